Context: an optimization exercise on an open-source flow, tuned for small area, a short achievable clock period and few clock cycles per item. The choices shown serve that exercise and are no tape-out recipe. Only simulation tests tie the RTL to the original design; equivalence was not proved. The runs stand in the order in which they began. Some may have run side by side, so a run need not build on the results above it, and the first need not be the original design. Not every run is shown, and edits may drop behaviour that the tests do not exercise. No activity file was given, so power comes from the tool's default toggle rates.

==> design/flow/design.v <==
module md5_xform (
    input  wire         clk,
    input  wire         rst,
    input  wire         start,      
    input  wire [127:0] h_in,       
    input  wire [511:0] block_in,   
    output reg          busy,
    output reg          done,       
    output wire [127:0] h_out
);
    reg [31:0] X [0:15];
    reg [31:0] H [0:3];
    reg [31:0] a, b, c, d;
    reg [5:0]  step;
    reg        fin;                  
    localparam [2047:0] T_TAB = {
        32'hEB86D391, 32'h2AD7D2BB, 32'hBD3AF235, 32'hF7537E82,
        32'h4E0811A1, 32'hA3014314, 32'hFE2CE6E0, 32'h6FA87E4F,
        32'h85845DD1, 32'hFFEFF47D, 32'h8F0CCC92, 32'h655B59C3,
        32'hFC93A039, 32'hAB9423A7, 32'h432AFF97, 32'hF4292244,
        32'hC4AC5665, 32'h1FA27CF8, 32'hE6DB99E5, 32'hD9D4D039,
        32'h04881D05, 32'hD4EF3085, 32'hEAA127FA, 32'h289B7EC6,
        32'hBEBFBC70, 32'hF6BB4B60, 32'h4BDECFA9, 32'hA4BEEA44,
        32'hFDE5380C, 32'h6D9D6122, 32'h8771F681, 32'hFFFA3942,
        32'h8D2A4C8A, 32'h676F02D9, 32'hFCEFA3F8, 32'hA9E3E905,
        32'h455A14ED, 32'hF4D50D87, 32'hC33707D6, 32'h21E1CDE6,
        32'hE7D3FBC8, 32'hD8A1E681, 32'h02441453, 32'hD62F105D,
        32'hE9B6C7AA, 32'h265E5A51, 32'hC040B340, 32'hF61E2562,
        32'h49B40821, 32'hA679438E, 32'hFD987193, 32'h6B901122,
        32'h895CD7BE, 32'hFFFF5BB1, 32'h8B44F7AF, 32'h698098D8,
        32'hFD469501, 32'hA8304613, 32'h4787C62A, 32'hF57C0FAF,
        32'hC1BDCEEE, 32'h242070DB, 32'hE8C7B756, 32'hD76AA478
    };
    wire [1:0] stage = step[5:4];
    wire [3:0] r     = step[3:0];
    reg  [3:0] k;
    always @(*) begin
        case (stage)
            2'd0: k = r;
            2'd1: k = 4'd1 + 4'd5 * r;
            2'd2: k = 4'd5 + 4'd3 * r;
            default: k = 4'd7 * r;
        endcase
    end
    reg [4:0] s;
    always @(*) begin
        case ({stage, step[1:0]})
            4'h0: s = 5'd7;  4'h1: s = 5'd12; 4'h2: s = 5'd17; 4'h3: s = 5'd22;
            4'h4: s = 5'd5;  4'h5: s = 5'd9;  4'h6: s = 5'd14; 4'h7: s = 5'd20;
            4'h8: s = 5'd4;  4'h9: s = 5'd11; 4'hA: s = 5'd16; 4'hB: s = 5'd23;
            4'hC: s = 5'd6;  4'hD: s = 5'd10; 4'hE: s = 5'd15; default: s = 5'd21;
        endcase
    end
    reg [31:0] g;
    always @(*) begin
        case (stage)
            2'd0: g = (b & c) | (~b & d);
            2'd1: g = (b & d) | (c & ~d);
            2'd2: g = b ^ c ^ d;
            default: g = c ^ (b | ~d);
        endcase
    end
    wire [31:0] tmp = a + g + X[k] + T_TAB[32*step +: 32];
    wire [63:0] dbl = {tmp, tmp} << s;
    wire [31:0] rot = dbl[63:32];
    integer n;
    always @(posedge clk) begin
        if (rst) begin
            busy <= 1'b0;
            done <= 1'b0;
            fin  <= 1'b0;
            step <= 6'd0;
        end else begin
            done <= 1'b0;
            if (!busy) begin
                if (start) begin
                    for (n = 0; n < 16; n = n + 1)
                        X[n] <= block_in[32*n +: 32];
                    for (n = 0; n < 4; n = n + 1)
                        H[n] <= h_in[32*n +: 32];
                    a <= h_in[31:0];
                    b <= h_in[63:32];
                    c <= h_in[95:64];
                    d <= h_in[127:96];
                    step <= 6'd0;
                    fin  <= 1'b0;
                    busy <= 1'b1;
                end
            end else if (fin) begin
                H[0] <= H[0] + a;
                H[1] <= H[1] + b;
                H[2] <= H[2] + c;
                H[3] <= H[3] + d;
                fin  <= 1'b0;
                busy <= 1'b0;
                done <= 1'b1;
            end else begin
                a <= d;
                b <= b + rot;
                c <= b;
                d <= c;
                step <= step + 6'd1;
                if (step == 6'd63)
                    fin <= 1'b1;
            end
        end
    end
    assign h_out = {H[3], H[2], H[1], H[0]};
endmodule
module sha1_xform (
    input  wire         clk,
    input  wire         rst,
    input  wire         start,      
    input  wire [159:0] h_in,       
    input  wire [511:0] block_in,   
    output reg          busy,
    output reg          done,       
    output wire [159:0] h_out
);
    reg [31:0] W [0:15];            
    reg [31:0] H [0:4];
    reg [31:0] a, b, c, d, e;
    reg [6:0]  t;
    reg        fin;
    function [31:0] rotl(input [31:0] x, input integer n);
        rotl = (x << n) | (x >> (32 - n));
    endfunction
    function [31:0] bswap(input [31:0] x);
        bswap = {x[7:0], x[15:8], x[23:16], x[31:24]};
    endfunction
    reg [31:0] f, kc;
    always @(*) begin
        if (t < 7'd20) begin
            f  = (b & c) | (~b & d);
            kc = 32'h5A827999;
        end else if (t < 7'd40) begin
            f  = b ^ c ^ d;
            kc = 32'h6ED9EBA1;
        end else if (t < 7'd60) begin
            f  = (b & c) | (b & d) | (c & d);
            kc = 32'h8F1BBCDC;
        end else begin
            f  = b ^ c ^ d;
            kc = 32'hCA62C1D6;
        end
    end
    wire [31:0] tmp   = rotl(a, 5) + f + e + W[0] + kc;
    wire [31:0] w_new = rotl(W[13] ^ W[8] ^ W[2] ^ W[0], 1);
    integer n;
    always @(posedge clk) begin
        if (rst) begin
            busy <= 1'b0;
            done <= 1'b0;
            fin  <= 1'b0;
            t    <= 7'd0;
        end else begin
            done <= 1'b0;
            if (!busy) begin
                if (start) begin
                    for (n = 0; n < 16; n = n + 1)
                        W[n] <= bswap(block_in[32*n +: 32]);
                    for (n = 0; n < 5; n = n + 1)
                        H[n] <= h_in[32*n +: 32];
                    a <= h_in[31:0];
                    b <= h_in[63:32];
                    c <= h_in[95:64];
                    d <= h_in[127:96];
                    e <= h_in[159:128];
                    t    <= 7'd0;
                    fin  <= 1'b0;
                    busy <= 1'b1;
                end
            end else if (fin) begin
                H[0] <= H[0] + a;
                H[1] <= H[1] + b;
                H[2] <= H[2] + c;
                H[3] <= H[3] + d;
                H[4] <= H[4] + e;
                fin  <= 1'b0;
                busy <= 1'b0;
                done <= 1'b1;
            end else begin
                e <= d;
                d <= c;
                c <= rotl(b, 30);
                b <= a;
                a <= tmp;
                for (n = 0; n < 15; n = n + 1)
                    W[n] <= W[n+1];
                W[15] <= w_new;
                t <= t + 7'd1;
                if (t == 7'd79)
                    fin <= 1'b1;
            end
        end
    end
    assign h_out = {H[4], H[3], H[2], H[1], H[0]};
endmodule
module hash_xform (
    input  wire         clk,
    input  wire         rst,        
    input  wire         start,
    input  wire         alg,        
    input  wire [159:0] h_in,
    input  wire [511:0] block_in,
    output wire         ready,
    output wire         done,
    output wire [159:0] h_out
);
    wire         md5_busy, md5_done;
    wire         sha1_busy, sha1_done;
    wire [127:0] md5_h;
    wire [159:0] sha1_h;
    assign ready = !md5_busy && !sha1_busy;
    md5_xform u_md5 (
        .clk      (clk),
        .rst      (rst),
        .start    (start && ready && !alg),
        .h_in     (h_in[127:0]),
        .block_in (block_in),
        .busy     (md5_busy),
        .done     (md5_done),
        .h_out    (md5_h)
    );
    sha1_xform u_sha1 (
        .clk      (clk),
        .rst      (rst),
        .start    (start && ready && alg),
        .h_in     (h_in),
        .block_in (block_in),
        .busy     (sha1_busy),
        .done     (sha1_done),
        .h_out    (sha1_h)
    );
    assign done  = md5_done || sha1_done;
    assign h_out = md5_done ? {32'd0, md5_h} : sha1_h;
endmodule
==> design/flow/run.sh <==
#!/bin/bash
# synth_recipe.tcl (not shown) runs the flow's synth.tcl, then flattens the netlist and writes it again
# the make line also repeats each setting of config.mk as NAME=value (left out here)
make -C /OpenROAD-flow-scripts/flow DESIGN_CONFIG=/design/flow/config.mk WORK_HOME=/design/flow/orfs CLKGATE_MAP_FILE= SYNTH_SCRIPT=/design/flow/synth_recipe.tcl finish
==> design/flow/config.mk <==
export PLATFORM = sky130hd
export DESIGN_NAME = hash_xform
export DESIGN_NICKNAME = hash_xform
export VERILOG_FILES = /design/flow/design.v
export SDC_FILE = /design/flow/constraint.sdc
export NUM_CORES = 4
export LEC_CHECK = 0
export CAP_MARGIN = 20
export CORE_MARGIN = 2
export CORE_UTILIZATION = 40
export PLACE_DENSITY = 0.6
export SETUP_SLACK_MARGIN = 0.4
export SLEW_MARGIN = 35
==> design/flow/constraint.sdc <==
create_clock -name core_clock -period 12.0 [get_ports {clk}]
set_input_delay 2.4000 -clock core_clock [delete_from_list [all_inputs] [get_ports {clk}]]
set_output_delay 2.4000 -clock core_clock [all_outputs]
set_load 0.01 [all_outputs]
==> flow_summary.ini, run 1 <==
[worst_setup_path]
worstSetupPathType = flop to flop
crit_slowest_cell = fa_1
cp-start-kind = flop
endpoint_kind = flop
cp.arrival_ns = 11.74
path_max_fanout = 14
r2r-start = u_md5.step[2]
path_common_cell = ha_1
r2r_end = u_md5.b[28]
reg2regPathDepth = 49
worst_ep_required_time_ns = 12.56
r2r_slack_ns = 0.83
slowest_delay_ns = 0.53

[routing]
drt_first_pass_iters = 6
vias = 74218
drt_iter0_markers = 8935
drcViolationCount = 0
finalWirelength_um = 413500
via_per_inst = 6.061
wire_per_inst_um = 33.77
route.antenna.remaining_nets = 0

[cts]
cts_setup_buffers = 0
clock_path_buffers = 3
ctsHoldBuffers = 0
cts_sinks = 1624
cts_made_buffers = 182
clockRootBuffer = clkbuf_16
cts_tree = built
path_clk_slew_ns = 0.06
h-tree-depth = 4
clk_latency_ns = 0.91

[place]
place_congestion = 1.011
dp_cells = 11874
numPortBuffers = 837
dp_hpwl_um = 323800

[logic_synthesis]
synth.top_cells.by_area = edfxtp_1, mux2_2, ha_1
syn-num-nets = 9327
yosys.area.top_type = edfxtp_1
async_flop_share_pct = 0
synth_area_per_cell_um2 = 11.96
yosys_warnings = 6
yosysUniqueCellTypes = 92
synth-edff-count = 1600
synth_ff_type = edfxtp_1
synth_seq_cells = 1624
synthTopCellsByCount = edfxtp_1, mux2_2, nand2_1, a21oi_1, inv_1
synth_top_area_share_pct = 49.93
yosysMostFrequentCell = edfxtp_1
syn_inst = 8045
syn_area_um2 = 96230
ys_seq_area_share_pct = 50.43

[grt]
grt.overflow.total = 0
grt_pass1_vias = 71177
grtUsageTotal_pct = 32.87
grt_max_degree = 167
grt_pass1_wl_um = 561500
antenna_found_initial = 70

[timing]
skew_ns = 0.1166
period_needed_ns = 11.17
setup_violations = 0
period_share_pct = 93.11
tightest_slew_ns = 1.044
drv_slew = 0
hold_violations = 0
rsz0062_at_grt = no
slew_headroom_pct = 30.40
clock.fmax_mhz = 89.50

[power_and_ir_drop]
finalPower_mw = 19.22
vdd_drop_max_mv = 0.1339
p_per_area_nw_per_um2 = 166.3
static-leakage-power_nw = 42.21

[hold_path]
holdCritPathClass = flop to flop
min_path_cells = 1
min_from = u_sha1.W[12][7]
hold_path_end = u_sha1.W[11][7]

[run_status]
status = timing/DRC/antenna clean

[final_layout]
layout.cells.non_filler = 12245
syn_to_final_growth_pct = 20.15
drive_above_1_share_pct = 16.15
fillCellCount = 21427
final_nets = 10160

[die]
die_w_um = 494.5
start_util_pct = 40.12
dieArea_um2 = 244500
io_pins = 838
core_um2 = 239900
rows = 180
die_h_um = 494.5

[run]
maxCapViolCount = 0
## critical path, delay by kind of cell, from the launching register on
| kind | cells | cell delay (ns) |
|---|---|---|
| compound gates | 21 | 4.40 |
| xor+xnor | 4 | 0.58 |
| fa+ha+maj | 7 | 2.50 |
| buf+inv | 7 | 0.97 |
| flops | 1 | 0.38 |
| mux | 2 | 0.43 |
| simple gates | 8 | 1.59 |
## power breakdown
group          leakage [nW]  switching (mW)  internal, mW  total (mW)
sequential             14.9           0.302          6.62        6.92
clock                  2.97            2.55          3.28        5.83
combinational          24.3            3.75          2.72        6.47
total                  42.2            6.60          12.6        19.2
## per-stage QoR
stage / setup TNS (ns) / instance area [um^2] / hold slack [ns] / utilization, % / setup WS (ns)
after floorplan: -790.23 / 96280 / 0.4626 / - / -1.022
after global placement: 0 / 109000 / 0.4801 / 45.44 / 0.6812
after detailed placement: 0 / 109100 / 0.4890 / 45.49 / 0.6026
after CTS: 0 / 115300 / 0.4962 / 48.06 / 0.4567
after global routing: 0 / 115600 / 0.5222 / 48.18 / 0.3923
final: 0 / 115600 / 0.4987 / 48.20 / 0.8271
## cell usage in the layout, fill, tap and decap left out, drive strengths merged, types with 29 or more instances in the layout
| cell | instances |
|---|---|
| o21bai | 43 |
| a22o | 68 |
| fa | 194 |
| a21o | 190 |
| o21a | 67 |
| nand2b | 57 |
| maj3 | 30 |
| o221a | 32 |
| or3 | 35 |
| mux2 | 858 |
| a31oi | 100 |
| a22oi | 100 |
| nand2 | 650 |
| a221oi | 79 |
| clkdlybuf4s50 | 837 |
| xor2 | 162 |
| a211oi | 42 |
| o21ai | 414 |
| inv | 441 |
| nor3 | 86 |
| xnor2 | 313 |
| a21oi | 467 |
| edfxtp | 1600 |
| nor2 | 382 |
| nor2b | 99 |
| mux2i | 97 |
| buf | 175 |
| o221ai | 42 |
| nand4 | 60 |
| diode | 30 |
| ha | 412 |
| clkbuf | 219 |
| clkinv | 91 |
| o22a | 29 |
| nand3 | 122 |
## cells by family (layout without fill, tap and decap cells)
logic type | Yosys count | in the layout | synth area share [%]
AOI/OAI and AO/OA | 1919 | 1919 | 13.24
xor gates and xnor gates | 475 | 475 | 4.323
adders and majority gates | 636 | 636 | 9.705
buffers and inverters | 805 | 1790 | 3.171
DFF | 1624 | 1624 | 50.43
muxes | 974 | 974 | 11.50
other | 0 | 30 | 0
and+or+nand+nor | 1612 | 1612 | 7.625
## cell type report
class	instances	area (um^2)	area share (%)
multi-input cells	5616	44950	38.88
clock inverters	117	1455	1.259
clock buffers	219	4703	4.068
inverters	442	1667	1.441
repair buffers	1012	10220	8.843
well taps	3185	3985	3.447
diodes	30	75.07	0.06493
flip-flops and latches	1624	48560	42.00
## repair_timing
| item | CTS | global route |
|---|---|---|
| endpoints found under the hold margin | 0 | 0 |
| gates resized for setup | 0 | 31 |
| endpoints found under the setup margin | 0 | 10 |
## registers in the layout, summed over array words and instances (netlist names), 128 cells and up
register  flops
u_md5.H     128
u_md5.X     512
u_sha1.H    160
u_sha1.W    512
## per-layer routing
layer  wire length [um]  track usage [%]  up-vias
met1             162500            42.46    37424
met2             189100            51.78     4068
met5                136                0        -
met4              28240            19.58       20
met3              33520            5.635      759
li1                   -                -    31947
## worst max path at each step
stage / slack (ns) / startpoint / to
after floorplan: -1.02 / rst / u_sha1.W[0][0]
after CTS: 0.46 / u_md5.step[2] / u_md5.b[31]
after global routing: 0.39 / u_md5.step[2] / u_md5.b[28]
after detailed placement: 0.60 / u_md5.step[0] / u_md5.b[31]
after global placement: 0.68 / u_md5.step[2] / u_md5.b[31]
final: 0.83 / u_md5.step[2] / u_md5.b[28]
Testbench counts, summed over its fixed seeds: cycles 94,904, blocks 1,280.
==> inputs of run 2 (changes only) <==
==> design/flow/design.v (replaced) <==
module hash_xform (
    input  wire         clk,
    input  wire         rst,        
    input  wire         start,
    input  wire         alg,        
    input  wire [159:0] h_in,
    input  wire [511:0] block_in,
    output wire         ready,
    output wire         done,
    output wire [159:0] h_out
);
    reg         busy, done_r, alg_r;
    reg  [5:0]  cnt;
    reg  [31:0] R0, R1, R2, R3, R4;
    reg  [31:0] P1, P2;
    reg  [159:0] H;
    reg  [31:0] W [0:15];
    function [31:0] bswap(input [31:0] x);
        bswap = {x[7:0], x[15:8], x[23:16], x[31:24]};
    endfunction
    function [31:0] rotl5(input [31:0] x);
        rotl5 = {x[26:0], x[31:27]};
    endfunction
    function [31:0] rotl30(input [31:0] x);
        rotl30 = {x[1:0], x[31:2]};
    endfunction
    function [31:0] rotl1(input [31:0] x);
        rotl1 = {x[30:0], x[31]};
    endfunction
    reg [31:0] cst_md5, cst_sha;
    reg [3:0]  xpos;
    always @(*) begin
        case (cnt)
            6'd0: begin cst_md5 = 32'hE8C7B756; xpos = 4'd1; end
            6'd1: begin cst_md5 = 32'h242070DB; xpos = 4'd0; end
            6'd2: begin cst_md5 = 32'hC1BDCEEE; xpos = 4'd15; end
            6'd3: begin cst_md5 = 32'hF57C0FAF; xpos = 4'd14; end
            6'd4: begin cst_md5 = 32'h4787C62A; xpos = 4'd13; end
            6'd5: begin cst_md5 = 32'hA8304613; xpos = 4'd12; end
            6'd6: begin cst_md5 = 32'hFD469501; xpos = 4'd11; end
            6'd7: begin cst_md5 = 32'h698098D8; xpos = 4'd10; end
            6'd8: begin cst_md5 = 32'h8B44F7AF; xpos = 4'd9; end
            6'd9: begin cst_md5 = 32'hFFFF5BB1; xpos = 4'd8; end
            6'd10: begin cst_md5 = 32'h895CD7BE; xpos = 4'd7; end
            6'd11: begin cst_md5 = 32'h6B901122; xpos = 4'd6; end
            6'd12: begin cst_md5 = 32'hFD987193; xpos = 4'd5; end
            6'd13: begin cst_md5 = 32'hA679438E; xpos = 4'd4; end
            6'd14: begin cst_md5 = 32'h49B40821; xpos = 4'd3; end
            6'd15: begin cst_md5 = 32'hF61E2562; xpos = 4'd3; end
            6'd16: begin cst_md5 = 32'hC040B340; xpos = 4'd6; end
            6'd17: begin cst_md5 = 32'h265E5A51; xpos = 4'd9; end
            6'd18: begin cst_md5 = 32'hE9B6C7AA; xpos = 4'd12; end
            6'd19: begin cst_md5 = 32'hD62F105D; xpos = 4'd15; end
            6'd20: begin cst_md5 = 32'h02441453; xpos = 4'd2; end
            6'd21: begin cst_md5 = 32'hD8A1E681; xpos = 4'd5; end
            6'd22: begin cst_md5 = 32'hE7D3FBC8; xpos = 4'd8; end
            6'd23: begin cst_md5 = 32'h21E1CDE6; xpos = 4'd11; end
            6'd24: begin cst_md5 = 32'hC33707D6; xpos = 4'd14; end
            6'd25: begin cst_md5 = 32'hF4D50D87; xpos = 4'd1; end
            6'd26: begin cst_md5 = 32'h455A14ED; xpos = 4'd4; end
            6'd27: begin cst_md5 = 32'hA9E3E905; xpos = 4'd7; end
            6'd28: begin cst_md5 = 32'hFCEFA3F8; xpos = 4'd10; end
            6'd29: begin cst_md5 = 32'h676F02D9; xpos = 4'd13; end
            6'd30: begin cst_md5 = 32'h8D2A4C8A; xpos = 4'd0; end
            6'd31: begin cst_md5 = 32'hFFFA3942; xpos = 4'd7; end
            6'd32: begin cst_md5 = 32'h8771F681; xpos = 4'd8; end
            6'd33: begin cst_md5 = 32'h6D9D6122; xpos = 4'd9; end
            6'd34: begin cst_md5 = 32'hFDE5380C; xpos = 4'd10; end
            6'd35: begin cst_md5 = 32'hA4BEEA44; xpos = 4'd11; end
            6'd36: begin cst_md5 = 32'h4BDECFA9; xpos = 4'd12; end
            6'd37: begin cst_md5 = 32'hF6BB4B60; xpos = 4'd13; end
            6'd38: begin cst_md5 = 32'hBEBFBC70; xpos = 4'd14; end
            6'd39: begin cst_md5 = 32'h289B7EC6; xpos = 4'd15; end
            6'd40: begin cst_md5 = 32'hEAA127FA; xpos = 4'd0; end
            6'd41: begin cst_md5 = 32'hD4EF3085; xpos = 4'd1; end
            6'd42: begin cst_md5 = 32'h04881D05; xpos = 4'd2; end
            6'd43: begin cst_md5 = 32'hD9D4D039; xpos = 4'd3; end
            6'd44: begin cst_md5 = 32'hE6DB99E5; xpos = 4'd4; end
            6'd45: begin cst_md5 = 32'h1FA27CF8; xpos = 4'd5; end
            6'd46: begin cst_md5 = 32'hC4AC5665; xpos = 4'd6; end
            6'd47: begin cst_md5 = 32'hF4292244; xpos = 4'd2; end
            6'd48: begin cst_md5 = 32'h432AFF97; xpos = 4'd7; end
            6'd49: begin cst_md5 = 32'hAB9423A7; xpos = 4'd12; end
            6'd50: begin cst_md5 = 32'hFC93A039; xpos = 4'd1; end
            6'd51: begin cst_md5 = 32'h655B59C3; xpos = 4'd6; end
            6'd52: begin cst_md5 = 32'h8F0CCC92; xpos = 4'd11; end
            6'd53: begin cst_md5 = 32'hFFEFF47D; xpos = 4'd0; end
            6'd54: begin cst_md5 = 32'h85845DD1; xpos = 4'd5; end
            6'd55: begin cst_md5 = 32'h6FA87E4F; xpos = 4'd10; end
            6'd56: begin cst_md5 = 32'hFE2CE6E0; xpos = 4'd15; end
            6'd57: begin cst_md5 = 32'hA3014314; xpos = 4'd4; end
            6'd58: begin cst_md5 = 32'h4E0811A1; xpos = 4'd9; end
            6'd59: begin cst_md5 = 32'hF7537E82; xpos = 4'd14; end
            6'd60: begin cst_md5 = 32'hBD3AF235; xpos = 4'd3; end
            6'd61: begin cst_md5 = 32'h2AD7D2BB; xpos = 4'd8; end
            6'd62: begin cst_md5 = 32'hEB86D391; xpos = 4'd13; end
            6'd63: begin cst_md5 = 32'h00000000; xpos = 4'd0; end
            default: begin cst_md5 = 32'h0; xpos = 4'd0; end
        endcase
        case (cnt)
            6'd0: cst_sha = 32'h5A827999;
            6'd1: cst_sha = 32'h5A827999;
            6'd2: cst_sha = 32'h5A827999;
            6'd3: cst_sha = 32'h5A827999;
            6'd4: cst_sha = 32'h5A827999;
            6'd5: cst_sha = 32'h5A827999;
            6'd6: cst_sha = 32'h5A827999;
            6'd7: cst_sha = 32'h5A827999;
            6'd8: cst_sha = 32'h5A827999;
            6'd9: cst_sha = 32'h6ED9EBA1;
            6'd10: cst_sha = 32'h6ED9EBA1;
            6'd11: cst_sha = 32'h6ED9EBA1;
            6'd12: cst_sha = 32'h6ED9EBA1;
            6'd13: cst_sha = 32'h6ED9EBA1;
            6'd14: cst_sha = 32'h6ED9EBA1;
            6'd15: cst_sha = 32'h6ED9EBA1;
            6'd16: cst_sha = 32'h6ED9EBA1;
            6'd17: cst_sha = 32'h6ED9EBA1;
            6'd18: cst_sha = 32'h6ED9EBA1;
            6'd19: cst_sha = 32'h8F1BBCDC;
            6'd20: cst_sha = 32'h8F1BBCDC;
            6'd21: cst_sha = 32'h8F1BBCDC;
            6'd22: cst_sha = 32'h8F1BBCDC;
            6'd23: cst_sha = 32'h8F1BBCDC;
            6'd24: cst_sha = 32'h8F1BBCDC;
            6'd25: cst_sha = 32'h8F1BBCDC;
            6'd26: cst_sha = 32'h8F1BBCDC;
            6'd27: cst_sha = 32'h8F1BBCDC;
            6'd28: cst_sha = 32'h8F1BBCDC;
            6'd29: cst_sha = 32'hCA62C1D6;
            6'd30: cst_sha = 32'hCA62C1D6;
            6'd31: cst_sha = 32'hCA62C1D6;
            6'd32: cst_sha = 32'hCA62C1D6;
            6'd33: cst_sha = 32'hCA62C1D6;
            6'd34: cst_sha = 32'hCA62C1D6;
            6'd35: cst_sha = 32'hCA62C1D6;
            6'd36: cst_sha = 32'hCA62C1D6;
            6'd37: cst_sha = 32'hCA62C1D6;
            6'd38: cst_sha = 32'hCA62C1D6;
            6'd39: cst_sha = 32'hCA62C1D6;
            default: cst_sha = 32'hCA62C1D6;
        endcase
    end
    reg [31:0] g;
    always @(*) begin
        case (cnt[5:4])
            2'd0: g = (R0 & R1) | (~R0 & R2);
            2'd1: g = (R0 & R2) | (R1 & ~R2);
            2'd2: g = R0 ^ R1 ^ R2;
            default: g = R1 ^ (R0 | ~R2);
        endcase
    end
    wire [31:0] tmp = P1 + g;
    reg [31:0] rot;
    always @(*) begin
        case ({cnt[5:4], cnt[1:0]})
            4'd0: rot = {tmp[24:0], tmp[31:25]};
            4'd1: rot = {tmp[19:0], tmp[31:20]};
            4'd2: rot = {tmp[14:0], tmp[31:15]};
            4'd3: rot = {tmp[9:0], tmp[31:10]};
            4'd4: rot = {tmp[26:0], tmp[31:27]};
            4'd5: rot = {tmp[22:0], tmp[31:23]};
            4'd6: rot = {tmp[17:0], tmp[31:18]};
            4'd7: rot = {tmp[11:0], tmp[31:12]};
            4'd8: rot = {tmp[27:0], tmp[31:28]};
            4'd9: rot = {tmp[20:0], tmp[31:21]};
            4'd10: rot = {tmp[15:0], tmp[31:16]};
            4'd11: rot = {tmp[8:0], tmp[31:9]};
            4'd12: rot = {tmp[25:0], tmp[31:26]};
            4'd13: rot = {tmp[21:0], tmp[31:22]};
            4'd14: rot = {tmp[16:0], tmp[31:17]};
            4'd15: rot = {tmp[10:0], tmp[31:11]};
        endcase
    end
    wire [31:0] nb = R0 + rot;
    wire [1:0] sj = (cnt < 6'd10) ? 2'd0 : (cnt < 6'd20) ? 2'd1 : (cnt < 6'd30) ? 2'd2 : 2'd3;
    function [31:0] sf(input [1:0] j, input [31:0] b, input [31:0] c, input [31:0] d);
        case (j)
            2'd0: sf = (b & c) | (~b & d);
            2'd2: sf = (b & c) | (b & d) | (c & d);
            default: sf = b ^ c ^ d;
        endcase
    endfunction
    wire [31:0] a1 = rotl5(R3) + sf(sj, R0, R1, R2) + P1;
    wire [31:0] a2 = rotl5(a1) + sf(sj, R3, rotl30(R0), R1) + P2;
    wire [31:0] pa_s = busy ? (alg_r ? R1 : R2) : (alg ? h_in[159:128] : h_in[31:0]);
    wire [31:0] pa_w = busy ? (alg_r ? bswap(W[2]) : W[xpos]) : (alg ? bswap(block_in[31:0]) : block_in[31:0]);
    wire [31:0] pa_k = busy ? (alg_r ? cst_sha : cst_md5) : (alg ? 32'h5A827999 : 32'hD76AA478);
    wire [31:0] p1n  = pa_s + pa_w + pa_k;
    wire [31:0] p2n  = busy ? rotl30(R0) + bswap(W[3]) + cst_sha
                            : h_in[127:96] + bswap(block_in[63:32]) + 32'h5A827999;
    wire [31:0] wn0 = bswap(rotl1(bswap(W[13] ^ W[8] ^ W[2] ^ W[0])));
    wire [31:0] wn1 = bswap(rotl1(bswap(W[14] ^ W[9] ^ W[3] ^ W[1])));
    wire last = alg_r ? (cnt == 6'd39) : (cnt == 6'd63);
    integer n;
    always @(posedge clk) begin
        if (rst) begin
            busy   <= 1'b0;
            done_r <= 1'b0;
        end else begin
            done_r <= busy && last;
            if (!busy)
                busy <= start;
            else if (last)
                busy <= 1'b0;
        end
    end
    always @(posedge clk) begin
        P1 <= p1n;
        P2 <= p2n;
        if (!busy) begin
            alg_r <= alg;
            cnt   <= 6'd0;
            H     <= h_in;
            R3    <= h_in[31:0];
            R0    <= h_in[63:32];
            R1    <= h_in[95:64];
            R2    <= h_in[127:96];
            R4    <= h_in[159:128];
            for (n = 0; n < 16; n = n + 1)
                W[n] <= block_in[32*n +: 32];
        end else begin
            cnt <= cnt + 6'd1;
            R0  <= alg_r ? a1 : nb;
            R1  <= alg_r ? rotl30(R3) : R0;
            R2  <= alg_r ? rotl30(R0) : R1;
            R3  <= alg_r ? a2 : R2;
            R4  <= R1;
            for (n = 0; n < 14; n = n + 1)
                W[n] <= W[n+2];
            W[14] <= alg_r ? wn0 : W[0];
            W[15] <= alg_r ? wn1 : W[1];
        end
    end
    assign ready = !busy;
    assign done  = done_r;
    assign h_out = {alg_r ? H[159:128] + R4 : 32'd0,
                    H[127:96] + R2, H[95:64] + R1, H[63:32] + R0, H[31:0] + R3};
endmodule
==> run 2 against run 1 <==
Net effect:
- maximum frequency up 8.1%
- highest routed layer unchanged
- largest cell class is now multi-input combinational cells
- final cell count down 9.8%
- first-iteration DRC count down 19%
- routed wire length down 13%
- global-route usage up 5.6 points
- critical path type unchanged
==> flow_summary.ini, run 2 <==
[worst_setup_path]
slowest_delay_ns = 0.65
path_max_fanout = 48
cp.arrival_ns = 10.99
r2r_slack_ns = 1.66
cp-start-kind = flop
crit_slowest_cell = a211oi_1
worstSetupPathType = flop to flop
worst_ep_required_time_ns = 12.65
endpoint_kind = flop

[logic_synthesis]
synth-simple-area-share_pct = 11.38
synth_top_area_share_pct = 22.70
synth_seq_cells = 954
synthTopCellsByCount = dfxtp_1, a21oi_1, nor2_1, nand2_1, mux2_2
synth-xor-area-share_pct = 7.105
synth_mux_area_share_pct = 10.40
syn_inst = 7909
synth_comb_area_leader = compound AO/OA/AOI/OAI gates
synth.top_cells.by_area = dfxtp_1, ha_1, mux2_2
async_flop_share_pct = 0
syn_area_um2 = 69930
syn-num-nets = 9221
synth_area_per_cell_um2 = 8.842
yosysUniqueCellTypes = 98
yosys_warnings = 2
yosys.area.top_type = dfxtp_1
synth-edff-count = 161
ys_seq_area_share_pct = 29.61
synth_ff_type = dfxtp_1
synth_compound_area_share_pct = 23.35
yosysMostFrequentCell = dfxtp_1
synthAdderAreaFrac_pct = 13.48

[grt]
grt_max_degree = 149
grt_pass1_vias = 66986
antenna_found_initial = 74
grt_pass1_wl_um = 497200
grt.overflow.total = 0
grtUsageTotal_pct = 38.47

[final_layout]
final_nets = 9892
syn_to_final_growth_pct = 21.83
largest_reg_flops = 512
fillCellCount = 16675
layout.cells.non_filler = 11050
reg.largest.list = W (512), H (160)
drive_above_1_share_pct = 11.37
mostFrequentLayoutCells = clkdlybuf4s50_1, dfxtp_1, a21oi_1
ff_latch_area_um2 = 20720
layout_commonest_cell = clkdlybuf4s50_1
multi_input_comb_area_um2 = 46320
regMostFlops = W

[die]
die_w_um = 422.1
rows = 153
start_util_pct = 40.23
die_h_um = 422.1
io_pins = 838
dieArea_um2 = 178200
core_um2 = 173800

[cts]
h-tree-depth = 3
path_clk_slew_ns = 0.06
cts_sinks = 954
cts_setup_buffers = 0
clk_latency_ns = 0.83
cts_resized = 0
ctsHoldBuffers = 0
clockRootBuffer = clkbuf_16
cts_made_buffers = 108
clock_path_buffers = 3
cts_tree = built

[timing]
clock.fmax_mhz = 96.73
timing.hold.ws_ns = 0.4550
tightest_slew_ns = 1.086
period_share_pct = 86.15
period_needed_ns = 10.34
finalSetupTns_ns = 0
skew_ns = 0.08863
rsz0062_at_grt = no
final.setup.worst_slack_ns = 1.662
drv_slew = 0
hold_violations = 0
setup_violations = 0
slew_headroom_pct = 26.82

[run]
maxCapViolCount = 0

[routing]
vias = 68540
drt_first_pass_iters = 6
wire_per_inst_um = 32.38
drt_iter0_markers = 7273
finalWirelength_um = 357800
route.antenna.remaining_nets = 0
drcViolationCount = 0
via_per_inst = 6.203

[place]
pre_cts_slack_ns = 1.843
place_congestion = 1.024
dp_hpwl_um = 279600
dp_cells = 10795
numPortBuffers = 837

[hold_path]
holdCritPathClass = flop to flop

[run_status]
status = timing/DRC/antenna clean
==> run 2: path summary, 6_finish.rpt <==
check / start / to / depth (start not counted)
worst max register to register: cnt[5] / R3[31] / 35
worst min-delay path: W[15][2] / W[13][2] / 1
worst max-delay path: cnt[5] / R3[31] / 35
worst min register to register: W[15][2] / W[13][2] / 1
==> run 2: kinds of logic after synthesis <==
family	Yosys count
AOI/OAI and AO/OA	2478
and+or+nand+nor	1753
DFF	954
buffers and inverters	861
muxes	666
adders and majority gates	636
xor gates and xnor gates	561
==> run 2: metrics by stage <==
| step | instance area [um^2] | utilization, % |
|---|---|---|
| 6_report | 85200 | 49.02 |
| 5_1_grt | 85160 | 48.99 |
| 4_1_cts | 85040 | 48.92 |
| 3_5_place_dp | 81270 | 46.76 |
| 3_3_place_gp | 81190 | 46.71 |
| 2_1_floorplan | 69930 | - |
==> run 2: worst max-delay path, delay by kind of cell, from the launching register on <==
kind	cells	cell delay, ns
AO/OA/AOI/OAI	14	3.87
AND/OR/NAND/NOR	10	2.08
adder cells (fa/ha/maj)	5	1.88
buffers and inverters	4	1.13
XOR/XNOR	2	0.88
flip-flops	1	0.33
==> run 2: final cells by class <==
cell class / instances / share of cell area [%]
antenna: 52 / 0.1527
clock buffer: 157 / 3.759
clock inverter: 46 / 0.6623
inverter: 387 / 1.717
multi-input combinational: 6094 / 54.36
sequential: 954 / 24.32
tap: 2325 / 3.414
timing repair buffer: 1035 / 11.62
==> run 2: per-layer routing <==
layer	wire (um)	GRT usage, %
met1	136400	46.04
met5	157	0
met2	163500	62.17
met4	30730	28.32
met3	27090	6.479
Testbench counts for the RTL of run 2, summed over its fixed seeds: cycles 67,584, blocks 1,280.
Power of run 2 is not shown: the default activity estimate is doubtful for this run.
==> inputs of run 3 (changes only) <==
==> design/flow/design.v (replaced) <==
module hash_xform (
    input  wire         clk,
    input  wire         rst,        
    input  wire         start,
    input  wire         alg,        
    input  wire [159:0] h_in,
    input  wire [511:0] block_in,
    output wire         ready,
    output wire         done,
    output wire [159:0] h_out
);
    reg         busy, prep, done_r, alg_r;
    reg  [6:0]  cnt;
    reg  [31:0] R0, R1, R2, R3, R4;
    reg  [31:0] P1, P2;
    reg  [31:0] H0, H1, H2, H3, H4;
    reg  [511:0] W;                 
    reg  [4:0]  fs;                 
    reg  [4:0]  rc;                 
    reg  [3:0]  rf;                 
    function [31:0] bswap(input [31:0] x);
        bswap = {x[7:0], x[15:8], x[23:16], x[31:24]};
    endfunction
    function [31:0] rotl5(input [31:0] x);
        rotl5 = {x[26:0], x[31:27]};
    endfunction
    function [31:0] rotl30(input [31:0] x);
        rotl30 = {x[1:0], x[31:2]};
    endfunction
    function [31:0] rotl1(input [31:0] x);
        rotl1 = {x[30:0], x[31]};
    endfunction
    function [31:0] rl(input [31:0] x, input integer n);
        rl = (x << n) | (x >> (32 - n));
    endfunction
    function [31:0] add32(input [31:0] x, input [31:0] y);
        reg [31:0] gg, pp;
        integer l, i;
        begin
            gg = x & y;
            pp = x ^ y;
            for (l = 0; l < 5; l = l + 1)
                for (i = 0; i < 32; i = i + 1)
                    if (((i >> l) & 1) == 1) begin
                        gg[i] = gg[i] | (pp[i] & gg[((i >> l) << l) - 1]);
                        pp[i] = pp[i] & pp[((i >> l) << l) - 1];
                    end
            add32 = (x ^ y) ^ {gg[30:0], 1'b0};
        end
    endfunction
    function [31:0] addbk(input [31:0] x, input [31:0] y);
        reg [31:0] gg, pp;
        integer l, i;
        begin
            gg = x & y;
            pp = x ^ y;
            for (l = 0; l < 5; l = l + 1)
                for (i = 0; i < 32; i = i + 1)
                    if ((i + 1) % (2 << l) == 0) begin
                        gg[i] = gg[i] | (pp[i] & gg[i - (1 << l)]);
                        pp[i] = pp[i] & pp[i - (1 << l)];
                    end
            for (l = 3; l >= 0; l = l - 1)
                for (i = 0; i < 32; i = i + 1)
                    if (i >= (2 << l) && (i + 1) % (2 << l) == (1 << l)) begin
                        gg[i] = gg[i] | (pp[i] & gg[i - (1 << l)]);
                        pp[i] = pp[i] & pp[i - (1 << l)];
                    end
            addbk = (x ^ y) ^ {gg[30:0], 1'b0};
        end
    endfunction
    function [31:0] add3bk(input [31:0] x, input [31:0] y, input [31:0] z);
        reg [31:0] mj;
        begin
            mj = (x & y) | (x & z) | (y & z);
            add3bk = addbk(x ^ y ^ z, {mj[30:0], 1'b0});
        end
    endfunction
    function [31:0] bf(input [4:0] s, input [31:0] b, input [31:0] c, input [31:0] d);
        bf = ({32{s[0]}} & ((b & c) | (~b & d)))
           | ({32{s[1]}} & ((b & d) | (c & ~d)))
           | ({32{s[2]}} & (b ^ c ^ d))
           | ({32{s[3]}} & (c ^ (b | ~d)))
           | ({32{s[4]}} & ((b & c) | (b & d) | (c & d)));
    endfunction
    wire [6:0] cnt_n = busy ? cnt + 7'd1 : 7'd0;
    wire       alg_n = busy ? alg_r : alg;
    reg  [4:0] fs_m, rc_m, fs_s;
    reg  [3:0] rf_m;
    always @(*) begin
        case (cnt_n[5:0])
            6'd0: begin fs_m = 5'd0; rc_m = 5'd0; rf_m = 4'd0; end
            6'd1: begin fs_m = 5'd1; rc_m = 5'd1; rf_m = 4'd8; end
            6'd2: begin fs_m = 5'd1; rc_m = 5'd4; rf_m = 4'd1; end
            6'd3: begin fs_m = 5'd1; rc_m = 5'd8; rf_m = 4'd2; end
            6'd4: begin fs_m = 5'd1; rc_m = 5'd16; rf_m = 4'd4; end
            6'd5: begin fs_m = 5'd1; rc_m = 5'd1; rf_m = 4'd8; end
            6'd6: begin fs_m = 5'd1; rc_m = 5'd4; rf_m = 4'd1; end
            6'd7: begin fs_m = 5'd1; rc_m = 5'd8; rf_m = 4'd2; end
            6'd8: begin fs_m = 5'd1; rc_m = 5'd16; rf_m = 4'd4; end
            6'd9: begin fs_m = 5'd1; rc_m = 5'd1; rf_m = 4'd8; end
            6'd10: begin fs_m = 5'd1; rc_m = 5'd4; rf_m = 4'd1; end
            6'd11: begin fs_m = 5'd1; rc_m = 5'd8; rf_m = 4'd2; end
            6'd12: begin fs_m = 5'd1; rc_m = 5'd16; rf_m = 4'd4; end
            6'd13: begin fs_m = 5'd1; rc_m = 5'd1; rf_m = 4'd8; end
            6'd14: begin fs_m = 5'd1; rc_m = 5'd4; rf_m = 4'd1; end
            6'd15: begin fs_m = 5'd1; rc_m = 5'd8; rf_m = 4'd2; end
            6'd16: begin fs_m = 5'd1; rc_m = 5'd16; rf_m = 4'd4; end
            6'd17: begin fs_m = 5'd2; rc_m = 5'd1; rf_m = 4'd2; end
            6'd18: begin fs_m = 5'd2; rc_m = 5'd2; rf_m = 4'd2; end
            6'd19: begin fs_m = 5'd2; rc_m = 5'd4; rf_m = 4'd4; end
            6'd20: begin fs_m = 5'd2; rc_m = 5'd16; rf_m = 4'd1; end
            6'd21: begin fs_m = 5'd2; rc_m = 5'd1; rf_m = 4'd2; end
            6'd22: begin fs_m = 5'd2; rc_m = 5'd2; rf_m = 4'd2; end
            6'd23: begin fs_m = 5'd2; rc_m = 5'd4; rf_m = 4'd4; end
            6'd24: begin fs_m = 5'd2; rc_m = 5'd16; rf_m = 4'd1; end
            6'd25: begin fs_m = 5'd2; rc_m = 5'd1; rf_m = 4'd2; end
            6'd26: begin fs_m = 5'd2; rc_m = 5'd2; rf_m = 4'd2; end
            6'd27: begin fs_m = 5'd2; rc_m = 5'd4; rf_m = 4'd4; end
            6'd28: begin fs_m = 5'd2; rc_m = 5'd16; rf_m = 4'd1; end
            6'd29: begin fs_m = 5'd2; rc_m = 5'd1; rf_m = 4'd2; end
            6'd30: begin fs_m = 5'd2; rc_m = 5'd2; rf_m = 4'd2; end
            6'd31: begin fs_m = 5'd2; rc_m = 5'd4; rf_m = 4'd4; end
            6'd32: begin fs_m = 5'd2; rc_m = 5'd16; rf_m = 4'd1; end
            6'd33: begin fs_m = 5'd4; rc_m = 5'd1; rf_m = 4'd1; end
            6'd34: begin fs_m = 5'd4; rc_m = 5'd2; rf_m = 4'd8; end
            6'd35: begin fs_m = 5'd4; rc_m = 5'd8; rf_m = 4'd1; end
            6'd36: begin fs_m = 5'd4; rc_m = 5'd16; rf_m = 4'd8; end
            6'd37: begin fs_m = 5'd4; rc_m = 5'd1; rf_m = 4'd1; end
            6'd38: begin fs_m = 5'd4; rc_m = 5'd2; rf_m = 4'd8; end
            6'd39: begin fs_m = 5'd4; rc_m = 5'd8; rf_m = 4'd1; end
            6'd40: begin fs_m = 5'd4; rc_m = 5'd16; rf_m = 4'd8; end
            6'd41: begin fs_m = 5'd4; rc_m = 5'd1; rf_m = 4'd1; end
            6'd42: begin fs_m = 5'd4; rc_m = 5'd2; rf_m = 4'd8; end
            6'd43: begin fs_m = 5'd4; rc_m = 5'd8; rf_m = 4'd1; end
            6'd44: begin fs_m = 5'd4; rc_m = 5'd16; rf_m = 4'd8; end
            6'd45: begin fs_m = 5'd4; rc_m = 5'd1; rf_m = 4'd1; end
            6'd46: begin fs_m = 5'd4; rc_m = 5'd2; rf_m = 4'd8; end
            6'd47: begin fs_m = 5'd4; rc_m = 5'd8; rf_m = 4'd1; end
            6'd48: begin fs_m = 5'd4; rc_m = 5'd16; rf_m = 4'd8; end
            6'd49: begin fs_m = 5'd8; rc_m = 5'd1; rf_m = 4'd4; end
            6'd50: begin fs_m = 5'd8; rc_m = 5'd2; rf_m = 4'd4; end
            6'd51: begin fs_m = 5'd8; rc_m = 5'd4; rf_m = 4'd8; end
            6'd52: begin fs_m = 5'd8; rc_m = 5'd16; rf_m = 4'd2; end
            6'd53: begin fs_m = 5'd8; rc_m = 5'd1; rf_m = 4'd4; end
            6'd54: begin fs_m = 5'd8; rc_m = 5'd2; rf_m = 4'd4; end
            6'd55: begin fs_m = 5'd8; rc_m = 5'd4; rf_m = 4'd8; end
            6'd56: begin fs_m = 5'd8; rc_m = 5'd16; rf_m = 4'd2; end
            6'd57: begin fs_m = 5'd8; rc_m = 5'd1; rf_m = 4'd4; end
            6'd58: begin fs_m = 5'd8; rc_m = 5'd2; rf_m = 4'd4; end
            6'd59: begin fs_m = 5'd8; rc_m = 5'd4; rf_m = 4'd8; end
            6'd60: begin fs_m = 5'd8; rc_m = 5'd16; rf_m = 4'd2; end
            6'd61: begin fs_m = 5'd8; rc_m = 5'd1; rf_m = 4'd4; end
            6'd62: begin fs_m = 5'd8; rc_m = 5'd2; rf_m = 4'd4; end
            6'd63: begin fs_m = 5'd8; rc_m = 5'd4; rf_m = 4'd8; end
        endcase
        case (cnt_n[5:0])
            6'd1: fs_s = 5'd1;
            6'd2: fs_s = 5'd1;
            6'd3: fs_s = 5'd1;
            6'd4: fs_s = 5'd1;
            6'd5: fs_s = 5'd1;
            6'd6: fs_s = 5'd1;
            6'd7: fs_s = 5'd1;
            6'd8: fs_s = 5'd1;
            6'd9: fs_s = 5'd1;
            6'd10: fs_s = 5'd1;
            6'd11: fs_s = 5'd4;
            6'd12: fs_s = 5'd4;
            6'd13: fs_s = 5'd4;
            6'd14: fs_s = 5'd4;
            6'd15: fs_s = 5'd4;
            6'd16: fs_s = 5'd4;
            6'd17: fs_s = 5'd4;
            6'd18: fs_s = 5'd4;
            6'd19: fs_s = 5'd4;
            6'd20: fs_s = 5'd4;
            6'd21: fs_s = 5'd16;
            6'd22: fs_s = 5'd16;
            6'd23: fs_s = 5'd16;
            6'd24: fs_s = 5'd16;
            6'd25: fs_s = 5'd16;
            6'd26: fs_s = 5'd16;
            6'd27: fs_s = 5'd16;
            6'd28: fs_s = 5'd16;
            6'd29: fs_s = 5'd16;
            6'd30: fs_s = 5'd16;
            6'd31: fs_s = 5'd4;
            6'd32: fs_s = 5'd4;
            6'd33: fs_s = 5'd4;
            6'd34: fs_s = 5'd4;
            6'd35: fs_s = 5'd4;
            6'd36: fs_s = 5'd4;
            6'd37: fs_s = 5'd4;
            6'd38: fs_s = 5'd4;
            6'd39: fs_s = 5'd4;
            6'd40: fs_s = 5'd4;
            default: fs_s = 5'd0;
        endcase
    end
    wire [4:0] fs_n = cnt_n[6] ? ((cnt_n[5:0] == 6'd0 && !alg_n) ? 5'd8 : 5'd0) : alg_n ? fs_s : fs_m;
    wire [4:0] rc_n = (cnt_n[6] && !alg_n && cnt_n[5:0] == 6'd0) ? 5'd16 : (cnt_n[6] || alg_n) ? 5'd0 : rc_m;
    wire [3:0] rf_n = (cnt_n[6] && !alg_n && cnt_n[5:0] == 6'd0) ? 4'd2 : (cnt_n[6] || alg_n) ? 4'd0 : rf_m;
    reg [31:0] cst_m, cst_s;
    reg [3:0]  xpos;
    always @(*) begin
        case (cnt[5:0])
            6'd0: begin cst_m = 32'hD76AA478; xpos = 4'd0; end
            6'd1: begin cst_m = 32'hE8C7B756; xpos = 4'd15; end
            6'd2: begin cst_m = 32'h242070DB; xpos = 4'd14; end
            6'd3: begin cst_m = 32'hC1BDCEEE; xpos = 4'd13; end
            6'd4: begin cst_m = 32'hF57C0FAF; xpos = 4'd12; end
            6'd5: begin cst_m = 32'h4787C62A; xpos = 4'd11; end
            6'd6: begin cst_m = 32'hA8304613; xpos = 4'd10; end
            6'd7: begin cst_m = 32'hFD469501; xpos = 4'd9; end
            6'd8: begin cst_m = 32'h698098D8; xpos = 4'd8; end
            6'd9: begin cst_m = 32'h8B44F7AF; xpos = 4'd7; end
            6'd10: begin cst_m = 32'hFFFF5BB1; xpos = 4'd6; end
            6'd11: begin cst_m = 32'h895CD7BE; xpos = 4'd5; end
            6'd12: begin cst_m = 32'h6B901122; xpos = 4'd4; end
            6'd13: begin cst_m = 32'hFD987193; xpos = 4'd3; end
            6'd14: begin cst_m = 32'hA679438E; xpos = 4'd2; end
            6'd15: begin cst_m = 32'h49B40821; xpos = 4'd1; end
            6'd16: begin cst_m = 32'hF61E2562; xpos = 4'd1; end
            6'd17: begin cst_m = 32'hC040B340; xpos = 4'd4; end
            6'd18: begin cst_m = 32'h265E5A51; xpos = 4'd7; end
            6'd19: begin cst_m = 32'hE9B6C7AA; xpos = 4'd10; end
            6'd20: begin cst_m = 32'hD62F105D; xpos = 4'd13; end
            6'd21: begin cst_m = 32'h02441453; xpos = 4'd0; end
            6'd22: begin cst_m = 32'hD8A1E681; xpos = 4'd3; end
            6'd23: begin cst_m = 32'hE7D3FBC8; xpos = 4'd6; end
            6'd24: begin cst_m = 32'h21E1CDE6; xpos = 4'd9; end
            6'd25: begin cst_m = 32'hC33707D6; xpos = 4'd12; end
            6'd26: begin cst_m = 32'hF4D50D87; xpos = 4'd15; end
            6'd27: begin cst_m = 32'h455A14ED; xpos = 4'd2; end
            6'd28: begin cst_m = 32'hA9E3E905; xpos = 4'd5; end
            6'd29: begin cst_m = 32'hFCEFA3F8; xpos = 4'd8; end
            6'd30: begin cst_m = 32'h676F02D9; xpos = 4'd11; end
            6'd31: begin cst_m = 32'h8D2A4C8A; xpos = 4'd14; end
            6'd32: begin cst_m = 32'hFFFA3942; xpos = 4'd5; end
            6'd33: begin cst_m = 32'h8771F681; xpos = 4'd6; end
            6'd34: begin cst_m = 32'h6D9D6122; xpos = 4'd7; end
            6'd35: begin cst_m = 32'hFDE5380C; xpos = 4'd8; end
            6'd36: begin cst_m = 32'hA4BEEA44; xpos = 4'd9; end
            6'd37: begin cst_m = 32'h4BDECFA9; xpos = 4'd10; end
            6'd38: begin cst_m = 32'hF6BB4B60; xpos = 4'd11; end
            6'd39: begin cst_m = 32'hBEBFBC70; xpos = 4'd12; end
            6'd40: begin cst_m = 32'h289B7EC6; xpos = 4'd13; end
            6'd41: begin cst_m = 32'hEAA127FA; xpos = 4'd14; end
            6'd42: begin cst_m = 32'hD4EF3085; xpos = 4'd15; end
            6'd43: begin cst_m = 32'h04881D05; xpos = 4'd0; end
            6'd44: begin cst_m = 32'hD9D4D039; xpos = 4'd1; end
            6'd45: begin cst_m = 32'hE6DB99E5; xpos = 4'd2; end
            6'd46: begin cst_m = 32'h1FA27CF8; xpos = 4'd3; end
            6'd47: begin cst_m = 32'hC4AC5665; xpos = 4'd4; end
            6'd48: begin cst_m = 32'hF4292244; xpos = 4'd0; end
            6'd49: begin cst_m = 32'h432AFF97; xpos = 4'd5; end
            6'd50: begin cst_m = 32'hAB9423A7; xpos = 4'd10; end
            6'd51: begin cst_m = 32'hFC93A039; xpos = 4'd15; end
            6'd52: begin cst_m = 32'h655B59C3; xpos = 4'd4; end
            6'd53: begin cst_m = 32'h8F0CCC92; xpos = 4'd9; end
            6'd54: begin cst_m = 32'hFFEFF47D; xpos = 4'd14; end
            6'd55: begin cst_m = 32'h85845DD1; xpos = 4'd3; end
            6'd56: begin cst_m = 32'h6FA87E4F; xpos = 4'd8; end
            6'd57: begin cst_m = 32'hFE2CE6E0; xpos = 4'd13; end
            6'd58: begin cst_m = 32'hA3014314; xpos = 4'd2; end
            6'd59: begin cst_m = 32'h4E0811A1; xpos = 4'd7; end
            6'd60: begin cst_m = 32'hF7537E82; xpos = 4'd12; end
            6'd61: begin cst_m = 32'hBD3AF235; xpos = 4'd1; end
            6'd62: begin cst_m = 32'h2AD7D2BB; xpos = 4'd6; end
            6'd63: begin cst_m = 32'hEB86D391; xpos = 4'd11; end
        endcase
        case (cnt[5:0])
            6'd0: cst_s = 32'h5A827999;
            6'd1: cst_s = 32'h5A827999;
            6'd2: cst_s = 32'h5A827999;
            6'd3: cst_s = 32'h5A827999;
            6'd4: cst_s = 32'h5A827999;
            6'd5: cst_s = 32'h5A827999;
            6'd6: cst_s = 32'h5A827999;
            6'd7: cst_s = 32'h5A827999;
            6'd8: cst_s = 32'h5A827999;
            6'd9: cst_s = 32'h5A827999;
            6'd10: cst_s = 32'h6ED9EBA1;
            6'd11: cst_s = 32'h6ED9EBA1;
            6'd12: cst_s = 32'h6ED9EBA1;
            6'd13: cst_s = 32'h6ED9EBA1;
            6'd14: cst_s = 32'h6ED9EBA1;
            6'd15: cst_s = 32'h6ED9EBA1;
            6'd16: cst_s = 32'h6ED9EBA1;
            6'd17: cst_s = 32'h6ED9EBA1;
            6'd18: cst_s = 32'h6ED9EBA1;
            6'd19: cst_s = 32'h6ED9EBA1;
            6'd20: cst_s = 32'h8F1BBCDC;
            6'd21: cst_s = 32'h8F1BBCDC;
            6'd22: cst_s = 32'h8F1BBCDC;
            6'd23: cst_s = 32'h8F1BBCDC;
            6'd24: cst_s = 32'h8F1BBCDC;
            6'd25: cst_s = 32'h8F1BBCDC;
            6'd26: cst_s = 32'h8F1BBCDC;
            6'd27: cst_s = 32'h8F1BBCDC;
            6'd28: cst_s = 32'h8F1BBCDC;
            6'd29: cst_s = 32'h8F1BBCDC;
            6'd30: cst_s = 32'hCA62C1D6;
            6'd31: cst_s = 32'hCA62C1D6;
            6'd32: cst_s = 32'hCA62C1D6;
            6'd33: cst_s = 32'hCA62C1D6;
            6'd34: cst_s = 32'hCA62C1D6;
            6'd35: cst_s = 32'hCA62C1D6;
            6'd36: cst_s = 32'hCA62C1D6;
            6'd37: cst_s = 32'hCA62C1D6;
            6'd38: cst_s = 32'hCA62C1D6;
            6'd39: cst_s = 32'hCA62C1D6;
            default: cst_s = 32'h0;
        endcase
    end
    wire [31:0] cst = cnt[6] ? 32'd0 : alg_r ? cst_s : cst_m;
    reg [31:0] xw;                  
    always @(*) begin
        case (xpos)
            4'd0: xw = W[31:0];
            4'd1: xw = W[63:32];
            4'd2: xw = W[95:64];
            4'd3: xw = W[127:96];
            4'd4: xw = W[159:128];
            4'd5: xw = W[191:160];
            4'd6: xw = W[223:192];
            4'd7: xw = W[255:224];
            4'd8: xw = W[287:256];
            4'd9: xw = W[319:288];
            4'd10: xw = W[351:320];
            4'd11: xw = W[383:352];
            4'd12: xw = W[415:384];
            4'd13: xw = W[447:416];
            4'd14: xw = W[479:448];
            4'd15: xw = W[511:480];
        endcase
    end
    wire [31:0] g   = bf(fs, R0, R1, R2);
    wire [31:0] tmp = ({32{alg_r}} & rotl5(R3)) + g + P1;
    wire [31:0] rt1 = ({32{rc[0]}} & rl(tmp, 4)) | ({32{rc[1]}} & rl(tmp, 8))
                    | ({32{rc[2]}} & rl(tmp, 12)) | ({32{rc[3]}} & rl(tmp, 16))
                    | ({32{rc[4]}} & rl(tmp, 20));
    wire [31:0] rot = ({32{rf[0]}} & rt1) | ({32{rf[1]}} & rl(rt1, 1))
                    | ({32{rf[2]}} & rl(rt1, 2)) | ({32{rf[3]}} & rl(rt1, 3));
    wire [31:0] nb  = R0 + rot;
    wire [31:0] a1 = tmp;
    wire [31:0] z2 = addbk(bf(fs, R3, rotl30(R0), R1), P2);
    wire [31:0] a2 = rotl5(a1) + z2;
    wire m61 = !alg_r && cnt == 7'd62;
    wire m62 = !alg_r && cnt == 7'd63;
    wire m63 = !alg_r && cnt == 7'd64;
    wire mf  = !alg_r && cnt == 7'd65;
    wire s39 = alg_r && cnt == 7'd40;
    wire sf1 = alg_r && cnt == 7'd41;
    wire sf2 = alg_r && cnt == 7'd42;
    wire mfin = m61 || m62 || m63 || mf;
    wire [31:0] p1a = prep ? (alg_r ? H4 : H0)
                    : !alg_r ? R2 : sf1 ? R3 : sf2 ? R4 : R1;
    wire [31:0] p1b = !alg_r ? xw : s39 ? H4 : sf1 ? H0 : sf2 ? H2 : bswap(W[31:0]);
    wire [31:0] p1c = cst;
    wire [31:0] p1n = add3bk(p1a, p1b, p1c);
    wire [31:0] p2a = prep ? H3 : (mfin || sf1) ? R0 : rotl30(R0);
    wire [31:0] p2b = m61 ? H0 : (m62 || s39) ? H3 : m63 ? H2 : (mf || sf1) ? H1 : bswap(W[63:32]);
    wire [31:0] p2c = alg_r ? cst : 32'd0;
    wire [31:0] p2n = add3bk(p2a, p2b, p2c);
    wire [31:0] wn0 = bswap(rotl1(bswap(W[447:416] ^ W[287:256] ^ W[95:64] ^ W[31:0])));
    wire [31:0] wn1 = bswap(rotl1(bswap(W[479:448] ^ W[319:288] ^ W[127:96] ^ W[63:32])));
    wire last = alg_r ? sf2 : mf;
    always @(posedge clk) begin
        if (rst) begin
            busy   <= 1'b0;
            done_r <= 1'b0;
        end else begin
            done_r <= busy && last;
            if (!busy)
                busy <= start;
            else if (last)
                busy <= 1'b0;
        end
    end
    always @(posedge clk) begin
        if (!busy) begin
            W <= block_in;
        end else begin
            W[447:0] <= W[511:64];
            W[479:448] <= alg_r ? wn0 : W[31:0];
            W[511:480] <= alg_r ? wn1 : W[63:32];
        end
    end
    always @(posedge clk) begin
        P1  <= p1n;
        P2  <= p2n;
        fs  <= fs_n;
        rc  <= rc_n;
        rf  <= rf_n;
        cnt <= cnt_n;
        prep <= !busy;
        if (!busy) begin
            alg_r <= alg;
            {H4, H3, H2, H1, H0} <= h_in;
        end
        if (!busy || prep) begin
            R3 <= H0;
            R0 <= H1;
            R1 <= H2;
            R2 <= H3;
            R4 <= H4;
        end else begin
            R0 <= alg_r ? a1 : nb;
            R1 <= alg_r ? rotl30(R3) : R0;
            R2 <= alg_r ? rotl30(R0) : R1;
            R3 <= alg_r ? a2 : R2;
            R4 <= R1;
            if (m61 || sf1) H0 <= m61 ? p2n : p1n;
            if (mf || sf1)  H1 <= p2n;
            if (m63 || sf2) H2 <= m63 ? p2n : p1n;
            if (m62 || s39) H3 <= p2n;
            if (s39)        H4 <= p1n;
        end
    end
    assign ready = !busy;
    assign done  = done_r;
    assign h_out = {alg_r ? H4 : 32'd0, H3, H2, H1, H0};
endmodule
--- a/design/flow/config.mk
+++ b/design/flow/config.mk
@@ -6,8 +6,9 @@
 export NUM_CORES = 4
 export LEC_CHECK = 0
+export ABC_AREA = 1
 export CAP_MARGIN = 20
 export CORE_MARGIN = 2
-export CORE_UTILIZATION = 40
-export PLACE_DENSITY = 0.6
-export SETUP_SLACK_MARGIN = 0.4
+export CORE_UTILIZATION = 50
+export PLACE_DENSITY = 0.65
+export SETUP_SLACK_MARGIN = 5
 export SLEW_MARGIN = 35
==> run 3 against run 2 <==
Net effect:
- utilization rose by 14 points
- die area fell by 27%
- first-iteration DRC count rose by 100%
- synthesized cell count rose by 19%
- sequential share of layout area rose by 0.29 points
- via count rose by 13%
- sequential cell count rose by 17
- still clean on timing, DRC and antenna
- setup slack improved by 3.2 ns
- register-to-register slack improved by 3.2 ns
- clock-buffer cell count fell by 13
- routed wire length rose by 5.9%
- worst hold slack got worse by 0.014 ns
==> flow_summary.ini, run 3 <==
[logic_synthesis]
synth_comb_area_leader = simple AND/OR/NAND/NOR gates
ys_seq_area_share_pct = 30.49
yosysUniqueCellTypes = 61
yosys.area.top_type = dfxtp_1
synth-xor-area-share_pct = 4.063
synth_ff_type = dfxtp_1
synthTopCellsByCount = nand2_1, inv_1, dfxtp_1, o21ai_0, nor2_1
synth_compound_area_share_pct = 22.04
yosysMostFrequentCell = nand2_1
synth-simple-area-share_pct = 23.64
synth_seq_cells = 971
yosys_warnings = 1
synth_area_per_cell_um2 = 6.792
syn_inst = 9386
syn_area_um2 = 63750
async_flop_share_pct = 0
synthAdderAreaFrac_pct = 10.45
synth_mux_area_share_pct = 0
synth_top_area_share_pct = 30.49
syn-num-nets = 10471
synth-edff-count = 0
synth.top_cells.by_area = dfxtp_1, nand2_1, o21ai_0

[timing]
timing.hold.ws_ns = 0.4412
slew_headroom_pct = 27.35
drv_slew = 0
finalSetupTns_ns = 0
clock.fmax_mhz = 139.9
skew_ns = 0.06491
period_share_pct = 59.58
rsz0062_at_grt = yes
hold_violations = 0
period_needed_ns = 7.149
setup_violations = 0
tightest_slew_ns = 1.086

[grt]
antenna_found_initial = 42
grt_pass1_vias = 71869
grt_max_degree = 271
grt.overflow.total = 0
grtUsageTotal_pct = 55.41
grt_pass1_wl_um = 520500

[worst_setup_path]
cp-start-kind = flop
crit_start = fs[3]
crit_slowest_cell = o211ai_1
path_common_cell = inv_1
path_max_fanout = 22
slowest_delay_ns = 0.93
worstSetupPathType = flop to flop
cp.arrival_ns = 7.74
worst_ep_required_time_ns = 12.59
r2r-start = fs[3]
endpoint_kind = flop

[routing]
vias = 77547
drt_iter0_markers = 14713
wl_met2_um = 147500
route.antenna.remaining_nets = 0
via_per_inst = 6.590
top_layer_used = met5
drt_first_pass_iters = 17
wire_per_inst_um = 32.21
wl_met1_um = 123600
met3_length_um = 60380
finalWirelength_um = 379000
drcViolationCount = 0

[cts]
clk_latency_ns = 0.79
ctsHoldBuffers = 0
clockRootBuffer = clkbuf_16
h-tree-depth = 3
clock_path_buffers = 3
cts_sinks = 971
cts_tree = built
cts_made_buffers = 106
path_clk_slew_ns = 0.07

[power_and_ir_drop]
vdd_drop_max_mv = 0.2147
power.internal_mw = 9.206
pwr-share-seq_pct = 23.1
static-leakage-power_nw = 35.86
combPwrFrac_pct = 57.1
power_switching_mw = 10.05
switching_share_pct = 52.19
clkPwrFrac_pct = 19.8
p_per_area_nw_per_um2 = 242.2

[final_layout]
mostFrequentLayoutCells = nand2_1, inv_1, dfxtp_1
syn_to_final_growth_pct = 24.71
largest_reg_flops = 512
layout_commonest_cell = nand2_1
fillCellCount = 11193
regMostFlops = W
post-route-util_pct = 62.58
drive_above_1_share_pct = 7.016
final_nets = 11083

[run_status]
status = timing/DRC/antenna clean

[die]
rows = 131
die_w_um = 361.1
core_um2 = 127000
die_h_um = 361.1
start_util_pct = 50.18
dieArea_um2 = 130400
io_pins = 838

[place]
numPortBuffers = 837
place_congestion = 1.161
dp_hpwl_um = 283900

[run]
maxCapViolCount = 0

[hold_path]
holdCritPathClass = flop to flop
min_from = W[130]
==> run 3: cell types whose count changed after synthesis, sizes merged, moves of 179 or more <==
cell   previous run  this run
nand2           491      2856
a21o            209        12
mux2i           179         0
a21oi           718       458
xnor2           438       217
mux2            487         0
o21ai           398       952
ha              440       203
inv             380      1041
==> run 3: power groups by stage <==
stage / Clock, mW / Combinational, mW / Sequential, mW
floorplan: 0 / 5.55 / 4.15
global placement: 0 / 9.59 / 4.44
detailed placement: 0 / 9.69 / 4.45
CTS: 3.75 / 9.86 / 4.39
global route: 3.89 / 11.3 / 4.45
finish: 3.81 / 11.0 / 4.45
==> run 3: final timing paths <==
kind | endpoint | slack, ns | cells past startpoint
max reg2reg | R3[30] | 4.85 | 26
min | W[66] | 0.44 | 2
min reg2reg | W[66] | 0.44 | 2
max | R3[30] | 4.85 | 26
==> run 3: timing repair <==
item,in CTS,in global routing
resized for setup,109,255
setup buffers,21,36
endpoints found under the setup margin,152,73
gates cloned,9,4
pin swaps,9,26
==> run 3: area by class of cell <==
class                           instances  area (um^2)  area share [%]
Tap cell                             1662         2079           2.616
Multi-Input combinational cell       6848        39520           49.71
Sequential cell                       971        19560           24.60
Inverter                             1051         4023           5.060
Clock buffer                          144         3047           3.832
Antenna cell                           15        37.54         0.04722
Timing Repair inverter                  1        5.005        0.006295
Timing Repair Buffer                 1019        10300           12.95
Clock inverter                         57        935.9           1.177
==> run 3: cell families (layout without fill, tap and decap cells) <==
| logic type | Yosys count | after routing |
|---|---|---|
| DFF | 971 | 971 |
| xor gates and xnor gates | 294 | 294 |
| buffers and inverters | 1574 | 2272 |
| AOI/OAI and AO/OA | 2339 | 2339 |
| other | 1 | 16 |
| and+or+nand+nor | 3798 | 3805 |
| adders and majority gates | 409 | 409 |
==> run 3: layer usage <==
metal	up-vias	global-route usage (%)
met4	50	51.89
met1	35416	63.27
li1	32321	-
met5	-	0
met3	2319	23.04
met2	7441	77.88
==> run 3: worst max-delay path: cells and delay by family (launching register included) <==
kind                     cells  cell delay (ns)
AO/OA/AOI/OAI               10             2.81
adder cells (fa/ha/maj)      4             1.71
AND/OR/NAND/NOR              4             0.90
flip-flops                   1             0.34
buffers and inverters        8             1.19
==> run 3: stage by stage <==
stage | setup slack [ns] | total power, mW | area, um^2 | cells
final | 4.851 | 19.26 | 79500 | 11768
after global placement | 3.247 | 14.03 | 73270 | 11478
after detailed placement | 3.211 | 14.14 | 73440 | 11481
after global routing | 4.824 | 19.61 | 79470 | 11755
after floorplan | 5.947 | 9.703 | 63750 | 9386
after CTS | 4.963 | 18.00 | 78160 | 11712
Testbench counts for the RTL of run 3, summed over its fixed seeds: cycles 70,795, blocks 1,280.
==> inputs of run 4 (changes only) <==
--- a/design/flow/design.v
+++ b/design/flow/design.v
@@ -200,6 +200,6 @@
     end
     wire [4:0] fs_n = cnt_n[6] ? ((cnt_n[5:0] == 6'd0 && !alg_n) ? 5'd8 : 5'd0) : alg_n ? fs_s : fs_m;
-    wire [4:0] rc_n = (cnt_n[6] && !alg_n && cnt_n[5:0] == 6'd0) ? 5'd16 : (cnt_n[6] || alg_n) ? 5'd0 : rc_m;
-    wire [3:0] rf_n = (cnt_n[6] && !alg_n && cnt_n[5:0] == 6'd0) ? 4'd2 : (cnt_n[6] || alg_n) ? 4'd0 : rf_m;
+    wire [4:0] rc_n = alg_n ? 5'd1 : (cnt_n[6] && cnt_n[5:0] == 6'd0) ? 5'd16 : cnt_n[6] ? 5'd0 : rc_m;
+    wire [3:0] rf_n = alg_n ? 4'd2 : (cnt_n[6] && cnt_n[5:0] == 6'd0) ? 4'd2 : cnt_n[6] ? 4'd0 : rf_m;
     reg [31:0] cst_m, cst_s;
     reg [3:0]  xpos;
@@ -344,8 +344,9 @@
     wire [31:0] rot = ({32{rf[0]}} & rt1) | ({32{rf[1]}} & rl(rt1, 1))
                     | ({32{rf[2]}} & rl(rt1, 2)) | ({32{rf[3]}} & rl(rt1, 3));
-    wire [31:0] nb  = R0 + rot;
+    wire [31:0] z2;
+    wire [31:0] nb  = (alg_r ? z2 : R0) + rot;
     wire [31:0] a1 = tmp;
-    wire [31:0] z2 = addbk(bf(fs, R3, rotl30(R0), R1), P2);
-    wire [31:0] a2 = rotl5(a1) + z2;
+    assign z2 = addbk(bf(fs, R3, rotl30(R0), R1), P2);
+    wire [31:0] a2 = nb;
     wire m61 = !alg_r && cnt == 7'd62;
     wire m62 = !alg_r && cnt == 7'd63;
==> design/flow/flow/run.sh (new file) <==
#!/bin/bash
set -euo pipefail
export BUFFER_PORTS_ARGS="-buffer_cell sky130_fd_sc_hd__buf_1"
bash standard.sh > make_finish.log 2>&1
==> design/flow/standard.sh (new file) <==
#!/bin/bash
# synth_recipe.tcl (not shown) runs the flow's synth.tcl, then flattens the netlist and writes it again
# the make line also repeats each setting of config.mk as NAME=value (left out here)
make -C /OpenROAD-flow-scripts/flow DESIGN_CONFIG=/design/flow/config.mk WORK_HOME=/design/flow/orfs CLKGATE_MAP_FILE= SYNTH_SCRIPT=/design/flow/synth_recipe.tcl "${@:-finish}"
--- a/design/flow/config.mk
+++ b/design/flow/config.mk
@@ -9,6 +9,6 @@
 export CAP_MARGIN = 20
 export CORE_MARGIN = 2
-export CORE_UTILIZATION = 50
-export PLACE_DENSITY = 0.65
+export CORE_UTILIZATION = 40
+export PLACE_DENSITY = 0.6
 export SETUP_SLACK_MARGIN = 5
 export SLEW_MARGIN = 35
removed: design/flow/run.sh
==> run 4 against run 3 <==
Net effect:
- still clean
- via count fell by 6.7%
- global-route usage down 8.7 points
- sequential share of layout area rose by 2.2 points
- critical path type unchanged
- largest cell class unchanged
==> flow_summary.ini, run 4 <==
[run_status]
status = timing/DRC/antenna clean

[timing]
period_needed_ns = 6.863
setup_violations = 0
tightest_slew_ns = 1.074
clock.fmax_mhz = 145.7
finalSetupTns_ns = 0
slew_headroom_pct = 28.00
skew_ns = 0.05846
drv_slew = 0
hold_violations = 0
period_share_pct = 57.19
rsz0062_at_grt = no
final.setup.worst_slack_ns = 5.137

[final_layout]
post-route-util_pct = 47.27
regMostFlops = W
layout_commonest_cell = nand2_1
fillCellCount = 16032
syn_to_final_growth_pct = 17.35
largest_reg_flops = 512
drive_above_1_share_pct = 6.844
final_nets = 10750
mostFrequentLayoutCells = nand2_1, inv_1, dfxtp_1

[logic_synthesis]
syn-num-nets = 10135
syn_inst = 9083
synthTopCellsByCount = nand2_1, inv_1, dfxtp_1, o21ai_0, nor2_1
synth_ff_type = dfxtp_1
yosysMostFrequentCell = nand2_1
yosysUniqueCellTypes = 57
synth-edff-count = 0
syn_area_um2 = 62120
ys_seq_area_share_pct = 31.29
async_flop_share_pct = 0
yosys.area.top_type = dfxtp_1
synth_top_area_share_pct = 31.29
yosys_warnings = 1
synth_seq_cells = 971
synth_area_per_cell_um2 = 6.839
synth.top_cells.by_area = dfxtp_1, nand2_1, o21ai_0

[cts]
clock_path_buffers = 3
cts_made_buffers = 111
path_clk_slew_ns = 0.07
cts_sinks = 971
h-tree-depth = 3
clockRootBuffer = clkbuf_16
clk_latency_ns = 0.79
cts_tree = built

[routing]
finalWirelength_um = 387400
vias = 72377
wire_per_inst_um = 32.67
drt_iter0_markers = 10116
drcViolationCount = 0
via_per_inst = 6.104
route.antenna.remaining_nets = 0
drt_first_pass_iters = 10

[worst_setup_path]
r2r-start = alg_r
reg2regPathDepth = 25
crit_start = alg_r
cp.arrival_ns = 7.48
worstSetupPathType = flop to flop
path_max_fanout = 59
r2r_end = H2[31]
cp-endpoint = H2[31]
worst_ep_required_time_ns = 12.62
endpoint_kind = flop
cp-start-kind = flop
r2r_slack_ns = 5.14

[die]
die_w_um = 398.1
rows = 144
core_um2 = 154200
dieArea_um2 = 158500
io_pins = 838
start_util_pct = 40.28
die_h_um = 398.1

[run]
maxCapViolCount = 0

[grt]
grtUsageTotal_pct = 46.72
grt_max_degree = 257
grt.overflow.total = 0
grt_pass1_vias = 66373
grt_pass1_wl_um = 519900
antenna_found_initial = 43

[place]
dp_hpwl_um = 301700
pre_cts_slack_ns = 3.282
place_congestion = 1.130
numPortBuffers = 837

[power_and_ir_drop]
p_per_area_nw_per_um2 = 233.3
vdd_drop_max_mv = 0.1490
static-leakage-power_nw = 32.89

[hold_path]
min_path_cells = 2
holdCritPathClass = flop to flop
[run 4: changes by cell type after synthesis, sizes merged, moves of 8 or more]
cell     before   now
a2111oi      12    20
a21oi       458   441
buf          70    54
clkbuf      453   486
ha          203   171
inv        1041  1005
nand2      2856  2696
nand3       204   175
o211ai      206   152
o21ai       952   897
o22ai       125   174
xor2         77    93
[run 4: how the worst min path moves through the flow]
stage / endpoint / start / slack [ns]
after CTS: W[190] / W[254] / 0.42
final: W[190] / W[254] / 0.42
after global placement: W[107] / W[171] / 0.44
after floorplan: W[146] / W[210] / 0.42
after global routing: W[190] / W[254] / 0.44
after detailed placement: W[274] / W[338] / 0.44
[run 4: critical path, cell delays in order (launching register included)]
cell	delay [ns]
dfxtp_4	0.45
inv_16	0.21
buf_8	0.38
buf_4	0.68
nand2_1	0.29
a41oi_1	0.80
fa_1	0.56
ha_1	0.33
inv_1	0.09
nor3_1	0.06
nor2_1	0.12
nand2_1	0.08
a221oi_1	0.29
o21ai_2	0.17
a21o_1	0.23
nand3_1	0.08
nand2_1	0.10
fa_1	0.47
xnor2_2	0.19
xor2_1	0.17
inv_1	0.08
xor2_1	0.17
o21ai_1	0.17
nand3_1	0.12
nand3_1	0.12
o21ai_1	0.07
[run 4: cells by family (layout without fill, tap and decap cells)]
family	count (synthesis)	count (layout)	synth area share, %
buffers and inverters	1554	2254	9.426
XOR/XNOR	311	311	4.385
multiplexers	3	3	0.04834
AO/OA/AOI/OAI	2274	2274	22.02
AND/OR/NAND/NOR	3593	3599	22.77
other	1	25	0.006037
adder cells (fa/ha/maj)	376	376	10.05
flip-flops	971	971	31.29
[run 4: timing repair]
item / in CTS / in global routing
endpoints found under the setup margin: 152 / 58
cloned: 7 / 4
gates resized for setup: 148 / 203
hold buffers: 0 / 0
pin swaps: 7 / 35
endpoints found under the hold margin: 0 / 0
setup buffers: 16 / 30
[run 4: routing by layer]
layer | track usage, % | part of all wire [%]
met4 | 36.39 | 9.5
met5 | 0 | 0.057
met1 | 57.33 | 37
met3 | 12.44 | 12
met2 | 69.38 | 42
[run 4: area by class of cell]
cell class / instances / area, um^2 / area share [%]
Inverter: 1014 / 3892 / 5.340
Clock inverter: 41 / 628.1 / 0.8616
Sequential cell: 971 / 19550 / 26.82
Multi-Input combinational cell: 6564 / 37900 / 51.99
Timing Repair Buffer: 1035 / 5111 / 7.011
Antenna cell: 24 / 60.06 / 0.08239
Tap cell: 2044 / 2557 / 3.508
Clock buffer: 163 / 3194 / 4.382
Timing Repair inverter: 1 / 5.005 / 0.006865
[run 4: power by group]
group,switching [mW],internal [mW]
Combinational,6.27,2.57
Clock,1.59,2.11
Sequential,0.708,3.77
[run 4: metrics by stage]
stage	hold WS [ns]	area [um^2]	total power, mW	std cells
after floorplan	0.4217	62120	8.853	9083
after global placement	0.4353	67080	12.50	11570
after detailed placement	0.4391	67190	12.55	11571
after CTS	0.4160	71800	16.30	11798
after global routing	0.4442	72850	17.54	11838
final	0.4224	72900	17.00	11857
Testbench counts for the RTL of run 4, summed over its fixed seeds: cycles 70,795, blocks 1,280.
==> inputs of run 5 (changes only) <==
--- a/design/flow/design.v
+++ b/design/flow/design.v
@@ -17,4 +17,6 @@
     reg  [511:0] W;                 
     reg  [4:0]  fs;                 
+    reg         sha_c;              
+    reg  [2:0]  fs2;                
     reg  [4:0]  rc;                 
     reg  [3:0]  rf;                 
@@ -203,73 +205,73 @@
     wire [3:0] rf_n = alg_n ? 4'd2 : (cnt_n[6] && cnt_n[5:0] == 6'd0) ? 4'd2 : cnt_n[6] ? 4'd0 : rf_m;
     reg [31:0] cst_m, cst_s;
-    reg [3:0]  xpos;
+    reg [3:0]  xpos_n;
     always @(*) begin
-        case (cnt[5:0])
-            6'd0: begin cst_m = 32'hD76AA478; xpos = 4'd0; end
-            6'd1: begin cst_m = 32'hE8C7B756; xpos = 4'd15; end
-            6'd2: begin cst_m = 32'h242070DB; xpos = 4'd14; end
-            6'd3: begin cst_m = 32'hC1BDCEEE; xpos = 4'd13; end
-            6'd4: begin cst_m = 32'hF57C0FAF; xpos = 4'd12; end
-            6'd5: begin cst_m = 32'h4787C62A; xpos = 4'd11; end
-            6'd6: begin cst_m = 32'hA8304613; xpos = 4'd10; end
-            6'd7: begin cst_m = 32'hFD469501; xpos = 4'd9; end
-            6'd8: begin cst_m = 32'h698098D8; xpos = 4'd8; end
-            6'd9: begin cst_m = 32'h8B44F7AF; xpos = 4'd7; end
-            6'd10: begin cst_m = 32'hFFFF5BB1; xpos = 4'd6; end
-            6'd11: begin cst_m = 32'h895CD7BE; xpos = 4'd5; end
-            6'd12: begin cst_m = 32'h6B901122; xpos = 4'd4; end
-            6'd13: begin cst_m = 32'hFD987193; xpos = 4'd3; end
-            6'd14: begin cst_m = 32'hA679438E; xpos = 4'd2; end
-            6'd15: begin cst_m = 32'h49B40821; xpos = 4'd1; end
-            6'd16: begin cst_m = 32'hF61E2562; xpos = 4'd1; end
-            6'd17: begin cst_m = 32'hC040B340; xpos = 4'd4; end
-            6'd18: begin cst_m = 32'h265E5A51; xpos = 4'd7; end
-            6'd19: begin cst_m = 32'hE9B6C7AA; xpos = 4'd10; end
-            6'd20: begin cst_m = 32'hD62F105D; xpos = 4'd13; end
-            6'd21: begin cst_m = 32'h02441453; xpos = 4'd0; end
-            6'd22: begin cst_m = 32'hD8A1E681; xpos = 4'd3; end
-            6'd23: begin cst_m = 32'hE7D3FBC8; xpos = 4'd6; end
-            6'd24: begin cst_m = 32'h21E1CDE6; xpos = 4'd9; end
-            6'd25: begin cst_m = 32'hC33707D6; xpos = 4'd12; end
-            6'd26: begin cst_m = 32'hF4D50D87; xpos = 4'd15; end
-            6'd27: begin cst_m = 32'h455A14ED; xpos = 4'd2; end
-            6'd28: begin cst_m = 32'hA9E3E905; xpos = 4'd5; end
-            6'd29: begin cst_m = 32'hFCEFA3F8; xpos = 4'd8; end
-            6'd30: begin cst_m = 32'h676F02D9; xpos = 4'd11; end
-            6'd31: begin cst_m = 32'h8D2A4C8A; xpos = 4'd14; end
-            6'd32: begin cst_m = 32'hFFFA3942; xpos = 4'd5; end
-            6'd33: begin cst_m = 32'h8771F681; xpos = 4'd6; end
-            6'd34: begin cst_m = 32'h6D9D6122; xpos = 4'd7; end
-            6'd35: begin cst_m = 32'hFDE5380C; xpos = 4'd8; end
-            6'd36: begin cst_m = 32'hA4BEEA44; xpos = 4'd9; end
-            6'd37: begin cst_m = 32'h4BDECFA9; xpos = 4'd10; end
-            6'd38: begin cst_m = 32'hF6BB4B60; xpos = 4'd11; end
-            6'd39: begin cst_m = 32'hBEBFBC70; xpos = 4'd12; end
-            6'd40: begin cst_m = 32'h289B7EC6; xpos = 4'd13; end
-            6'd41: begin cst_m = 32'hEAA127FA; xpos = 4'd14; end
-            6'd42: begin cst_m = 32'hD4EF3085; xpos = 4'd15; end
-            6'd43: begin cst_m = 32'h04881D05; xpos = 4'd0; end
-            6'd44: begin cst_m = 32'hD9D4D039; xpos = 4'd1; end
-            6'd45: begin cst_m = 32'hE6DB99E5; xpos = 4'd2; end
-            6'd46: begin cst_m = 32'h1FA27CF8; xpos = 4'd3; end
-            6'd47: begin cst_m = 32'hC4AC5665; xpos = 4'd4; end
-            6'd48: begin cst_m = 32'hF4292244; xpos = 4'd0; end
-            6'd49: begin cst_m = 32'h432AFF97; xpos = 4'd5; end
-            6'd50: begin cst_m = 32'hAB9423A7; xpos = 4'd10; end
-            6'd51: begin cst_m = 32'hFC93A039; xpos = 4'd15; end
-            6'd52: begin cst_m = 32'h655B59C3; xpos = 4'd4; end
-            6'd53: begin cst_m = 32'h8F0CCC92; xpos = 4'd9; end
-            6'd54: begin cst_m = 32'hFFEFF47D; xpos = 4'd14; end
-            6'd55: begin cst_m = 32'h85845DD1; xpos = 4'd3; end
-            6'd56: begin cst_m = 32'h6FA87E4F; xpos = 4'd8; end
-            6'd57: begin cst_m = 32'hFE2CE6E0; xpos = 4'd13; end
-            6'd58: begin cst_m = 32'hA3014314; xpos = 4'd2; end
-            6'd59: begin cst_m = 32'h4E0811A1; xpos = 4'd7; end
-            6'd60: begin cst_m = 32'hF7537E82; xpos = 4'd12; end
-            6'd61: begin cst_m = 32'hBD3AF235; xpos = 4'd1; end
-            6'd62: begin cst_m = 32'h2AD7D2BB; xpos = 4'd6; end
-            6'd63: begin cst_m = 32'hEB86D391; xpos = 4'd11; end
+        case (cnt_n[5:0])
+            6'd0: begin cst_m = 32'hD76AA478; xpos_n = 4'd0; end
+            6'd1: begin cst_m = 32'hE8C7B756; xpos_n = 4'd15; end
+            6'd2: begin cst_m = 32'h242070DB; xpos_n = 4'd14; end
+            6'd3: begin cst_m = 32'hC1BDCEEE; xpos_n = 4'd13; end
+            6'd4: begin cst_m = 32'hF57C0FAF; xpos_n = 4'd12; end
+            6'd5: begin cst_m = 32'h4787C62A; xpos_n = 4'd11; end
+            6'd6: begin cst_m = 32'hA8304613; xpos_n = 4'd10; end
+            6'd7: begin cst_m = 32'hFD469501; xpos_n = 4'd9; end
+            6'd8: begin cst_m = 32'h698098D8; xpos_n = 4'd8; end
+            6'd9: begin cst_m = 32'h8B44F7AF; xpos_n = 4'd7; end
+            6'd10: begin cst_m = 32'hFFFF5BB1; xpos_n = 4'd6; end
+            6'd11: begin cst_m = 32'h895CD7BE; xpos_n = 4'd5; end
+            6'd12: begin cst_m = 32'h6B901122; xpos_n = 4'd4; end
+            6'd13: begin cst_m = 32'hFD987193; xpos_n = 4'd3; end
+            6'd14: begin cst_m = 32'hA679438E; xpos_n = 4'd2; end
+            6'd15: begin cst_m = 32'h49B40821; xpos_n = 4'd1; end
+            6'd16: begin cst_m = 32'hF61E2562; xpos_n = 4'd1; end
+            6'd17: begin cst_m = 32'hC040B340; xpos_n = 4'd4; end
+            6'd18: begin cst_m = 32'h265E5A51; xpos_n = 4'd7; end
+            6'd19: begin cst_m = 32'hE9B6C7AA; xpos_n = 4'd10; end
+            6'd20: begin cst_m = 32'hD62F105D; xpos_n = 4'd13; end
+            6'd21: begin cst_m = 32'h02441453; xpos_n = 4'd0; end
+            6'd22: begin cst_m = 32'hD8A1E681; xpos_n = 4'd3; end
+            6'd23: begin cst_m = 32'hE7D3FBC8; xpos_n = 4'd6; end
+            6'd24: begin cst_m = 32'h21E1CDE6; xpos_n = 4'd9; end
+            6'd25: begin cst_m = 32'hC33707D6; xpos_n = 4'd12; end
+            6'd26: begin cst_m = 32'hF4D50D87; xpos_n = 4'd15; end
+            6'd27: begin cst_m = 32'h455A14ED; xpos_n = 4'd2; end
+            6'd28: begin cst_m = 32'hA9E3E905; xpos_n = 4'd5; end
+            6'd29: begin cst_m = 32'hFCEFA3F8; xpos_n = 4'd8; end
+            6'd30: begin cst_m = 32'h676F02D9; xpos_n = 4'd11; end
+            6'd31: begin cst_m = 32'h8D2A4C8A; xpos_n = 4'd14; end
+            6'd32: begin cst_m = 32'hFFFA3942; xpos_n = 4'd5; end
+            6'd33: begin cst_m = 32'h8771F681; xpos_n = 4'd6; end
+            6'd34: begin cst_m = 32'h6D9D6122; xpos_n = 4'd7; end
+            6'd35: begin cst_m = 32'hFDE5380C; xpos_n = 4'd8; end
+            6'd36: begin cst_m = 32'hA4BEEA44; xpos_n = 4'd9; end
+            6'd37: begin cst_m = 32'h4BDECFA9; xpos_n = 4'd10; end
+            6'd38: begin cst_m = 32'hF6BB4B60; xpos_n = 4'd11; end
+            6'd39: begin cst_m = 32'hBEBFBC70; xpos_n = 4'd12; end
+            6'd40: begin cst_m = 32'h289B7EC6; xpos_n = 4'd13; end
+            6'd41: begin cst_m = 32'hEAA127FA; xpos_n = 4'd14; end
+            6'd42: begin cst_m = 32'hD4EF3085; xpos_n = 4'd15; end
+            6'd43: begin cst_m = 32'h04881D05; xpos_n = 4'd0; end
+            6'd44: begin cst_m = 32'hD9D4D039; xpos_n = 4'd1; end
+            6'd45: begin cst_m = 32'hE6DB99E5; xpos_n = 4'd2; end
+            6'd46: begin cst_m = 32'h1FA27CF8; xpos_n = 4'd3; end
+            6'd47: begin cst_m = 32'hC4AC5665; xpos_n = 4'd4; end
+            6'd48: begin cst_m = 32'hF4292244; xpos_n = 4'd0; end
+            6'd49: begin cst_m = 32'h432AFF97; xpos_n = 4'd5; end
+            6'd50: begin cst_m = 32'hAB9423A7; xpos_n = 4'd10; end
+            6'd51: begin cst_m = 32'hFC93A039; xpos_n = 4'd15; end
+            6'd52: begin cst_m = 32'h655B59C3; xpos_n = 4'd4; end
+            6'd53: begin cst_m = 32'h8F0CCC92; xpos_n = 4'd9; end
+            6'd54: begin cst_m = 32'hFFEFF47D; xpos_n = 4'd14; end
+            6'd55: begin cst_m = 32'h85845DD1; xpos_n = 4'd3; end
+            6'd56: begin cst_m = 32'h6FA87E4F; xpos_n = 4'd8; end
+            6'd57: begin cst_m = 32'hFE2CE6E0; xpos_n = 4'd13; end
+            6'd58: begin cst_m = 32'hA3014314; xpos_n = 4'd2; end
+            6'd59: begin cst_m = 32'h4E0811A1; xpos_n = 4'd7; end
+            6'd60: begin cst_m = 32'hF7537E82; xpos_n = 4'd12; end
+            6'd61: begin cst_m = 32'hBD3AF235; xpos_n = 4'd1; end
+            6'd62: begin cst_m = 32'h2AD7D2BB; xpos_n = 4'd6; end
+            6'd63: begin cst_m = 32'hEB86D391; xpos_n = 4'd11; end
         endcase
-        case (cnt[5:0])
+        case (cnt_n[5:0])
             6'd0: cst_s = 32'h5A827999;
             6'd1: cst_s = 32'h5A827999;
@@ -315,28 +317,21 @@
         endcase
     end
-    wire [31:0] cst = cnt[6] ? 32'd0 : alg_r ? cst_s : cst_m;
+    wire [31:0] cst_n = cnt_n[6] ? 32'd0 : alg_n ? cst_s : cst_m;
+    reg  [31:0] c1, c2;             
+    reg  [15:0] xs;                 
+    always @(posedge clk) begin
+        c1 <= cst_n;
+        c2 <= alg_n ? cst_n : 32'd0;
+        xs <= 16'd1 << xpos_n;
+    end
     reg [31:0] xw;                  
+    integer q;
     always @(*) begin
-        case (xpos)
-            4'd0: xw = W[31:0];
-            4'd1: xw = W[63:32];
-            4'd2: xw = W[95:64];
-            4'd3: xw = W[127:96];
-            4'd4: xw = W[159:128];
-            4'd5: xw = W[191:160];
-            4'd6: xw = W[223:192];
-            4'd7: xw = W[255:224];
-            4'd8: xw = W[287:256];
-            4'd9: xw = W[319:288];
-            4'd10: xw = W[351:320];
-            4'd11: xw = W[383:352];
-            4'd12: xw = W[415:384];
-            4'd13: xw = W[447:416];
-            4'd14: xw = W[479:448];
-            4'd15: xw = W[511:480];
-        endcase
+        xw = 32'd0;
+        for (q = 0; q < 16; q = q + 1)
+            xw = xw | ({32{xs[q]}} & W[32*q +: 32]);
     end
     wire [31:0] g   = bf(fs, R0, R1, R2);
-    wire [31:0] tmp = ({32{alg_r}} & rotl5(R3)) + g + P1;
+    wire [31:0] tmp = ({32{sha_c}} & rotl5(R3)) + g + P1;
     wire [31:0] rt1 = ({32{rc[0]}} & rl(tmp, 4)) | ({32{rc[1]}} & rl(tmp, 8))
                     | ({32{rc[2]}} & rl(tmp, 12)) | ({32{rc[3]}} & rl(tmp, 16))
@@ -347,22 +342,42 @@
     wire [31:0] nb  = (alg_r ? z2 : R0) + rot;
     wire [31:0] a1 = tmp;
-    assign z2 = addbk(bf(fs, R3, rotl30(R0), R1), P2);
+    assign z2 = addbk(bf({fs2[2], 1'b0, fs2[1], 1'b0, fs2[0]}, R3, rotl30(R0), R1), P2);
     wire [31:0] a2 = nb;
-    wire m61 = !alg_r && cnt == 7'd62;
-    wire m62 = !alg_r && cnt == 7'd63;
-    wire m63 = !alg_r && cnt == 7'd64;
-    wire mf  = !alg_r && cnt == 7'd65;
-    wire s39 = alg_r && cnt == 7'd40;
-    wire sf1 = alg_r && cnt == 7'd41;
-    wire sf2 = alg_r && cnt == 7'd42;
-    wire mfin = m61 || m62 || m63 || mf;
-    wire [31:0] p1a = prep ? (alg_r ? H4 : H0)
-                    : !alg_r ? R2 : sf1 ? R3 : sf2 ? R4 : R1;
-    wire [31:0] p1b = !alg_r ? xw : s39 ? H4 : sf1 ? H0 : sf2 ? H2 : bswap(W[31:0]);
-    wire [31:0] p1c = cst;
+    wire m61_n = !alg_n && cnt_n == 7'd62;
+    wire m62_n = !alg_n && cnt_n == 7'd63;
+    wire m63_n = !alg_n && cnt_n == 7'd64;
+    wire mf_n  = !alg_n && cnt_n == 7'd65;
+    wire s39_n = alg_n && cnt_n == 7'd40;
+    wire sf1_n = alg_n && cnt_n == 7'd41;
+    wire sf2_n = alg_n && cnt_n == 7'd42;
+    reg m61, m62, m63, mf, s39, sf1, sf2;
+    reg [5:0] s1a;                  
+    reg [4:0] s1b;                  
+    reg [2:0] s2a;                  
+    reg [4:0] s2b;                  
+    always @(posedge clk) begin
+        m61 <= m61_n;
+        m62 <= m62_n;
+        m63 <= m63_n;
+        mf  <= mf_n;
+        s39 <= s39_n;
+        sf1 <= sf1_n;
+        sf2 <= sf2_n;
+        s1a <= {busy && alg_r && !sf1_n && !sf2_n, sf2_n, sf1_n, busy && !alg_r, !busy && alg, !busy && !alg};
+        s1b <= {sf2_n, sf1_n, s39_n, alg_n && !s39_n && !sf1_n && !sf2_n, !alg_n};
+        s2a <= {busy && alg_r && !sf1_n, busy && (!alg_r || sf1_n), !busy};
+        s2b <= {!(m61_n || m62_n || s39_n || m63_n || mf_n || sf1_n), mf_n || sf1_n, m63_n, m62_n || s39_n, m61_n};
+        sha_c <= busy && alg_r;
+    end
+    wire [31:0] p1a = ({32{s1a[0]}} & H0) | ({32{s1a[1]}} & H4) | ({32{s1a[2]}} & R2)
+                    | ({32{s1a[3]}} & R3) | ({32{s1a[4]}} & R4) | ({32{s1a[5]}} & R1);
+    wire [31:0] p1b = ({32{s1b[0]}} & xw) | ({32{s1b[1]}} & bswap(W[31:0])) | ({32{s1b[2]}} & H4)
+                    | ({32{s1b[3]}} & H0) | ({32{s1b[4]}} & H2);
+    wire [31:0] p1c = c1;
     wire [31:0] p1n = add3bk(p1a, p1b, p1c);
-    wire [31:0] p2a = prep ? H3 : (mfin || sf1) ? R0 : rotl30(R0);
-    wire [31:0] p2b = m61 ? H0 : (m62 || s39) ? H3 : m63 ? H2 : (mf || sf1) ? H1 : bswap(W[63:32]);
-    wire [31:0] p2c = alg_r ? cst : 32'd0;
+    wire [31:0] p2a = ({32{s2a[0]}} & H3) | ({32{s2a[1]}} & R0) | ({32{s2a[2]}} & rotl30(R0));
+    wire [31:0] p2b = ({32{s2b[0]}} & H0) | ({32{s2b[1]}} & H3) | ({32{s2b[2]}} & H2)
+                    | ({32{s2b[3]}} & H1) | ({32{s2b[4]}} & bswap(W[63:32]));
+    wire [31:0] p2c = c2;
     wire [31:0] p2n = add3bk(p2a, p2b, p2c);
     wire [31:0] wn0 = bswap(rotl1(bswap(W[447:416] ^ W[287:256] ^ W[95:64] ^ W[31:0])));
@@ -394,4 +409,5 @@
         P2  <= p2n;
         fs  <= fs_n;
+        fs2 <= alg_n ? {fs_n[4], fs_n[2], fs_n[0]} : 3'd0;
         rc  <= rc_n;
         rf  <= rf_n;
--- a/design/flow/config.mk
+++ b/design/flow/config.mk
@@ -10,4 +10,5 @@
 export CORE_MARGIN = 2
 export CORE_UTILIZATION = 40
+export CTS_BUF_LIST = sky130_fd_sc_hd__clkbuf_8
 export PLACE_DENSITY = 0.6
 export SETUP_SLACK_MARGIN = 5
==> run 5 against run 4 <==
Net effect:
- utilization is 0.55 points lower
- area after synthesis is 0.20% lower
- cell area is 1.3% lower
- sequential power up 2%
- sequential cell count rose by 52
- sequential share of layout area grew 1.9 points
- routed wire length fell by 3.6%
- final cell count about the same
- register-to-register slack lost 0.08 ns
- maximum frequency down 1.2%
- largest cell class unchanged
==> flow_summary.ini, run 5 <==
[routing]
via_per_inst = 5.956
vias = 70662
drcViolationCount = 0
drt_iter0_markers = 10140
finalWirelength_um = 373300
drt_first_pass_iters = 7
route.antenna.remaining_nets = 0
wire_per_inst_um = 31.47

[place]
pre_cts_slack_ns = 4.044
numPortBuffers = 837
dp_hpwl_um = 293000
place_congestion = 1.064
place_area_um2 = 67170
dp_cells = 11502

[worst_setup_path]
worst_ep_required_time_ns = 12.86
cp-start-kind = flop
cp.arrival_ns = 7.81
r2r_slack_ns = 5.05
worstSetupPathType = flop to flop
slowest_delay_ns = 0.57
crit_slowest_cell = o41ai_2
endpoint_kind = flop
path_common_cell = nand2_1
path_max_fanout = 17

[timing]
slew_headroom_pct = 29.85
rsz0062_at_grt = no
drv_slew = 0
period_share_pct = 57.88
final.setup.worst_slack_ns = 5.055
skew_ns = 0.07950
clock.fmax_mhz = 144.0
tightest_slew_ns = 1.052
setup_violations = 0
finalSetupTns_ns = 0
period_needed_ns = 6.945
hold_violations = 0

[final_layout]
final_nets = 10718
regMostFlops = W
syn_to_final_growth_pct = 16.07
drive_above_1_share_pct = 7.348
largest_reg_flops = 512
post-route-util_pct = 46.71
layout_commonest_cell = nand2_1
fin_area_um2 = 71960
fillCellCount = 16170
layout.cells.non_filler = 11864
mostFrequentLayoutCells = nand2_1, dfxtp_1, inv_1

[logic_synthesis]
yosysMostFrequentCell = nand2_1
synth_area_per_cell_um2 = 6.919
synth-edff-count = 0
yosysUniqueCellTypes = 73
synth_comb_area_leader = simple AND/OR/NAND/NOR gates
synthAdderAreaFrac_pct = 10.23
syn_inst = 8960
synth-xor-area-share_pct = 3.786
syn-num-nets = 10020
synth_seq_cells = 1023
synth_mux_area_share_pct = 0
synthTopCellsByCount = nand2_1, dfxtp_1, inv_1, o21ai_0, clkbuf_1
synth_ff_type = dfxtp_1
synth-simple-area-share_pct = 25.69
syn_area_um2 = 62000
synth_compound_area_share_pct = 18.92
yosys_warnings = 1
async_flop_share_pct = 0
yosys.area.top_type = dfxtp_1
synth.top_cells.by_area = dfxtp_1, nand2_1, fa_1
ys_seq_area_share_pct = 33.03
synth_top_area_share_pct = 33.03

[cts]
cts_tree = built
ctsHoldBuffers = 0
clockRootBuffer = clkbuf_8
path_clk_slew_ns = 0.06
cts_made_buffers = 183
clk_latency_ns = 0.99
clock_path_buffers = 3
h-tree-depth = 4
cts_sinks = 1023

[die]
die_h_um = 397.7
rows = 144
start_util_pct = 40.24
die_w_um = 397.7
io_pins = 838
dieArea_um2 = 158200
core_um2 = 154000

[grt]
grt_max_degree = 194
grt_pass1_vias = 66364
grt_pass1_wl_um = 508400
grtUsageTotal_pct = 45.47
antenna_found_initial = 41
grt.overflow.total = 0

[power_and_ir_drop]
static-leakage-power_nw = 32.90
p_per_area_nw_per_um2 = 220.3
vdd_drop_max_mv = 0.1227

[hold_path]
holdCritPathClass = flop to flop

[run]
maxCapViolCount = 0

[run_status]
status = timing/DRC/antenna clean
run 5: layout make-up:
type | count | area (um^2) | share of cell area [%]
clock buffers | 235 | 3234 | 4.495
inverters | 895 | 3387 | 4.707
multi-input cells | 6575 | 37120 | 51.59
diodes | 21 | 52.55 | 0.07303
flip-flops and latches | 1023 | 20630 | 28.67
well taps | 2044 | 2557 | 3.554
repair buffers | 980 | 4335 | 6.025
clock inverters | 91 | 636.9 | 0.8850
run 5: worst paths after layout:
path | startpoint | endpoint | cells past startpoint
worst min register to register | W[255] | W[191] | 2
worst max-delay path | xs[7] | H0[31] | 28
worst max register to register | xs[7] | H0[31] | 28
worst min-delay path | W[255] | W[191] | 2
run 5: routing by layer:
metal	track usage, %	vias to the layer above	routed length (um)
li1	-	30861	-
met1	56.26	33839	140400
met2	68.29	4872	159000
met3	13.46	1068	43840
met4	30.35	22	29810
met5	0	-	318
run 5: cell families (layout without fill, tap and decap cells):
logic type | Yosys count | after routing
xor+xnor | 268 | 268
simple gates | 4020 | 4020
other cells | 1 | 22
fa+ha+maj | 384 | 384
compound gates | 1902 | 1902
buf+inv | 1362 | 2201
flops | 1023 | 1023
run 5: power breakdown:
part           switching [mW]  internal [mW]  total, mW
clock network            1.70           1.86       3.57
registers               0.649           3.91       4.56
logic                    5.52           2.20       7.72
run 5: metrics by stage:
| step | total power [mW] | hold slack [ns] |
|---|---|---|
| finish | 15.85 | 0.4109 |
| global route | 16.35 | 0.4296 |
| CTS | 15.29 | 0.4033 |
| detailed placement | 11.70 | 0.4390 |
| global placement | 11.68 | 0.4351 |
| floorplan | 8.298 | 0.4217 |
run 5: repair_timing:
item | CTS | global route
gates cloned | 0 | 0
endpoints found under the setup margin | 86 | 57
pin swaps | 4 | 19
gates resized for setup | 65 | 153
setup buffers | 8 | 5
run 5: worst max-delay path, delay by kind of cell (launching register included):
family / cells / cell delay, ns
compound gates: 7 / 2.08
simple gates: 13 / 1.59
fa+ha+maj: 3 / 1.35
xor+xnor: 4 / 0.90
flops: 1 / 0.55
buf+inv: 1 / 0.37
Testbench counts for the RTL of run 5, summed over its fixed seeds: cycles 70,795, blocks 1,280.
==> inputs of run 6 (changes only) <==
--- a/design/flow/config.mk
+++ b/design/flow/config.mk
@@ -10,5 +10,7 @@
 export CORE_MARGIN = 2
 export CORE_UTILIZATION = 40
-export CTS_BUF_LIST = sky130_fd_sc_hd__clkbuf_8
+export CTS_BUF_LIST = sky130_fd_sc_hd__clkbuf_16
+export CTS_CLUSTER_DIAMETER = 100
+export CTS_CLUSTER_SIZE = 20
 export PLACE_DENSITY = 0.6
 export SETUP_SLACK_MARGIN = 5
==> run 6 against run 5 <==
Net effect:
- utilization shrank 1.2 points
- sequential cell count is the same
- clock-buffer cell count shrank 167
- critical path depth is the same
- routed wire length shrank 0.64%
- register-to-register slack is essentially flat
- worst hold slack gained 0.040 ns
- synthesized cell count is the same
- area after synthesis is the same
- largest power group unchanged
- highest routed layer unchanged
==> flow_summary.ini, run 6 <==
[timing]
slew_headroom_pct = 24.32
skew_ns = 0.04508
drv_slew = 0
period_share_pct = 57.99
tightest_slew_ns = 1.127
rsz0062_at_grt = yes
hold_violations = 0
finalSetupTns_ns = 0
clock.fmax_mhz = 143.7
setup_violations = 0
period_needed_ns = 6.958

[routing]
drcViolationCount = 0
drt_first_pass_iters = 9
route.antenna.remaining_nets = 0
vias = 69844
finalWirelength_um = 371000
drt_iter0_markers = 10234
wire_per_inst_um = 31.89
via_per_inst = 6.004

[hold_path]
holdCritPathClass = flop to flop

[die]
start_util_pct = 40.24
die_h_um = 397.7
die_w_um = 397.7
io_pins = 838
rows = 144
dieArea_um2 = 158200
core_um2 = 154000

[logic_synthesis]
syn-num-nets = 10020
synth_ff_type = dfxtp_1
synthTopCellsByCount = nand2_1, dfxtp_1, inv_1, o21ai_0, clkbuf_1
async_flop_share_pct = 0
synth_top_area_share_pct = 33.03
yosysUniqueCellTypes = 73
syn_area_um2 = 62000
ys_seq_area_share_pct = 33.03
synth-edff-count = 0
syn_inst = 8960
synth.top_cells.by_area = dfxtp_1, nand2_1, fa_1
yosysMostFrequentCell = nand2_1
yosys.area.top_type = dfxtp_1
synth_area_per_cell_um2 = 6.919
yosys_warnings = 1
synth_seq_cells = 1023

[power_and_ir_drop]
power.internal_mw = 7.201
pwr-share-seq_pct = 30.8
p_per_area_nw_per_um2 = 210.8
clkPwrFrac_pct = 17.2
finalPower_mw = 14.79
power_switching_mw = 7.592
static-leakage-power_nw = 31.72
switching_share_pct = 51.32
vdd_drop_max_mv = 0.1120
combPwrFrac_pct = 52.0

[place]
numPortBuffers = 837
dp_cells = 11502
dp_hpwl_um = 293000
place_congestion = 1.064

[run]
maxCapViolCount = 0

[cts]
cts_tree = built
clock_path_buffers = 3
cts_made_buffers = 67
h-tree-depth = 3
clockRootBuffer = clkbuf_16
path_clk_slew_ns = 0.10
cts_sinks = 1023
ctsHoldBuffers = 0
clk_latency_ns = 0.75

[final_layout]
final_nets = 10603
layout_commonest_cell = nand2_1
fillCellCount = 16256
syn_to_final_growth_pct = 13.19
regMostFlops = W
layout.cells.non_filler = 11633
mostFrequentLayoutCells = nand2_1, dfxtp_1, inv_1
post-route-util_pct = 45.55
drive_above_1_share_pct = 5.508
largest_reg_flops = 512

[worst_setup_path]
worst_ep_required_time_ns = 12.67
endpoint_kind = flop
crit_slowest_cell = o41ai_2
path_max_fanout = 17
path_common_cell = nand2_1
cp-start-kind = flop
worstSetupPathType = flop to flop
slowest_delay_ns = 0.58
cp.arrival_ns = 7.62

[grt]
grt_max_degree = 194
grt_pass1_wl_um = 504800
grt_pass1_vias = 65085
antenna_found_initial = 40
grtUsageTotal_pct = 45.12
grt.overflow.total = 0

[run_status]
status = timing/DRC/antenna clean
run 6: changes by cell type in the layout (fill, tap and decap cells not counted), sizes merged:
cell and delta:
clkinv -15, clkbuf -167, bufinv -3, buf +1, clkinvlp -1, inv -46
run 6: cell type report:
type                       count  area, um^2  share of cell area [%]
tap                         2044        2557                   3.644
sequential                  1023       20640                   29.41
clock inverter                26       369.1                  0.5260
multi-input combinational   6575       37120                   52.90
timing repair buffer         981        4343                   6.189
inverter                     895        3387                   4.827
clock buffer                  68        1702                   2.425
antenna                       21       52.55                 0.07489
run 6: power by group through the flow:
stage / logic, mW / registers, mW / clock network (mW)
3_3_place_gp: 7.10 / 4.58 / 0
5_1_grt: 8.06 / 4.58 / 2.64
2_1_floorplan: 4.00 / 4.30 / 0
3_5_place_dp: 7.12 / 4.58 / 0
4_1_cts: 7.22 / 4.51 / 2.54
6_report: 7.69 / 4.55 / 2.55
run 6: final timing paths:
check,from,to,slack [ns],cells after the start
setup / recovery,xs[7],H0[31],5.04,28
hold / removal,W[136],W[72],0.45,2
setup reg to reg,xs[7],H0[31],5.04,28
hold reg to reg,W[136],W[72],0.45,2
run 6: routing by layer:
metal | up-vias | GRT usage (%) | wire [um] | share of wire, %
met5 | - | 0 | 191 | 0.051
met4 | 28 | 29.51 | 30060 | 8.1
met3 | 995 | 12.32 | 43050 | 12
met2 | 4769 | 68.22 | 158300 | 43
met1 | 33519 | 56.35 | 139400 | 38
li1 | 30533 | - | - | -
run 6: kinds of logic after synthesis:
kind of cell             Yosys count  share of synthesized area [%]
AO/OA/AOI/OAI                   1902                          18.92
XOR/XNOR                         268                          3.786
adder cells (fa/ha/maj)          384                          10.23
buffers and inverters           1362                          8.331
flip-flops                      1023                          33.03
other                              1                       0.006049
AND/OR/NAND/NOR                 4020                          25.69
run 6: per-stage QoR:
step / setup WS [ns] / instance area, um^2 / hold slack [ns]
6_report: 5.042 / 70170 / 0.4508
5_1_grt: 4.957 / 70130 / 0.4643
4_1_cts: 5.008 / 69530 / 0.4511
3_5_place_dp: 4.044 / 67170 / 0.4390
3_3_place_gp: 3.985 / 67050 / 0.4351
2_1_floorplan: 6.281 / 62000 / 0.4217
run 6: worst max-delay path, delay by kind of cell, from the launching register on:
family | cells | cell delay, ns
simple gates | 13 | 1.64
buf+inv | 1 | 0.37
fa+ha+maj | 3 | 1.33
flops | 1 | 0.57
compound gates | 7 | 2.08
xor+xnor | 4 | 0.86
run 6: repair_timing:
| item | in CTS | in global routing |
|---|---|---|
| setup buffers | 8 | 6 |
| gates resized for setup | 69 | 152 |
| setup endpoints to repair | 83 | 54 |
| pin swaps | 4 | 17 |
==> inputs of run 7 (changes only) <==
--- a/design/flow/config.mk
+++ b/design/flow/config.mk
@@ -9,9 +9,9 @@
 export CAP_MARGIN = 20
 export CORE_MARGIN = 2
-export CORE_UTILIZATION = 40
+export CORE_UTILIZATION = 45
 export CTS_BUF_LIST = sky130_fd_sc_hd__clkbuf_16
 export CTS_CLUSTER_DIAMETER = 100
 export CTS_CLUSTER_SIZE = 20
-export PLACE_DENSITY = 0.6
+export PLACE_DENSITY = 0.65
 export SETUP_SLACK_MARGIN = 5
 export SLEW_MARGIN = 35
==> run 7 against run 6 <==
Net effect:
- clock-buffer cell count fell by 7
- clock skew up 0.042 ns
- sequential power about the same
- routed wire length down 4.5%
- sequential cell count stayed put
- global-route usage increased by 3.0 points
- die area is 11% lower
- utilization rose by 4.9 points
- final cell count decreased by 2.3%
- clock power down 9.8%
- critical path depth increased by 6
- power is 2.3% lower
- critical path type unchanged
- highest routed layer unchanged
==> flow_summary.ini, run 7 <==
[final_layout]
mostFrequentLayoutCells = nand2_1, dfxtp_1, inv_1
layout.cells.non_filler = 11370
layout_commonest_cell = nand2_1
largest_reg_flops = 512
syn_to_final_growth_pct = 11.71
drive_above_1_share_pct = 4.796
regMostFlops = W
final_nets = 10593

[timing]
slew_headroom_pct = 25.89
hold_violations = 0
drv_slew = 0
skew_ns = 0.08750
tightest_slew_ns = 1.110
period_share_pct = 58.87
rsz0062_at_grt = yes
finalSetupTns_ns = 0
final.setup.worst_slack_ns = 4.936
clock.fmax_mhz = 141.6
setup_violations = 0
period_needed_ns = 7.064

[die]
die_h_um = 375.2
start_util_pct = 45.20
rows = 136
die_w_um = 375.2
dieArea_um2 = 140800
io_pins = 838
core_um2 = 137200

[grt]
grt.overflow.total = 0
grt_pass1_vias = 64376
grt_pass1_wl_um = 484300
antenna_found_initial = 44
grtUsageTotal_pct = 48.16
grt_max_degree = 208

[worst_setup_path]
r2r-start = fs[1]
path_common_cell = nand2_1
endpoint_kind = flop
crit_start = fs[1]
worstSetupPathType = flop to flop
cp-endpoint = R3[14]
cp-start-kind = flop
path_max_fanout = 32
worst_ep_required_time_ns = 12.62
cp.arrival_ns = 7.68
reg2regPathDepth = 34
r2r_slack_ns = 4.94
slowest_delay_ns = 0.54
crit_slowest_cell = fa_1
r2r_end = R3[14]

[run]
maxCapViolCount = 0

[cts]
h-tree-depth = 2
cts_tree = built
cts_made_buffers = 61
cts_sinks = 1023
clockRootBuffer = clkbuf_16
clk_latency_ns = 0.81
path_clk_slew_ns = 0.10
clock_path_buffers = 3

[routing]
drcViolationCount = 0
finalWirelength_um = 354300
route.antenna.remaining_nets = 0
drt_first_pass_iters = 10
wire_per_inst_um = 31.16
vias = 70389
via_per_inst = 6.191
drt_iter0_markers = 10713

[run_status]
status = timing/DRC/antenna clean

[logic_synthesis]
synth_seq_cells = 1023
synth_area_per_cell_um2 = 6.919
yosysMostFrequentCell = nand2_1
syn_inst = 8960
yosysUniqueCellTypes = 73
syn_area_um2 = 62000
ys_seq_area_share_pct = 33.03
async_flop_share_pct = 0
synth_top_area_share_pct = 33.03
synth-edff-count = 0
synth_ff_type = dfxtp_1
synthTopCellsByCount = nand2_1, dfxtp_1, inv_1, o21ai_0, clkbuf_1
synth.top_cells.by_area = dfxtp_1, nand2_1, fa_1
yosys.area.top_type = dfxtp_1
yosys_warnings = 1
syn-num-nets = 10020

[power_and_ir_drop]
p_per_area_nw_per_um2 = 208.7
vdd_drop_max_mv = 0.1369
static-leakage-power_nw = 31.48

[place]
place_congestion = 1.107
dp_cells = 11253
pre_cts_slack_ns = 4.185
dp_hpwl_um = 274000
numPortBuffers = 837

[hold_path]
holdCritPathClass = flop to flop
## run 7: worst max-delay path, delay by kind of cell (launching register included)
family | cells | cell delay [ns]
AOI/OAI and AO/OA | 12 | 2.19
DFF | 1 | 0.34
xor gates and xnor gates | 1 | 0.31
buffers and inverters | 4 | 0.90
adders and majority gates | 3 | 1.33
and+or+nand+nor | 14 | 1.81
## run 7: how the worst min path moves through the flow
stage | from | to | slack [ns] | cells past startpoint
2_1_floorplan | W[328] | W[264] | 0.42 | 2
3_3_place_gp | W[224] | W[160] | 0.43 | 2
3_5_place_dp | W[384] | W[320] | 0.44 | 2
4_1_cts | W[202] | W[138] | 0.45 | 2
5_1_grt | W[401] | W[337] | 0.46 | 2
6_report | W[196] | W[132] | 0.44 | 2
## run 7: layout make-up
cell class	count	area (um^2)
well taps	1794	2245
fillers	14212	67900
multi-input cells	6575	36910
flip-flops and latches	1023	20600
inverters	895	3390
clock inverters	18	224.0
clock buffers	61	1526
diodes	27	67.56
repair buffers	977	4298
## run 7: where the power goes
| group | switching [mW] | internal, mW | leakage, nW |
|---|---|---|---|
| Combinational | 5.45 | 2.18 | 22.0 |
| Clock | 1.36 | 0.936 | 0.853 |
| Sequential | 0.629 | 3.90 | 8.62 |
## run 7: cells by family (layout without fill, tap and decap cells)
| logic type | count (synthesis) | count (layout) | synth area share, % |
|---|---|---|---|
| and+or+nand+nor | 4020 | 4020 | 25.69 |
| AOI/OAI and AO/OA | 1902 | 1902 | 18.92 |
| buffers and inverters | 1362 | 1951 | 8.331 |
| DFF | 1023 | 1023 | 33.03 |
| adders and majority gates | 384 | 384 | 10.23 |
| xor gates and xnor gates | 268 | 268 | 3.786 |
| other | 1 | 28 | 0.006049 |
## run 7: repair_timing
action,CTS,global route
resized for setup,62,104
pin swaps,1,12
setup buffers,4,5
endpoints found under the setup margin,80,57
hold buffers,0,0
## run 7: metal layers
metal	wire (um)	part of all wire, %	track usage, %	up-vias
met5	346	0.098	0	-
met2	144600	41	70.04	5375
met3	49790	14	17.76	1300
met4	31210	8.8	33.11	50
li1	-	-	-	30484
met1	128400	36	59.08	33180
## run 7: stage by stage
step,total power [mW],util (%),instance area [um^2],hold WS [ns]
after floorplan,8.298,-,62000,0.4217
after global placement,11.48,48.61,66670,0.4347
after detailed placement,11.54,48.69,66780,0.4357
after CTS,13.81,50.08,68690,0.4468
after global routing,14.89,50.46,69210,0.4647
final,14.46,50.50,69260,0.4420
==> inputs of run 8 (changes only) <==
--- a/design/flow/design.v
+++ b/design/flow/design.v
@@ -36,19 +36,4 @@
         rl = (x << n) | (x >> (32 - n));
     endfunction
-    function [31:0] add32(input [31:0] x, input [31:0] y);
-        reg [31:0] gg, pp;
-        integer l, i;
-        begin
-            gg = x & y;
-            pp = x ^ y;
-            for (l = 0; l < 5; l = l + 1)
-                for (i = 0; i < 32; i = i + 1)
-                    if (((i >> l) & 1) == 1) begin
-                        gg[i] = gg[i] | (pp[i] & gg[((i >> l) << l) - 1]);
-                        pp[i] = pp[i] & pp[((i >> l) << l) - 1];
-                    end
-            add32 = (x ^ y) ^ {gg[30:0], 1'b0};
-        end
-    endfunction
     function [31:0] addbk(input [31:0] x, input [31:0] y);
         reg [31:0] gg, pp;
@@ -342,5 +327,6 @@
     wire [31:0] nb  = (alg_r ? z2 : R0) + rot;
     wire [31:0] a1 = tmp;
-    assign z2 = addbk(bf({fs2[2], 1'b0, fs2[1], 1'b0, fs2[0]}, R3, rotl30(R0), R1), P2);
+    assign z2 = addbk(bf({fs2[2], 1'b0, fs2[1], 1'b0, fs2[0]}, R3, rotl30(R0), R1) | ({32{sf1}} & H2),
+                      ({32{!sf1}} & P2) | ({32{sf1}} & R1));
     wire [31:0] a2 = nb;
     wire m61_n = !alg_n && cnt_n == 7'd62;
@@ -350,8 +336,7 @@
     wire s39_n = alg_n && cnt_n == 7'd40;
     wire sf1_n = alg_n && cnt_n == 7'd41;
-    wire sf2_n = alg_n && cnt_n == 7'd42;
-    reg m61, m62, m63, mf, s39, sf1, sf2;
-    reg [5:0] s1a;                  
-    reg [4:0] s1b;                  
+    reg m61, m62, m63, mf, s39, sf1;
+    reg [4:0] s1a;                  
+    reg [3:0] s1b;                  
     reg [2:0] s2a;                  
     reg [4:0] s2b;                  
@@ -363,7 +348,6 @@
         s39 <= s39_n;
         sf1 <= sf1_n;
-        sf2 <= sf2_n;
-        s1a <= {busy && alg_r && !sf1_n && !sf2_n, sf2_n, sf1_n, busy && !alg_r, !busy && alg, !busy && !alg};
-        s1b <= {sf2_n, sf1_n, s39_n, alg_n && !s39_n && !sf1_n && !sf2_n, !alg_n};
+        s1a <= {busy && alg_r && !sf1_n, sf1_n, busy && !alg_r, !busy && alg, !busy && !alg};
+        s1b <= {sf1_n, s39_n, alg_n && !s39_n && !sf1_n, !alg_n};
         s2a <= {busy && alg_r && !sf1_n, busy && (!alg_r || sf1_n), !busy};
         s2b <= {!(m61_n || m62_n || s39_n || m63_n || mf_n || sf1_n), mf_n || sf1_n, m63_n, m62_n || s39_n, m61_n};
@@ -371,7 +355,7 @@
     end
     wire [31:0] p1a = ({32{s1a[0]}} & H0) | ({32{s1a[1]}} & H4) | ({32{s1a[2]}} & R2)
-                    | ({32{s1a[3]}} & R3) | ({32{s1a[4]}} & R4) | ({32{s1a[5]}} & R1);
+                    | ({32{s1a[3]}} & R3) | ({32{s1a[4]}} & R1);
     wire [31:0] p1b = ({32{s1b[0]}} & xw) | ({32{s1b[1]}} & bswap(W[31:0])) | ({32{s1b[2]}} & H4)
-                    | ({32{s1b[3]}} & H0) | ({32{s1b[4]}} & H2);
+                    | ({32{s1b[3]}} & H0);
     wire [31:0] p1c = c1;
     wire [31:0] p1n = add3bk(p1a, p1b, p1c);
@@ -383,5 +367,5 @@
     wire [31:0] wn0 = bswap(rotl1(bswap(W[447:416] ^ W[287:256] ^ W[95:64] ^ W[31:0])));
     wire [31:0] wn1 = bswap(rotl1(bswap(W[479:448] ^ W[319:288] ^ W[127:96] ^ W[63:32])));
-    wire last = alg_r ? sf2 : mf;
+    wire last = alg_r ? sf1 : mf;
     always @(posedge clk) begin
         if (rst) begin
@@ -432,5 +416,5 @@
             if (m61 || sf1) H0 <= m61 ? p2n : p1n;
             if (mf || sf1)  H1 <= p2n;
-            if (m63 || sf2) H2 <= m63 ? p2n : p1n;
+            if (m63 || sf1) H2 <= m63 ? p2n : z2;
             if (m62 || s39) H3 <= p2n;
             if (s39)        H4 <= p1n;
--- a/design/flow/config.mk
+++ b/design/flow/config.mk
@@ -9,9 +9,9 @@
 export CAP_MARGIN = 20
 export CORE_MARGIN = 2
-export CORE_UTILIZATION = 45
+export CORE_UTILIZATION = 40
 export CTS_BUF_LIST = sky130_fd_sc_hd__clkbuf_16
 export CTS_CLUSTER_DIAMETER = 100
 export CTS_CLUSTER_SIZE = 20
-export PLACE_DENSITY = 0.65
+export PLACE_DENSITY = 0.6
 export SETUP_SLACK_MARGIN = 5
 export SLEW_MARGIN = 35
==> run 8 against run 7 <==
Net effect:
- clock-buffer cell count down 2
- critical path depth rose by 3
- via count fell by 2.5%
- clock power about the same
- cell area down 0.79%
- utilization down 5.3 points
- maximum frequency increased by 0.99%
- first-iteration DRC count down 16%
- synthesized cell count fell by 2.0%
- global-route usage fell by 3.5 points
- clock skew shrank 0.019 ns
- non-clock buffer count unchanged
==> flow_summary.ini, run 8 <==
[run_status]
status = timing/DRC/antenna clean

[logic_synthesis]
ys_seq_area_share_pct = 32.37
synth_top_area_share_pct = 32.37
yosys_warnings = 1
synth_seq_cells = 989
synth_area_per_cell_um2 = 6.968
synth.top_cells.by_area = dfxtp_1, nand2_1, fa_1
syn_area_um2 = 61170
async_flop_share_pct = 0
syn_inst = 8778
yosys.area.top_type = dfxtp_1
yosysUniqueCellTypes = 81
yosysMostFrequentCell = nand2_1
synth-edff-count = 0
syn-num-nets = 9838
synth_ff_type = dfxtp_1
synthTopCellsByCount = nand2_1, dfxtp_1, inv_1, o21ai_0, clkbuf_1

[final_layout]
fin_area_um2 = 68710
regMostFlops = W
mostFrequentLayoutCells = nand2_1, dfxtp_1, buf_1
layout.cells.non_filler = 11409
syn_to_final_growth_pct = 12.33
largest_reg_flops = 512
drive_above_1_share_pct = 5.948
final_nets = 10408
layout_commonest_cell = nand2_1
post-route-util_pct = 45.23

[cts]
clockRootBuffer = clkbuf_16
cts_tree = built
clock_path_buffers = 3
h-tree-depth = 2
cts_made_buffers = 59
path_clk_slew_ns = 0.09
clk_latency_ns = 0.77
cts_sinks = 989

[grt]
global_route.usage.met2_pct = 68.69
grt_pass1_vias = 64892
gr-usage-met1_pct = 54.70
grt_max_degree = 133
antenna_found_initial = 32
grt.overflow.total = 0
grt_use_met3_pct = 11.49
grtUsageTotal_pct = 44.70
grt_pass1_wl_um = 498700
grt-busiest-layer = met2

[timing]
period_share_pct = 58.29
hold_violations = 0
final.setup.worst_slack_ns = 5.005
slew_headroom_pct = 28.52
setup_violations = 0
tightest_slew_ns = 1.065
timing.hold.ws_ns = 0.4205
rsz0062_at_grt = yes
drv_slew = 0
finalSetupTns_ns = 0
skew_ns = 0.06890
clock.fmax_mhz = 143.0
period_needed_ns = 6.995

[routing]
vias = 68621
wire_per_inst_um = 31.86
drt_first_pass_iters = 8
route.antenna.remaining_nets = 0
via_per_inst = 6.015
drt_iter0_markers = 9039
finalWirelength_um = 363500
drcViolationCount = 0

[die]
rows = 143
die_h_um = 395.1
io_pins = 838
dieArea_um2 = 156100
die_w_um = 395.1
core_um2 = 151900
start_util_pct = 40.27

[worst_setup_path]
worst_ep_required_time_ns = 12.63
cp-start-kind = flop
slowest_delay_ns = 0.45
crit_slowest_cell = fa_1
path_max_fanout = 18
critPathTopFamily = compound AO/OA/AOI/OAI gates
worstSetupPathType = flop to flop
cp.arrival_ns = 7.63
path_common_cell = nand2_1
endpoint_kind = flop
path_buf_inv = 8

[hold_path]
holdCritPathClass = flop to flop

[place]
dp_cells = 11302
place_congestion = 1.088
dp_hpwl_um = 282300
place_area_um2 = 66190
pre_cts_slack_ns = 4.363
numPortBuffers = 837

[power_and_ir_drop]
p_per_area_nw_per_um2 = 207.3
vdd_drop_max_mv = 0.1662
finalPower_mw = 14.24
static-leakage-power_nw = 31.02

[run]
maxCapViolCount = 0
-- run 8: changes by cell type in the layout (fill, tap and decap cells not counted), sizes merged, moves of 14 or more --
cell | before | now
a21oi | 354 | 378
a221o | 1 | 20
a22o | 24 | 10
dfxtp | 1023 | 989
inv | 889 | 859
nand2 | 3230 | 3185
nand4 | 93 | 112
nor2 | 397 | 371
o2111ai | 55 | 72
o21ai | 734 | 633
o221a | 0 | 23
o221ai | 95 | 78
o22ai | 120 | 99
xor2 | 48 | 79
-- run 8: cell families (layout without fill, tap and decap cells) --
family,count (synthesis),after routing,synth area share [%]
DFF,989,989,32.37
other,1,15,0.006131
buffers and inverters,1335,1922,8.303
and+or+nand+nor,3963,3963,25.98
xor gates and xnor gates,293,293,4.232
AOI/OAI and AO/OA,1813,1813,18.74
adders and majority gates,384,384,10.37
-- run 8: area by class of cell --
class	instances	area, um^2
inverters	867	3304
clock inverters	19	276.5
fillers	16052	83190
diodes	14	35.03
well taps	2030	2540
flip-flops and latches	989	19940
multi-input cells	6454	36880
clock buffers	59	1476
repair buffers	977	4264
-- run 8: where the power goes --
part           internal (mW)  total, mW  switching, mW
Sequential              3.78       4.35          0.568
Combinational           2.25       7.63           5.38
Clock                  0.948       2.27           1.32
-- run 8: worst register-to-register path, delay by kind of cell (launching register included) --
family	cells	cell delay, ns
flip-flops	1	0.31
AO/OA/AOI/OAI	10	1.93
buffers and inverters	8	1.27
adder cells (fa/ha/maj)	4	1.46
XOR/XNOR	1	0.21
AND/OR/NAND/NOR	14	1.68
-- run 8: worst paths after layout --
kind	depth (start not counted)	to	from	slack (ns)
max	37	R0[21]	fs[3]	5.01
min	2	W[103]	W[167]	0.42
max reg2reg	37	R0[21]	fs[3]	5.01
min reg2reg	2	W[103]	W[167]	0.42
-- run 8: timing repair --
item	4_1_cts	5_1_grt
setup buffers	2	12
endpoints found under the setup margin	40	52
hold buffers	0	0
resized for setup	39	134
pin swaps	1	18
-- run 8: routing by layer --
layer	up-vias	share of wire (%)
li1	29928	-
met1	33042	37
met2	4533	43
met3	1100	11
met4	18	8.6
met5	-	0.038
Testbench counts for the RTL of run 8, summed over its fixed seeds: cycles 70,144, blocks 1,280.

[re-timing with driven ports]
How much do the figures lean on ideal ports? The routed layouts below were timed once more, with nothing changed but the port constraints. Step 1 sets driving cells, clkbuf_16 on the clock port and buf_2 on the other inputs (assumed; they add their load-dependent delay and slew). Step 2, shift: input delay + t, output delay - t, t = (earliest + latest rising clock arrival at the registers) / 2. This alone moves slack from input paths to output paths. a / b / c = no drivers / after step 1 / after step 2; a / b = the first two.
run | t (ns) | slack for setup (ns) | cell pins on the clock port's net
run 1 | 0.952 | 0.827 / 0.827 / 0.827 | 1
run 2 | 0.873 | 1.662 / 1.662 / 1.662 | 1
run 3 | 0.840 | 4.851 / 4.851 / 4.851 | 1
run 4 | 0.824 | 5.137 / 5.137 / 5.137 | 1
run 5 | 1.039 | 5.055 / 5.055 / 5.055 | 1
run 6 | 0.820 | 5.042 / 5.042 / 5.042 | 1
run 7 | 0.864 | 4.936 / 4.936 / 4.936 | 1
run 8 | 0.828 | 5.005 / 5.005 / 5.005 | 1
After both steps every run listed still meets setup and hold.
